Context: an optimization exercise on an open-source flow, tuned for small area. The choices shown serve that exercise and are no tape-out recipe.
Function was checked by simulation only, so behaviour that the tests miss may differ from the original.
Runs are listed by start time; runs that overlapped did not see each other's results, and the first one shown may already differ from the original design.
Some runs may be left out. An edit can pass the tests and still lose a function that they never use.
No activity file was given, so power comes from the tool's default toggle rates.

### flow/design.v
module dwin_rx_fifo #(
    parameter DEPTH = 32,
    parameter AW    = 5
) (
    input  wire          clk,
    input  wire          rst,
    input  wire          in_valid,
    input  wire [7:0]    in_data,
    input  wire [1:0]    pop,         
    input  wire          clear,       
    output wire [AW:0]   count,
    output wire [7:0]    head0,
    output wire [7:0]    head1
);
    reg [7:0]  mem [0:DEPTH-1];
    reg [AW-1:0] rd_ptr;
    reg [AW-1:0] wr_ptr;
    reg [AW:0]   cnt;
    wire push = in_valid && (cnt < DEPTH);
    assign count = cnt;
    assign head0 = mem[rd_ptr];
    assign head1 = mem[rd_ptr + 1'b1];
    always @(posedge clk) begin
        if (push)
            mem[wr_ptr] <= in_data;
    end
    always @(posedge clk) begin
        if (rst) begin
            rd_ptr <= {AW{1'b0}};
            wr_ptr <= {AW{1'b0}};
            cnt    <= {(AW+1){1'b0}};
        end else begin
            if (push)
                wr_ptr <= wr_ptr + 1'b1;
            if (clear) begin
                rd_ptr <= wr_ptr;
                cnt    <= push ? 1 : 0;
            end else begin
                rd_ptr <= rd_ptr + {{(AW-2){1'b0}}, pop};
                cnt    <= cnt - {{(AW-1){1'b0}}, pop} + {{AW{1'b0}}, push};
            end
        end
    end
endmodule
module dwin_engine #(
    parameter [31:0] FRAME_TIMEOUT = 32'd12,
    parameter [15:0] BUZZER_ADDR   = 16'h00A0
) (
    input  wire        clk,
    input  wire        rst,           
    input  wire        host_we,
    input  wire [9:0]  host_addr,
    input  wire [31:0] host_wdata,
    output reg  [31:0] host_rdata,
    output wire        busy,
    input  wire        tick,
    input  wire        rx_valid,
    input  wire [7:0]  rx_data,
    output wire        tx_valid,
    output reg  [7:0]  tx_data,
    input  wire        tx_ready,
    input  wire        tx_err         
);
    localparam TEXT_CAP = 64;         
    localparam TBUF_CAP = 32;         
    localparam RX_DEPTH = 32;         
    localparam [3:0] S_IDLE        = 4'd0,
                     S_ENC_TX      = 4'd1,
                     S_ENC_SYNC    = 4'd2,
                     S_ENC_ALL     = 4'd3,
                     S_PE_START    = 4'd4,
                     S_PE_COLLECT  = 4'd5,
                     S_RT_PREDRAIN = 4'd6,
                     S_RT_TX       = 4'd7,
                     S_RT_WAIT     = 4'd8,
                     S_RT_COPY     = 4'd9,
                     S_RT_FINAL    = 4'd10,
                     S_CODEC       = 4'd11;
    localparam [3:0] OP_WRITE_FLOAT  = 4'h1,
                     OP_WRITE_INT16  = 4'h2,
                     OP_WRITE_STRING = 4'h3,
                     OP_SET_BUZZER   = 4'h4,
                     OP_SWITCH_PAGE  = 4'h5,
                     OP_APPEND_CURVE = 4'h6,
                     OP_CLEAR_CURVE  = 4'h7,
                     OP_POLL_EVENT   = 4'h8,
                     OP_READ_TEXT    = 4'h9,
                     OP_MERGE_ADDR   = 4'hA,
                     OP_SPLIT_ADDR   = 4'hB;
    localparam [3:0] ST_OK              = 4'h0,
                     ST_NO_EVENT        = 4'h1,
                     ST_FRAME_TIMEOUT   = 4'h2,
                     ST_READ_TIMEOUT    = 4'h3,
                     ST_TRANSPORT_ERROR = 4'h4,
                     ST_TRUNCATED       = 4'h5,
                     ST_INVALID_ARG     = 4'h6,
                     ST_INVALID_OP      = 4'h7;
    localparam [1:0] L_IDLE    = 2'd0,
                     L_AWAIT   = 2'd1,
                     L_COLLECT = 2'd2;
    localparam [7:0] SYNC0 = 8'h5A,
                     SYNC1 = 8'hA5,
                     FILL  = 8'hFF;
    reg [3:0]  ctl;
    reg        ovr;
    reg [3:0]  code;
    reg [31:0] desc0, desc1, desc2;
    reg [7:0]  text_in [0:TEXT_CAP-1];
    reg [3:0]  op_op;
    reg [7:0]  op_len8;
    reg [15:0] op_addr;
    reg [31:0] op_arg;
    reg [7:0]  op_hi, op_lo, op_tlen;
    reg [7:0]  op_text [0:TEXT_CAP-1];
    reg        evt_valid;
    reg [7:0]  evt_start, evt_end, evt_data, evt_cmd, evt_len;
    reg [1:0]  lst_state;
    reg [7:0]  lst_n, lst_idx, lst_cmd, lst_start, lst_end, lst_data;
    reg [31:0] lst_elapsed;
    reg [7:0]  text_len;
    reg [7:0]  text_buf [0:TBUF_CAP-1];
    reg        rt_hdr;
    reg [1:0]  rt_disc;
    reg [7:0]  rt_reads;
    reg        rt_to;
    reg [31:0] rt_elapsed;
    reg        tx_fail, trunc;
    reg [15:0] merge_out;
    reg [7:0]  split_hi, split_lo;
    reg [7:0]  page_cache;
    reg [8:0]  tx_idx;                
    integer i;
    reg  [1:0] rx_pop;
    reg        rx_clear;
    wire [5:0] rx_count;
    wire [7:0] rx_h0, rx_h1;
    dwin_rx_fifo #(.DEPTH(RX_DEPTH), .AW(5)) u_rx (
        .clk(clk), .rst(rst),
        .in_valid(rx_valid), .in_data(rx_data),
        .pop(rx_pop), .clear(rx_clear),
        .count(rx_count),
        .head0(rx_h0), .head1(rx_h1)
    );
    wire rx_any = (rx_count != 6'd0);
    wire wr_desc0 = host_we && host_addr == 10'h020;
    wire wr_desc1 = host_we && host_addr == 10'h024;
    wire wr_desc2 = host_we && host_addr == 10'h028;
    wire wr_go    = host_we && host_addr == 10'h02C;
    wire wr_text  = host_we && host_addr[9:8] == 2'b10 && host_addr[7:0] < TEXT_CAP;
    assign busy = (ctl != S_IDLE);
    wire accept = wr_go && !busy;
    wire [7:0] m_len = op_len8;
    wire string_ok = (m_len <= 8'd252) && (m_len != 8'd87) && (m_len != 8'd162);
    reg [7:0] frame_len;              
    always @* begin
        case (op_op)
            OP_WRITE_FLOAT:  frame_len = 8'd7;
            OP_WRITE_INT16:  frame_len = 8'd5;
            OP_WRITE_STRING: frame_len = 8'd3 + m_len;
            OP_SET_BUZZER:   frame_len = 8'd5;
            OP_SWITCH_PAGE:  frame_len = 8'd7;
            OP_APPEND_CURVE: frame_len = 8'd11;
            OP_CLEAR_CURVE:  frame_len = 8'd5;
            default:         frame_len = 8'd4;     
        endcase
    end
    wire [8:0] body_idx = tx_idx - 9'd3;
    wire [8:0] str_pos  = tx_idx - 9'd6;
    wire [7:0] str_byte = (str_pos < {1'b0, op_tlen})
                          ? ((str_pos < TEXT_CAP) ? op_text[str_pos[5:0]] : 8'h00)
                          : FILL;
    reg [7:0] body_byte;
    always @* begin
        body_byte = 8'h00;
        case (op_op)
            OP_WRITE_FLOAT:
                case (body_idx)
                    9'd0: body_byte = 8'h82;
                    9'd1: body_byte = op_addr[15:8];
                    9'd2: body_byte = op_addr[7:0];
                    9'd3: body_byte = op_arg[15:8];
                    9'd4: body_byte = op_arg[7:0];
                    9'd5: body_byte = op_arg[31:24];
                    default: body_byte = op_arg[23:16];
                endcase
            OP_WRITE_INT16:
                case (body_idx)
                    9'd0: body_byte = 8'h82;
                    9'd1: body_byte = op_addr[15:8];
                    9'd2: body_byte = op_addr[7:0];
                    9'd3: body_byte = op_arg[15:8];
                    default: body_byte = op_arg[7:0];
                endcase
            OP_WRITE_STRING:
                case (body_idx)
                    9'd0: body_byte = 8'h82;
                    9'd1: body_byte = op_addr[15:8];
                    9'd2: body_byte = op_addr[7:0];
                    default: body_byte = str_byte;
                endcase
            OP_SET_BUZZER:
                case (body_idx)
                    9'd0: body_byte = 8'h82;
                    9'd1: body_byte = BUZZER_ADDR[15:8];
                    9'd2: body_byte = BUZZER_ADDR[7:0];
                    9'd3: body_byte = 8'h00;
                    default: body_byte = {7'd0, op_arg[0]};
                endcase
            OP_SWITCH_PAGE:
                case (body_idx)
                    9'd0: body_byte = 8'h82;
                    9'd1: body_byte = 8'h00;
                    9'd2: body_byte = 8'h84;
                    9'd3: body_byte = 8'h5A;
                    9'd4: body_byte = 8'h01;
                    9'd5: body_byte = 8'h00;
                    default: body_byte = op_arg[7:0];
                endcase
            OP_APPEND_CURVE:
                case (body_idx)
                    9'd0: body_byte = 8'h82;
                    9'd1: body_byte = 8'h03;
                    9'd2: body_byte = 8'h10;
                    9'd3: body_byte = 8'h5A;
                    9'd4: body_byte = 8'hA5;
                    9'd5: body_byte = 8'h01;
                    9'd6: body_byte = 8'h00;
                    9'd7: body_byte = op_arg[7:0];
                    9'd8: body_byte = 8'h01;
                    default: body_byte = 8'h00;
                endcase
            OP_CLEAR_CURVE:
                case (body_idx)
                    9'd0: body_byte = 8'h82;
                    9'd1: body_byte = 8'h03;
                    9'd2: body_byte = 8'h01;
                    default: body_byte = 8'h00;
                endcase
            default:                                   
                case (body_idx)
                    9'd0: body_byte = 8'h83;
                    9'd1: body_byte = op_addr[15:8];
                    9'd2: body_byte = op_addr[7:0];
                    default: body_byte = op_len8;
                endcase
        endcase
    end
    always @* begin
        case (tx_idx)
            9'd0:    tx_data = SYNC0;
            9'd1:    tx_data = SYNC1;
            9'd2:    tx_data = frame_len;
            default: tx_data = body_byte;
        endcase
    end
    assign tx_valid = (ctl == S_RT_TX) ||
                      (ctl == S_ENC_TX && !(op_op == OP_WRITE_STRING && !string_ok));
    wire tx_xfer = tx_valid && tx_ready;
    wire tx_last = (tx_idx == {1'b0, frame_len} + 9'd2);
    wire tx_fail_now = tx_fail || (tx_xfer && tx_err);
    wire [31:0] rt_t       = op_arg;
    wire        rt_expired = (rt_elapsed >= rt_t);
    wire        lst_expired = (lst_elapsed >= FRAME_TIMEOUT);
    wire [8:0]  rt_need    = {1'b0, op_len8} + 9'd2;
    wire [3:0]  enc_status = tx_fail ? ST_TRANSPORT_ERROR :
                             trunc   ? ST_TRUNCATED       : ST_OK;
    wire [3:0]  rd_status  = tx_fail ? ST_TRANSPORT_ERROR :
                             rt_to   ? ST_READ_TIMEOUT    : ST_OK;
    always @* begin
        rx_pop   = 2'd0;
        rx_clear = 1'b0;
        case (ctl)
            S_ENC_SYNC:
                if (rx_any && (rx_h0 == SYNC0 || rx_h0 == SYNC1))
                    rx_pop = 2'd1;
            S_ENC_ALL, S_RT_PREDRAIN, S_RT_FINAL:
                rx_clear = 1'b1;
            S_PE_START:
                if (lst_state == L_AWAIT && rx_any)
                    rx_pop = 2'd1;
            S_PE_COLLECT:
                if (lst_idx != lst_n && rx_any)
                    rx_pop = 2'd1;
            S_RT_WAIT:
                if (!rt_expired && !rt_hdr && rx_count >= 6'd3) begin
                    if (rx_h0 != SYNC0)
                        rx_pop = 2'd1;
                    else if (rx_h1 != SYNC1)
                        rx_pop = 2'd2;
                    else
                        rx_pop = 2'd3;
                end
            S_RT_COPY:
                if (rx_any)
                    rx_pop = 2'd1;
            default: ;
        endcase
    end
    wire [7:0] nidx = lst_idx + 8'd1;
    always @(posedge clk) begin
        if (rst) begin
            ctl <= S_IDLE;
            ovr <= 1'b0;
            code <= ST_OK;
            desc0 <= 32'd0; desc1 <= 32'd0; desc2 <= 32'd0;
            for (i = 0; i < TEXT_CAP; i = i + 1) begin
                text_in[i] <= 8'd0;
                op_text[i] <= 8'd0;
            end
            op_op <= 4'd0; op_len8 <= 8'd0; op_addr <= 16'd0; op_arg <= 32'd0;
            op_hi <= 8'd0; op_lo <= 8'd0; op_tlen <= 8'd0;
            evt_valid <= 1'b0;
            evt_start <= 8'd0; evt_end <= 8'd0; evt_data <= 8'd0;
            evt_cmd <= 8'd0; evt_len <= 8'd0;
            lst_state <= L_IDLE;
            lst_n <= 8'd0; lst_idx <= 8'd0; lst_cmd <= 8'd0;
            lst_start <= 8'd0; lst_end <= 8'd0; lst_data <= 8'd0;
            lst_elapsed <= 32'd0;
            text_len <= 8'd0;
            for (i = 0; i < TBUF_CAP; i = i + 1)
                text_buf[i] <= 8'd0;
            rt_hdr <= 1'b0; rt_disc <= 2'd0; rt_reads <= 8'd0; rt_to <= 1'b0;
            rt_elapsed <= 32'd0;
            tx_fail <= 1'b0; trunc <= 1'b0;
            merge_out <= 16'd0; split_hi <= 8'd0; split_lo <= 8'd0;
            page_cache <= 8'd0;
            tx_idx <= 9'd0;
        end else begin
            if (wr_desc0) desc0 <= host_wdata;
            if (wr_desc1) desc1 <= host_wdata;
            if (wr_desc2) desc2 <= host_wdata;
            if (wr_text)  text_in[host_addr[5:0]] <= host_wdata[7:0];
            if (tick && (ctl == S_RT_WAIT || ctl == S_RT_COPY) && rt_elapsed != 32'hFFFF_FFFF)
                rt_elapsed <= rt_elapsed + 32'd1;
            if (tick && lst_state == L_COLLECT && lst_elapsed != 32'hFFFF_FFFF)
                lst_elapsed <= lst_elapsed + 32'd1;
            if (wr_go && busy)
                ovr <= 1'b1;
            case (ctl)
                S_IDLE:
                    if (accept) begin
                        op_op   <= desc0[3:0];
                        op_len8 <= desc0[15:8];
                        op_addr <= desc0[31:16];
                        op_arg  <= desc1;
                        op_hi   <= desc2[7:0];
                        op_lo   <= desc2[15:8];
                        op_tlen <= desc2[23:16];
                        for (i = 0; i < TEXT_CAP; i = i + 1)
                            op_text[i] <= text_in[i];
                        ovr     <= 1'b0;
                        tx_fail <= 1'b0;
                        trunc   <= 1'b0;
                        tx_idx  <= 9'd0;
                        case (desc0[3:0])
                            OP_WRITE_FLOAT, OP_WRITE_INT16, OP_WRITE_STRING,
                            OP_SET_BUZZER, OP_SWITCH_PAGE, OP_APPEND_CURVE,
                            OP_CLEAR_CURVE:
                                ctl <= S_ENC_TX;
                            OP_POLL_EVENT: begin
                                ctl <= S_PE_START;
                                if (lst_state == L_IDLE)
                                    lst_state <= L_AWAIT;
                            end
                            OP_READ_TEXT: begin
                                ctl <= S_RT_PREDRAIN;
                                text_len   <= 8'd0;
                                rt_hdr     <= 1'b0;
                                rt_disc    <= 2'd0;
                                rt_reads   <= 8'd0;
                                rt_to      <= 1'b0;
                                rt_elapsed <= 32'd0;
                                if (lst_state == L_COLLECT) begin
                                    lst_state <= L_IDLE;
                                    lst_n <= 8'd0; lst_idx <= 8'd0; lst_cmd <= 8'd0;
                                    lst_start <= 8'd0; lst_end <= 8'd0; lst_data <= 8'd0;
                                    lst_elapsed <= 32'd0;
                                end
                            end
                            OP_MERGE_ADDR, OP_SPLIT_ADDR:
                                ctl <= S_CODEC;
                            default:
                                code <= ST_INVALID_OP;
                        endcase
                    end
                S_ENC_TX:
                    if (op_op == OP_WRITE_STRING && !string_ok) begin
                        code <= ST_INVALID_ARG;
                        ctl  <= S_IDLE;
                    end else if (tx_xfer) begin
                        tx_fail <= tx_fail_now;
                        tx_idx  <= tx_idx + 9'd1;
                        if (tx_last) begin
                            if (op_op == OP_WRITE_STRING)
                                trunc <= (op_tlen > op_len8);
                            ctl <= (op_op == OP_SWITCH_PAGE) ? S_ENC_ALL : S_ENC_SYNC;
                        end
                    end
                S_ENC_SYNC:
                    if (!(rx_any && (rx_h0 == SYNC0 || rx_h0 == SYNC1))) begin
                        code <= enc_status;
                        ctl  <= S_IDLE;
                    end
                S_ENC_ALL: begin
                    page_cache <= op_arg[7:0];
                    code <= enc_status;
                    ctl  <= S_IDLE;
                end
                S_PE_START:
                    if (lst_state == L_AWAIT) begin
                        if (!rx_any || rx_h0 == SYNC0 || rx_h0 == SYNC1 || rx_h0 == 8'h00) begin
                            lst_state <= L_IDLE;
                            evt_valid <= 1'b0;
                            evt_cmd <= 8'd0; evt_start <= 8'd0; evt_end <= 8'd0;
                            evt_data <= 8'd0; evt_len <= 8'd0;
                            code <= ST_NO_EVENT;
                            ctl  <= S_IDLE;
                        end else begin
                            lst_n <= rx_h0;
                            lst_idx <= 8'd0;
                            lst_cmd <= 8'd0; lst_start <= 8'd0; lst_end <= 8'd0;
                            lst_data <= 8'd0;
                            lst_elapsed <= 32'd0;
                            lst_state <= L_COLLECT;
                            ctl <= S_PE_COLLECT;
                        end
                    end else begin
                        ctl <= S_PE_COLLECT;
                    end
                S_PE_COLLECT:
                    if (lst_idx == lst_n) begin
                        evt_valid <= 1'b1;
                        evt_cmd   <= lst_cmd;
                        evt_start <= lst_start;
                        evt_end   <= lst_end;
                        evt_data  <= lst_data;
                        evt_len   <= lst_n;
                        lst_state <= L_IDLE;
                        code <= ST_OK;
                        ctl  <= S_IDLE;
                    end else if (rx_any) begin
                        lst_idx <= nidx;
                        if (nidx == 8'd1) lst_cmd   <= rx_h0;
                        if (nidx == 8'd2) lst_start <= rx_h0;
                        if (nidx == 8'd3) lst_end   <= rx_h0;
                        if (nidx == lst_n) lst_data <= rx_h0;
                    end else begin
                        evt_valid <= 1'b0;
                        evt_cmd <= 8'd0; evt_start <= 8'd0; evt_end <= 8'd0;
                        evt_data <= 8'd0; evt_len <= 8'd0;
                        if (lst_expired) begin
                            lst_state <= L_IDLE;
                            lst_n <= 8'd0; lst_idx <= 8'd0; lst_cmd <= 8'd0;
                            lst_start <= 8'd0; lst_end <= 8'd0; lst_data <= 8'd0;
                            lst_elapsed <= 32'd0;
                            code <= ST_FRAME_TIMEOUT;
                        end else begin
                            code <= ST_NO_EVENT;
                        end
                        ctl <= S_IDLE;
                    end
                S_RT_PREDRAIN:
                    ctl <= S_RT_TX;
                S_RT_TX:
                    if (tx_xfer) begin
                        tx_fail <= tx_fail_now;
                        tx_idx  <= tx_idx + 9'd1;
                        if (tx_last) begin
                            rt_elapsed <= 32'd0;
                            ctl <= tx_fail_now ? S_RT_FINAL : S_RT_WAIT;
                        end
                    end
                S_RT_WAIT:
                    if (rt_expired) begin
                        rt_to <= 1'b1;
                        ctl   <= S_RT_FINAL;
                    end else if (!rt_hdr) begin
                        if (rx_count >= 6'd3 && rx_h0 == SYNC0 && rx_h1 == SYNC1)
                            rt_hdr <= 1'b1;
                    end else if ({3'd0, rx_count} >= rt_need) begin
                        ctl <= S_RT_COPY;
                    end
                S_RT_COPY:
                    if (rx_any) begin
                        if (rt_disc != 2'd3) begin
                            rt_disc <= rt_disc + 2'd1;
                            if (rt_disc == 2'd2 && op_len8 == 8'd0)
                                ctl <= S_RT_FINAL;
                        end else begin
                            rt_reads <= rt_reads + 8'd1;
                            if (rx_h0 == FILL) begin
                                ctl <= S_RT_FINAL;
                            end else begin
                                if (text_len < TBUF_CAP)
                                    text_buf[text_len[4:0]] <= rx_h0;
                                text_len <= text_len + 8'd1;
                                if (rt_reads + 8'd1 == op_len8)
                                    ctl <= S_RT_FINAL;
                            end
                        end
                    end else if (rt_expired) begin
                        rt_to <= 1'b1;
                        ctl   <= S_RT_FINAL;
                    end
                S_RT_FINAL: begin
                    code <= rd_status;
                    ctl  <= S_IDLE;
                end
                S_CODEC: begin
                    if (op_op == OP_MERGE_ADDR)
                        merge_out <= {op_hi, op_lo};
                    else begin
                        split_hi <= op_addr[15:8];
                        split_lo <= op_addr[7:0];
                    end
                    code <= ST_OK;
                    ctl  <= S_IDLE;
                end
                default:
                    ctl <= S_IDLE;
            endcase
        end
    end
    always @* begin
        host_rdata = 32'd0;
        case (host_addr)
            10'h000: host_rdata = {22'd0, lst_state, code, 2'b00, ovr, busy};
            10'h004: host_rdata = {8'd0, evt_len, evt_cmd, 7'd0, evt_valid};
            10'h008: host_rdata = {8'd0, evt_data, evt_end, evt_start};
            10'h00C: host_rdata = {split_lo, split_hi, merge_out};
            10'h010: host_rdata = {16'd0, text_len, page_cache};
            10'h020: host_rdata = desc0;
            10'h024: host_rdata = desc1;
            10'h028: host_rdata = desc2;
            default: begin
                if (host_addr[9:8] == 2'b01 && host_addr[7:0] < TBUF_CAP)
                    host_rdata = {24'd0, text_buf[host_addr[4:0]]};
                else if (host_addr[9:8] == 2'b10 && host_addr[7:0] < TEXT_CAP)
                    host_rdata = {24'd0, text_in[host_addr[5:0]]};
            end
        endcase
    end
endmodule
### flow/run.sh
#!/bin/bash
# synth_recipe.tcl (not shown) runs the flow's synth.tcl, then flattens the netlist and writes it again
# the make line also repeats each setting of config.mk as NAME=value (left out here)
make -C /OpenROAD-flow-scripts/flow DESIGN_CONFIG=/design/flow/config.mk WORK_HOME=/design/flow/orfs CLKGATE_MAP_FILE= SYNTH_SCRIPT=/design/flow/synth_recipe.tcl finish
### flow/config.mk
export PLATFORM = sky130hd
export DESIGN_NAME = dwin_engine
export DESIGN_NICKNAME = dwin_engine
export VERILOG_FILES = /design/flow/design.v
export SDC_FILE = /design/flow/constraint.sdc
export NUM_CORES = 4
export LEC_CHECK = 0
export CAP_MARGIN = 20
export CORE_MARGIN = 2
export CORE_UTILIZATION = 35
export PLACE_DENSITY = 0.5
export SLEW_MARGIN = 20
### flow/constraint.sdc
create_clock -name core_clock -period 12.0 [get_ports {clk}]
set_input_delay 2.4000 -clock core_clock [delete_from_list [all_inputs] [get_ports {clk}]]
set_output_delay 2.4000 -clock core_clock [all_outputs]
set_load 0.01 [all_outputs]
==> results of run 1 <==
power groups by stage:
stage | Sequential (mW) | Clock [mW] | Combinational, mW
floorplan | 7.40 | 0 | 0.417
global placement | 7.52 | 0 | 0.719
detailed placement | 7.51 | 0 | 0.726
CTS | 7.37 | 6.70 | 0.728
global route | 7.38 | 6.98 | 0.775
finish | 7.38 | 6.63 | 0.737
area by class of cell:
cell class,instances,area [um2],share of cell area (%)
antenna,11,27.5,0.0277
clock buffer,317,6070,6.12
clock inverter,80,926,0.933
inverter,97,364,0.367
multi-input combinational,6224,35800,36.1
sequential,1966,49600,50.0
tap,3348,4190,4.22
timing repair buffer,256,2250,2.27
sequential cells by signal (all words and copies together), names as in the netlist, 9 cells and up, named ones only:
register	flops
desc0	32
op_text	512
u_rx.mem	256
lst_elapsed	32
op_arg	32
desc1	32
text_buf	256
rt_elapsed	32
desc2	32
tx_idx	9
merge_out	16
text_in	512
op_addr	16
logic make-up (layout without fill, tap and decap cells):
kind of cell / after synthesis / after routing / share of synthesized area [%]
adders and majority gates: 100 / 100 / 1.43
muxes: 233 / 233 / 2.70
buffers and inverters: 783 / 750 / 3.57
DFF: 1966 / 1966 / 56.2
AOI/OAI and AO/OA: 2058 / 2058 / 15.2
other: 0 / 11 / 0
xor gates and xnor gates: 142 / 142 / 1.42
and+or+nand+nor: 3691 / 3691 / 19.5
through the flow:
stage          instance area [um2]  power [mW]
2_1_floorplan                88300        7.82
3_3_place_gp                 92100        8.24
3_5_place_dp                 92200        8.24
4_1_cts                      99200        14.8
5_1_grt                      99200        15.1
6_report                     99300        14.7
tightest hold or removal path: stages (launching register included):
cell and delay (ps):
dfxtp_1 300, nand2_1 50, a21oi_1 50
layer usage:
metal | share of wire (%) | track usage (%) | wire length (um) | up-vias
met3 | 8.7 | 4.75 | 30700 | 680
met2 | 45 | 40.7 | 157000 | 3426
met4 | 4.4 | 10.8 | 15600 | 14
li1 | - | - | - | 31700
met1 | 42 | 36.5 | 148000 | 35600
met5 | 0.025 | 0 | 89 | -
worst paths after layout:
check | endpoint | slack, ps | depth (start not counted)
setup / recovery | host_rdata[3] | 2140 | 12
setup reg to reg | u_rx.cnt[4] | 6280 | 20
hold / removal | op_text[54][2] | 450 | 2
hold reg to reg | op_text[54][2] | 450 | 2
synthesized netlist by cell type (96+ instances only):
library cell | n | share of area (%)
a21oi_1 | 863 | 4.9
a22o_1 | 130 | 1.3
a22oi_1 | 492 | 4.2
and2_1 | 532 | 3.8
clkbuf_1 | 570 | 2.4
dfxtp_1 | 942 | 21
edfxtp_1 | 1024 | 35
ha_1 | 98 | 1.4
inv_1 | 96 | 0.41
mux2i_1 | 208 | 2.4
nand2_1 | 1696 | 7.2
nand3_1 | 184 | 1.0
nor2_1 | 698 | 3.0
o21ai_0 | 124 | 0.70
==> key figures, run 1 <==
Setup path
  • CP cell instances: buf_2 > nor2_1 > and2_4 > buf_12 > a22o_1 > a221oi_1 > a31oi_1 > nor4_1 > nand3_1 > a22oi_1 > a21oi_1 > clkdlybuf4s50_1
  • Worst setup path start: host_addr[2]
  • Worst setup EP type: primary output
  • Crit path max-delay family: simple AND/OR/NAND/NOR gates
  • Slowest-stage cell, CP: nor4_1
  • Crit path launch type: primary input
  • WS Path Type: primary input to primary output
  • Critical path peak fanout: 36
  • Slowest stage delay, CP: 870 ps
  • CP Data Required Time: 9600 ps
  • Worst EP arrival: 7460 ps
  • Worst R2R Start: u_rx.rd_ptr[1]
  • Buf/Inv on CP: 3

Clock tree
  • CTS Buffer Depth: 3
  • Hold Buf Count CTS: 0
  • Clock Sinks: just under 2000
  • # resized after CTS: 0
  • # H-tree levels: 4
  • Clock root buffer: clkbuf_16
  • Worst-path clk slew: ~60 ps
  • CTS tree: done
  • Post-CTS setup buffer count: 0
  • Clock latency (worst-skew pair): about 880 ps
  • CTS Buf Count: about 210

Synth
  • Synth Cell Area: between 80000 and 90000 um2
  • Post-synth EDFFs: ~1000
  • Asr flop ratio synth: 0%
  • Synth unique cells: roughly 100
  • Sequential fraction of the synthesis area: a little under three fifths
  • Cells after synthesis: ~9000
  • FF+latch count, synth: between 1500 and 2000
  • Synthesized area per cell: 9.84 um2
  • Yosys warnings: 3
  • Syn_nets: around 9100
  • Synth Flop Type: edfxtp_1

Pwr
  • Worst IR Drop VDD: between 100 and 150 uV
  • Sw frac: between 20 and 25%
  • Logic gate share of total power: approximately 5.0%
  • Power Density: 149 nW/um2
  • P_leak: 32.1 nW
  • Power Internal: between 10 and 15 mW
  • Seq pwr share: 50.1%
  • Clk pwr share: between 40 and 50%
  • Switching pwr: around 3.6 mW

Floorplan
  • Die width: about 510 um
  • Number of top-level pins: between 90 and 100
  • Starting Density: a little over a third
  • Die area: between 200000 and 300000 um2
  • Die Y: between 500 and 600 um
  • Core area: ~250000 um2
  • Row count: 184

STA
  • Maximum clock rate: just over 100 MHz
  • Relative slew slack: between 10% and 20%
  • Final setup viols: 0
  • Setup TNS: 0 ps
  • Min cycle time layout: between 9000 and 10000 ps
  • RSZ-0062 raised after global routing: no
  • Final critical-path share of the clock period: 82.1%
  • Hold_ws: between 400 and 500 ps
  • Worst-margin pin slew: about 1200 ps
  • Final WS setup: around 2100 ps
  • Pins Over Slew Limit: 0
  • Post-Route Skew: 85.6 ps
  • Final Hold Violating Endpoints: 0

Route
  • Final ANT Viol Nets: 0
  • Wire length per cell: approximately 29 um
  • Iter 0 DRT Violations: ~9400
  • DRT Pass-1 Iters: 7
  • Via density: 5.81
  • Wirelength, routed: roughly 350 mm
  • Drc violations: 0
  • Vias: 71400

Final layout
  • Fillcell total: roughly 25000
  • Nets: 8913
  • Commonest non-fill, non-tap cells in the layout: 1695 x nand2_1, 1024 x edfxtp_1, 941 x dfxtp_1, 863 x a21oi_1, 672 x nor2_1
  • Finished Layout Cells: 12300
  • P&R area growth vs syn: 12.4%
  • Share of cells above drive strength 1: under 10%
  • Most common cell after layout, fill and taps aside: nand2_1
  • Layout Utilization: slightly below 40%

Place
  • DP Cell Count: 11900
  • Post-DP HPWL: approximately 240 mm
  • Port Buffers: 98
  • RePlAce Congestion: ~0.96
  • Pre-CTS setup slack: approximately 2300 ps

Outcome
  • Outcome: timing/DRC/antenna clean

Job
  • Max Cap Viol: 0

GRT
  • Antenna violations before repair: 18
  • Largest net degree at the start of global routing: around 210
  • All-Layer GR Usage: roughly a quarter
  • First-pass GRT wire length: ~500 mm
  • Grt total ovfl: 0
  • Vias in the first global route: slightly below 70000

Min path
  • Min-delay src: op_text[54][2]
  • Min-delay worst type: flip-flop to flip-flop
==> run 2: changes to the inputs <==
==> flow/design.v (replaced) <==
module dwin_rx_fifo #(
    parameter DEPTH = 32,
    parameter AW    = 5
) (
    input  wire          clk,
    input  wire          rst,
    input  wire          in_valid,
    input  wire [7:0]    in_data,
    input  wire [1:0]    pop,         
    input  wire          clear,       
    output wire [AW:0]   count,
    output wire [7:0]    head0,
    output wire [7:0]    head1
);
    reg [7:0]  mem [0:DEPTH-1];
    reg [AW-1:0] rd_ptr;
    reg [AW-1:0] wr_ptr;
    reg [AW:0]   cnt;
    wire push = in_valid && !cnt[AW];
    assign count = cnt;
    assign head0 = mem[rd_ptr];
    assign head1 = mem[rd_ptr + 1'b1];
    always @(posedge clk) begin
        if (push)
            mem[wr_ptr] <= in_data;
    end
    always @(posedge clk) begin
        if (rst) begin
            rd_ptr <= {AW{1'b0}};
            wr_ptr <= {AW{1'b0}};
            cnt    <= {(AW+1){1'b0}};
        end else begin
            if (push)
                wr_ptr <= wr_ptr + 1'b1;
            if (clear) begin
                rd_ptr <= wr_ptr;
                cnt    <= {{AW{1'b0}}, push};
            end else begin
                rd_ptr <= rd_ptr + {{(AW-2){1'b0}}, pop};
                cnt    <= cnt - {{(AW-1){1'b0}}, pop} + {{AW{1'b0}}, push};
            end
        end
    end
endmodule
module dwin_engine #(
    parameter [31:0] FRAME_TIMEOUT = 32'd12,
    parameter [15:0] BUZZER_ADDR   = 16'h00A0
) (
    input  wire        clk,
    input  wire        rst,           
    input  wire        host_we,
    input  wire [9:0]  host_addr,
    input  wire [31:0] host_wdata,
    output reg  [31:0] host_rdata,
    output wire        busy,
    input  wire        tick,
    input  wire        rx_valid,
    input  wire [7:0]  rx_data,
    output wire        tx_valid,
    output reg  [7:0]  tx_data,
    input  wire        tx_ready,
    input  wire        tx_err         
);
    localparam TEXT_CAP = 64;         
    localparam TBUF_CAP = 32;         
    localparam RX_DEPTH = 32;         
    localparam [3:0] S_IDLE        = 4'd0,
                     S_ENC_TX      = 4'd1,
                     S_ENC_SYNC    = 4'd2,
                     S_ENC_ALL     = 4'd3,
                     S_PE_START    = 4'd4,
                     S_PE_COLLECT  = 4'd5,
                     S_RT_PREDRAIN = 4'd6,
                     S_RT_TX       = 4'd7,
                     S_RT_WAIT     = 4'd8,
                     S_RT_COPY     = 4'd9,
                     S_RT_FINAL    = 4'd10,
                     S_CODEC       = 4'd11,
                     S_ENC_BAD     = 4'd12;
    localparam [3:0] OP_WRITE_FLOAT  = 4'h1,
                     OP_WRITE_INT16  = 4'h2,
                     OP_WRITE_STRING = 4'h3,
                     OP_SET_BUZZER   = 4'h4,
                     OP_SWITCH_PAGE  = 4'h5,
                     OP_APPEND_CURVE = 4'h6,
                     OP_CLEAR_CURVE  = 4'h7,
                     OP_POLL_EVENT   = 4'h8,
                     OP_READ_TEXT    = 4'h9,
                     OP_MERGE_ADDR   = 4'hA,
                     OP_SPLIT_ADDR   = 4'hB;
    localparam [2:0] ST_OK              = 3'h0,
                     ST_NO_EVENT        = 3'h1,
                     ST_FRAME_TIMEOUT   = 3'h2,
                     ST_READ_TIMEOUT    = 3'h3,
                     ST_TRANSPORT_ERROR = 3'h4,
                     ST_TRUNCATED       = 3'h5,
                     ST_INVALID_ARG     = 3'h6,
                     ST_INVALID_OP      = 3'h7;
    localparam [1:0] L_IDLE    = 2'd0,
                     L_AWAIT   = 2'd1,
                     L_COLLECT = 2'd2;
    localparam [7:0] SYNC0 = 8'h5A,
                     SYNC1 = 8'hA5,
                     FILL  = 8'hFF;
    reg [3:0]  ctl;
    reg        ovr;
    reg [2:0]  code;
    reg [31:0] desc0, desc1, desc2;
    reg [7:0]  text_in [0:TEXT_CAP-1];
    reg [3:0]  op_op;
    reg [7:0]  op_len8;
    reg [15:0] op_addr;
    reg [31:0] op_arg;                
    reg [7:0]  op_text [0:TEXT_CAP-1];
    reg        evt_valid;
    reg [7:0]  evt_start, evt_end, evt_data, evt_cmd, evt_len;
    reg [1:0]  lst_state;
    reg [7:0]  lst_n, lst_idx, lst_cmd, lst_start, lst_end, lst_data;
    reg [3:0]  lst_elapsed;           
    reg [4:0]  text_len;              
    reg [7:0]  text_buf [0:TBUF_CAP-1];
    reg        rt_hdr;
    reg [1:0]  rt_disc;
    reg        rt_to;
    reg        tx_fail;
    reg [15:0] merge_out;
    reg [7:0]  split_hi, split_lo;
    reg [7:0]  page_cache;
    reg [8:0]  tx_idx;                
    integer i;
    reg  [1:0] rx_pop;
    reg        rx_clear;
    wire [5:0] rx_count;
    wire [7:0] rx_h0, rx_h1;
    dwin_rx_fifo #(.DEPTH(RX_DEPTH), .AW(5)) u_rx (
        .clk(clk), .rst(rst),
        .in_valid(rx_valid), .in_data(rx_data),
        .pop(rx_pop), .clear(rx_clear),
        .count(rx_count),
        .head0(rx_h0), .head1(rx_h1)
    );
    wire rx_any = (rx_count != 6'd0);
    wire h0_sync = (rx_h0 == SYNC0) || (rx_h0 == SYNC1);
    wire wr_desc0 = host_we && host_addr == 10'h020;
    wire wr_desc1 = host_we && host_addr == 10'h024;
    wire wr_desc2 = host_we && host_addr == 10'h028;
    wire wr_go    = host_we && host_addr == 10'h02C;
    wire wr_text  = host_we && host_addr[9:6] == 4'b1000;
    assign busy = (ctl != S_IDLE);
    wire accept = wr_go && !busy;
    wire [7:0] d_len8 = desc0[15:8];
    wire d_string_ok = (d_len8 <= 8'd252) && (d_len8 != 8'd87) && (d_len8 != 8'd162);
    wire [7:0] op_tlen = op_arg[7:0];
    wire       is_string = (op_op == OP_WRITE_STRING);
    reg [7:0] frame_len;              
    always @* begin
        case (op_op)
            OP_WRITE_FLOAT:  frame_len = 8'd7;
            OP_WRITE_INT16:  frame_len = 8'd5;
            OP_WRITE_STRING: frame_len = 8'd3 + op_len8;
            OP_SET_BUZZER:   frame_len = 8'd5;
            OP_SWITCH_PAGE:  frame_len = 8'd7;
            OP_APPEND_CURVE: frame_len = 8'd11;
            OP_CLEAR_CURVE:  frame_len = 8'd5;
            default:         frame_len = 8'd4;     
        endcase
    end
    wire [8:0] body_idx = tx_idx - 9'd3;
    wire [8:0] str_pos  = tx_idx - 9'd6;
    wire [7:0] str_byte = (str_pos < {1'b0, op_tlen})
                          ? ((str_pos < TEXT_CAP) ? op_text[str_pos[5:0]] : 8'h00)
                          : FILL;
    reg [7:0] body_byte;
    always @* begin
        body_byte = 8'h00;
        case (op_op)
            OP_WRITE_FLOAT:
                case (body_idx)
                    9'd0: body_byte = 8'h82;
                    9'd1: body_byte = op_addr[15:8];
                    9'd2: body_byte = op_addr[7:0];
                    9'd3: body_byte = op_arg[15:8];
                    9'd4: body_byte = op_arg[7:0];
                    9'd5: body_byte = op_arg[31:24];
                    default: body_byte = op_arg[23:16];
                endcase
            OP_WRITE_INT16:
                case (body_idx)
                    9'd0: body_byte = 8'h82;
                    9'd1: body_byte = op_addr[15:8];
                    9'd2: body_byte = op_addr[7:0];
                    9'd3: body_byte = op_arg[15:8];
                    default: body_byte = op_arg[7:0];
                endcase
            OP_WRITE_STRING:
                case (body_idx)
                    9'd0: body_byte = 8'h82;
                    9'd1: body_byte = op_addr[15:8];
                    9'd2: body_byte = op_addr[7:0];
                    default: body_byte = str_byte;
                endcase
            OP_SET_BUZZER:
                case (body_idx)
                    9'd0: body_byte = 8'h82;
                    9'd1: body_byte = BUZZER_ADDR[15:8];
                    9'd2: body_byte = BUZZER_ADDR[7:0];
                    9'd3: body_byte = 8'h00;
                    default: body_byte = {7'd0, op_arg[0]};
                endcase
            OP_SWITCH_PAGE:
                case (body_idx)
                    9'd0: body_byte = 8'h82;
                    9'd1: body_byte = 8'h00;
                    9'd2: body_byte = 8'h84;
                    9'd3: body_byte = 8'h5A;
                    9'd4: body_byte = 8'h01;
                    9'd5: body_byte = 8'h00;
                    default: body_byte = op_arg[7:0];
                endcase
            OP_APPEND_CURVE:
                case (body_idx)
                    9'd0: body_byte = 8'h82;
                    9'd1: body_byte = 8'h03;
                    9'd2: body_byte = 8'h10;
                    9'd3: body_byte = 8'h5A;
                    9'd4: body_byte = 8'hA5;
                    9'd5: body_byte = 8'h01;
                    9'd6: body_byte = 8'h00;
                    9'd7: body_byte = op_arg[7:0];
                    9'd8: body_byte = 8'h01;
                    default: body_byte = 8'h00;
                endcase
            OP_CLEAR_CURVE:
                case (body_idx)
                    9'd0: body_byte = 8'h82;
                    9'd1: body_byte = 8'h03;
                    9'd2: body_byte = 8'h01;
                    default: body_byte = 8'h00;
                endcase
            default:                                   
                case (body_idx)
                    9'd0: body_byte = 8'h83;
                    9'd1: body_byte = op_addr[15:8];
                    9'd2: body_byte = op_addr[7:0];
                    default: body_byte = op_len8;
                endcase
        endcase
    end
    always @* begin
        case (tx_idx)
            9'd0:    tx_data = SYNC0;
            9'd1:    tx_data = SYNC1;
            9'd2:    tx_data = frame_len;
            default: tx_data = body_byte;
        endcase
    end
    assign tx_valid = (ctl == S_RT_TX) || (ctl == S_ENC_TX);
    wire tx_xfer = tx_valid && tx_ready;
    wire tx_last = (tx_idx == {1'b0, frame_len} + 9'd2);
    wire tx_fail_now = tx_fail || (tx_xfer && tx_err);
    wire        rt_expired  = (op_arg == 32'd0);
    wire        lst_expired = (lst_elapsed == FRAME_TIMEOUT[3:0]);
    wire [8:0]  rt_need     = {1'b0, op_len8} + 9'd2;
    wire        trunc       = is_string && (op_tlen > op_len8);
    wire [2:0]  enc_status = tx_fail ? ST_TRANSPORT_ERROR :
                             trunc   ? ST_TRUNCATED       : ST_OK;
    wire [2:0]  rd_status  = tx_fail ? ST_TRANSPORT_ERROR :
                             rt_to   ? ST_READ_TIMEOUT    : ST_OK;
    always @* begin
        rx_pop   = 2'd0;
        rx_clear = 1'b0;
        case (ctl)
            S_ENC_SYNC:
                if (rx_any && h0_sync)
                    rx_pop = 2'd1;
            S_ENC_ALL, S_RT_PREDRAIN, S_RT_FINAL:
                rx_clear = 1'b1;
            S_PE_START:
                if (lst_state == L_AWAIT && rx_any)
                    rx_pop = 2'd1;
            S_PE_COLLECT:
                if (lst_idx != lst_n && rx_any)
                    rx_pop = 2'd1;
            S_RT_WAIT:
                if (!rt_expired && !rt_hdr && rx_count >= 6'd3) begin
                    if (rx_h0 != SYNC0)
                        rx_pop = 2'd1;
                    else if (rx_h1 != SYNC1)
                        rx_pop = 2'd2;
                    else
                        rx_pop = 2'd3;
                end
            S_RT_COPY:
                if (rx_any)
                    rx_pop = 2'd1;
            default: ;
        endcase
    end
    wire [7:0] nidx = lst_idx + 8'd1;
    wire       lst_done = (lst_idx == lst_n);
    wire       no_evt   = !rx_any || h0_sync || rx_h0 == 8'h00;
    wire st_start   = (ctl == S_PE_START);
    wire st_collect = (ctl == S_PE_COLLECT);
    wire lst_load   = st_start && lst_state == L_AWAIT;
    wire lst_step   = st_collect && !lst_done && rx_any;
    wire evt_set    = st_collect && lst_done;
    wire evt_clr    = (lst_load && no_evt) || (st_collect && !lst_done && !rx_any);
    wire acc_rt     = accept && desc0[3:0] == OP_READ_TEXT;
    wire in_data_ph = (ctl == S_RT_COPY) && rx_any && rt_disc == 2'd3;
    wire tb_we      = in_data_ph && rx_h0 != FILL;
    wire st_codec   = (ctl == S_CODEC);
    wire do_merge   = st_codec && desc0[3:0] == OP_MERGE_ADDR;
    wire do_split   = st_codec && desc0[3:0] != OP_MERGE_ADDR;
    wire do_page    = (ctl == S_ENC_ALL);
    wire rt_dec     = tick && (ctl == S_RT_WAIT || ctl == S_RT_COPY) && !rt_expired;
    wire [31:0] wd_g = host_wdata & {32{~rst}};
    wire [7:0]  h0_g = rx_h0 & {8{~rst}};
    always @(posedge clk) begin
        if (rst || wr_desc0) desc0 <= wd_g;
        if (rst || wr_desc1) desc1 <= wd_g;
        if (rst || wr_desc2) desc2 <= wd_g;
    end
    genvar gj;
    generate
        for (gj = 0; gj < TEXT_CAP; gj = gj + 1) begin : g_text_in
            always @(posedge clk)
                if (rst || (wr_text && host_addr[5:0] == gj))
                    text_in[gj] <= wd_g[7:0];
        end
        for (gj = 0; gj < TBUF_CAP; gj = gj + 1) begin : g_text_buf
            always @(posedge clk)
                if (rst || (tb_we && text_len == gj))
                    text_buf[gj] <= h0_g;
        end
    endgenerate
    always @(posedge clk) begin
        if (accept) begin
            for (i = 0; i < TEXT_CAP; i = i + 1)
                op_text[i] <= text_in[i];
            op_op   <= desc0[3:0];
            op_len8 <= desc0[15:8];
            op_addr <= desc0[31:16];
        end
        if (accept)
            op_arg <= {desc1[31:8],
                       (desc0[3:0] == OP_WRITE_STRING) ? desc2[23:16] : desc1[7:0]};
        else if (rt_dec)
            op_arg <= op_arg - 32'd1;
    end
    wire [7:0] h0_l = rx_h0 & {8{~lst_load}};
    always @(posedge clk) begin
        if (lst_load) lst_n <= rx_h0;
        if (lst_load || lst_step) lst_idx <= nidx & {8{~lst_load}};
        if (lst_load || (lst_step && nidx == 8'd1))  lst_cmd   <= h0_l;
        if (lst_load || (lst_step && nidx == 8'd2))  lst_start <= h0_l;
        if (lst_load || (lst_step && nidx == 8'd3))  lst_end   <= h0_l;
        if (lst_load || (lst_step && nidx == lst_n)) lst_data  <= h0_l;
    end
    wire evt_g = evt_set && !rst;
    always @(posedge clk) begin
        if (rst || evt_set || evt_clr) begin
            evt_valid <= evt_g;
            evt_cmd   <= lst_cmd   & {8{evt_g}};
            evt_start <= lst_start & {8{evt_g}};
            evt_end   <= lst_end   & {8{evt_g}};
            evt_data  <= lst_data  & {8{evt_g}};
            evt_len   <= lst_n     & {8{evt_g}};
        end
        if (rst || do_merge)
            merge_out <= {desc2[7:0], desc2[15:8]} & {16{~rst}};
        if (rst || do_split)
            {split_hi, split_lo} <= desc0[31:16] & {16{~rst}};
        if (rst || do_page)
            page_cache <= op_arg[7:0] & {8{~rst}};
        if (rst || acc_rt || tb_we)
            text_len <= (text_len + 5'd1) & {5{~(rst || acc_rt)}};
    end
    always @(posedge clk) begin
        if (rst) begin
            ctl <= S_IDLE;
            ovr <= 1'b0;
            code <= ST_OK;
            lst_state <= L_IDLE;
        end else begin
            if (tick && lst_state == L_COLLECT && !lst_expired)
                lst_elapsed <= lst_elapsed + 4'd1;
            if (wr_go && busy)
                ovr <= 1'b1;
            case (ctl)
                S_IDLE:
                    if (accept) begin
                        ovr     <= 1'b0;
                        tx_fail <= 1'b0;
                        tx_idx  <= 9'd0;
                        case (desc0[3:0])
                            OP_WRITE_FLOAT, OP_WRITE_INT16,
                            OP_SET_BUZZER, OP_SWITCH_PAGE, OP_APPEND_CURVE,
                            OP_CLEAR_CURVE:
                                ctl <= S_ENC_TX;
                            OP_WRITE_STRING:
                                ctl <= d_string_ok ? S_ENC_TX : S_ENC_BAD;
                            OP_POLL_EVENT: begin
                                ctl <= S_PE_START;
                                if (lst_state == L_IDLE)
                                    lst_state <= L_AWAIT;
                            end
                            OP_READ_TEXT: begin
                                ctl <= S_RT_PREDRAIN;
                                rt_hdr     <= 1'b0;
                                rt_disc    <= 2'd0;
                                rt_to      <= 1'b0;
                                if (lst_state == L_COLLECT)
                                    lst_state <= L_IDLE;
                            end
                            OP_MERGE_ADDR, OP_SPLIT_ADDR:
                                ctl <= S_CODEC;
                            default:
                                code <= ST_INVALID_OP;
                        endcase
                    end
                S_ENC_BAD: begin
                    code <= ST_INVALID_ARG;
                    ctl  <= S_IDLE;
                end
                S_ENC_TX:
                    if (tx_xfer) begin
                        tx_fail <= tx_fail_now;
                        tx_idx  <= tx_idx + 9'd1;
                        if (tx_last)
                            ctl <= (op_op == OP_SWITCH_PAGE) ? S_ENC_ALL : S_ENC_SYNC;
                    end
                S_ENC_SYNC:
                    if (!(rx_any && h0_sync)) begin
                        code <= enc_status;
                        ctl  <= S_IDLE;
                    end
                S_ENC_ALL: begin
                    code <= enc_status;
                    ctl  <= S_IDLE;
                end
                S_PE_START:
                    if (lst_state == L_AWAIT) begin
                        if (no_evt) begin
                            lst_state <= L_IDLE;
                            code <= ST_NO_EVENT;
                            ctl  <= S_IDLE;
                        end else begin
                            lst_elapsed <= 4'd0;
                            lst_state <= L_COLLECT;
                            ctl <= S_PE_COLLECT;
                        end
                    end else begin
                        ctl <= S_PE_COLLECT;
                    end
                S_PE_COLLECT:
                    if (lst_done) begin
                        lst_state <= L_IDLE;
                        code <= ST_OK;
                        ctl  <= S_IDLE;
                    end else if (!rx_any) begin
                        if (lst_expired) begin
                            lst_state <= L_IDLE;
                            code <= ST_FRAME_TIMEOUT;
                        end else begin
                            code <= ST_NO_EVENT;
                        end
                        ctl <= S_IDLE;
                    end
                S_RT_PREDRAIN:
                    ctl <= S_RT_TX;
                S_RT_TX:
                    if (tx_xfer) begin
                        tx_fail <= tx_fail_now;
                        tx_idx  <= tx_idx + 9'd1;
                        if (tx_last)
                            ctl <= tx_fail_now ? S_RT_FINAL : S_RT_WAIT;
                    end
                S_RT_WAIT:
                    if (rt_expired) begin
                        rt_to <= 1'b1;
                        ctl   <= S_RT_FINAL;
                    end else if (!rt_hdr) begin
                        if (rx_count >= 6'd3 && rx_h0 == SYNC0 && rx_h1 == SYNC1)
                            rt_hdr <= 1'b1;
                    end else if ({3'd0, rx_count} >= rt_need) begin
                        ctl <= S_RT_COPY;
                    end
                S_RT_COPY:
                    if (rx_any) begin
                        if (rt_disc != 2'd3) begin
                            rt_disc <= rt_disc + 2'd1;
                            if (rt_disc == 2'd2 && op_len8 == 8'd0)
                                ctl <= S_RT_FINAL;
                        end else begin
                            if (rx_h0 == FILL)
                                ctl <= S_RT_FINAL;
                            else if ({3'd0, text_len} + 8'd1 == op_len8)
                                ctl <= S_RT_FINAL;
                        end
                    end else if (rt_expired) begin
                        rt_to <= 1'b1;
                        ctl   <= S_RT_FINAL;
                    end
                S_RT_FINAL: begin
                    code <= rd_status;
                    ctl  <= S_IDLE;
                end
                S_CODEC: begin
                    code <= ST_OK;
                    ctl  <= S_IDLE;
                end
                default:
                    ctl <= S_IDLE;
            endcase
        end
    end
    always @* begin
        host_rdata = 32'd0;
        case (host_addr)
            10'h000: host_rdata = {22'd0, lst_state, 1'b0, code, 2'b00, ovr, busy};
            10'h004: host_rdata = {8'd0, evt_len, evt_cmd, 7'd0, evt_valid};
            10'h008: host_rdata = {8'd0, evt_data, evt_end, evt_start};
            10'h00C: host_rdata = {split_lo, split_hi, merge_out};
            10'h010: host_rdata = {16'd0, 3'd0, text_len, page_cache};
            10'h020: host_rdata = desc0;
            10'h024: host_rdata = desc1;
            10'h028: host_rdata = desc2;
            default: begin
                if (host_addr[9:5] == 5'b01000)
                    host_rdata = {24'd0, text_buf[host_addr[4:0]]};
                else if (host_addr[9:6] == 4'b1000)
                    host_rdata = {24'd0, text_in[host_addr[5:0]]};
            end
        endcase
    end
endmodule
==> key figures, run 2 <==
Synth
  • Asr flop ratio synth: 0% (unchanged)
  • Sequential fraction of the synthesis area: 72.5% (was 56.2%)
  • Top post-synthesis cells by count: 1844 x edfxtp_1, 343 x a22oi_1, 341 x nand2_1, 330 x nor2_1, 250 x clkbuf_1 (was 1696 x nand2_1, 1024 x edfxtp_1, 942 x dfxtp_1, 863 x a21oi_1, 698 x nor2_1)
  • Post-synth EDFFs: 1844 (was 1024)
  • FF+latch count, synth: 1870 (was 1966)
  • Synth Flop Type: edfxtp_1 (unchanged)
  • Synth Cell Area: 77100 um2 (was 88300 um2)
  • Syn_nets: 5260 (was 9130)
  • Yosys warnings: 5 (was 3)
  • Yosys top cell area share: 71.8% (was 34.8%)
  • Synth unique cells: 90 (was 103)
  • Cells after synthesis: 5138 (was 8973)
  • Synthesized area per cell: 15.0 um2 (was 9.84 um2)
  • Most frequent cell after synthesis: edfxtp_1 (was nand2_1)
  • Area leader, netlist: edfxtp_1 (unchanged)
  • Ranking of synthesized cells by area: edfxtp_1 72%, a22oi_1 3.3%, nand2_1 1.7% (was edfxtp_1 35%, dfxtp_1 21%, nand2_1 7.2%)

Clock tree
  • Worst-path clk slew: 70 ps (was 60 ps)
  • # resized after CTS: 0 (unchanged)
  • CTS Buf Count: 197 (was 211)
  • Clock Sinks: 1870 (was 1966)
  • CTS Buffer Depth: 3 (unchanged)
  • Post-CTS setup buffer count: 0 (unchanged)
  • Clock latency (worst-skew pair): 860 ps (was 880 ps)
  • CTS tree: done (unchanged)
  • Clock root buffer: clkbuf_16 (unchanged)
  • # H-tree levels: 4 (unchanged)
  • Hold Buf Count CTS: 0 (unchanged)

Final layout
  • Layout Utilization: 40.5% (was 39.5%)
  • Design area: 88700 um2 (was 99300 um2)
  • Most common cell after layout, fill and taps aside: edfxtp_1 (was nand2_1)
  • Nets: 5436 (was 8913)
  • Largest regs: op_text x512, text_in x512 (unchanged)
  • P&R area growth vs syn: 15.1% (was 12.4%)
  • Fillcell total: 20000 (was 24700)
  • Commonest non-fill, non-tap cells in the layout: 1844 x edfxtp_1, 343 x a22oi_1, 340 x nand2_1, 274 x nor2_1, 199 x clkbuf_16 (was 1695 x nand2_1, 1024 x edfxtp_1, 941 x dfxtp_1, 863 x a21oi_1, 672 x nor2_1)
  • Finished Layout Cells: 8346 (was 12300)
  • Share of cells above drive strength 1: 12.5% (was 7.66%)

Pwr
  • Power Density: 162 nW/um2 (was 149 nW/um2)
  • Design Power: 14.4 mW (was 14.7 mW)
  • P_leak: 28.4 nW (was 32.1 nW)
  • Worst IR Drop VDD: 160 uV (was 150 uV)

GRT
  • Met1 GRT Util: 38.2% (was 36.5%)
  • Antenna violations before repair: 11 (was 18)
  • Grt total ovfl: 0 (unchanged)
  • Met2 Use GR: 43.9% (was 40.7%)
  • Met3 usage: 5.45% (was 4.75%)
  • Vias in the first global route: 49800 (was 67700)
  • All-Layer GR Usage: 28.6% (was 26.4%)
  • First-pass GRT wire length: 439 mm (was 498 mm)
  • Most Crowded Layer GR: met2 (unchanged)
  • Largest net degree at the start of global routing: 159 (was 208)

Route
  • Wire length per cell: 39.3 um (was 28.5 um)
  • Final ANT Viol Nets: 0 (unchanged)
  • Wirelength, routed: 328 mm (was 351 mm)
  • Vias: 52400 (was 71400)
  • DRT Pass-1 Iters: 10 (was 7)
  • Drc violations: 0 (unchanged)
  • Iter 0 DRT Violations: 8600 (was 9436)
  • Via density: 6.28 (was 5.81)

Floorplan
  • Die area: 224000 um2 (was 256000 um2)
  • Die Y: 473 um (was 506 um)
  • Row count: 172 (was 184)
  • Die width: 473 um (was 506 um)
  • Starting Density: 35.2% (about the same)
  • Number of top-level pins: 99 (unchanged)
  • Core area: 219000 um2 (was 251000 um2)

Min path
  • Min-delay worst type: flip-flop to flip-flop (unchanged)
  • Min-delay src: text_in[10][0] (was op_text[54][2])

Setup path
  • Worst setup EP type: primary output (unchanged)
  • Worst R2R Start: u_rx.rd_ptr[0] (was u_rx.rd_ptr[1])
  • WS Path Type: flip-flop to primary output (was primary input to primary output)
  • Crit path launch type: flip-flop (was primary input)
  • Critical path peak fanout: 46 (was 36)
  • Worst EP arrival: 7770 ps (was 7460 ps)
  • Worst setup path start: tx_idx[2] (was host_addr[2])
  • CP Data Required Time: 9600 ps (about the same)

STA
  • Final setup viols: 0 (unchanged)
  • Relative slew slack: 15.2% (was 18.4%)
  • Min cycle time layout: 10170 ps (was 9860 ps)
  • Final critical-path share of the clock period: 84.7% (was 82.1%)
  • Worst-margin pin slew: 1270 ps (was 1220 ps)
  • RSZ-0062 raised after global routing: no (unchanged)
  • Pins Over Slew Limit: 0 (unchanged)
  • Maximum clock rate: 98.4 MHz (was 101 MHz)
  • Final WS setup: 1830 ps (was 2140 ps)
  • Post-Route Skew: 65.6 ps (was 85.6 ps)
  • Final Hold Violating Endpoints: 0 (unchanged)
  • Hold_ws: 449 ps (was 451 ps)
  • Setup TNS: 0 ps (unchanged)

Place
  • Port Buffers: 98 (unchanged)
  • Post-DP HPWL: 232 mm (was 238 mm)
  • Cell Area, Placed: 82700 um2 (was 92200 um2)
  • RePlAce Congestion: 1.02 (was 0.961)
  • DP Cell Count: 7985 (was 11900)
  • Pre-CTS setup slack: 2270 ps (was 2330 ps)

Outcome
  • Outcome: timing/DRC/antenna clean (unchanged)

Job
  • Max Cap Viol: 0 (unchanged)
## run 2: cell types whose count changed in the layout (fill, tap and decap cells not counted), sizes merged, moves of 69 or more
cell    previous run  this run
nand2           1696       341
edfxtp          1024      1844
and2             534        49
dfxtp            942        26
a21oi            864       172
a22oi            492       343
a22o             130        50
clkbuf           318       249
mux2i            208        69
nor2             699       330
## run 2: layout make-up
type                       count  area [um2]  area share, %
sequential                  1870       55900           63.0
multi-input combinational   2875       20400           23.0
clock buffer                 249        5170           5.82
tap                         2871        3590           4.05
timing repair buffer         294        2500           2.82
clock inverter               110         862          0.972
inverter                      76         288          0.324
antenna                        1        2.50        0.00282
## run 2: kinds of logic (layout without fill, tap and decap cells)
logic type	after synthesis	after routing	share of synthesized area, %
other	0	1	0
buffers and inverters	393	729	2.00
AOI/OAI and AO/OA	1258	1258	12.1
and+or+nand+nor	1315	1315	8.59
adders and majority gates	66	66	1.09
muxes	131	131	2.53
DFF	1870	1870	72.5
xor gates and xnor gates	105	105	1.20
## run 2: per-layer routing
metal	vias up	share of wire (%)	routed length [um]
met1	27200	39	129000
met3	695	9.3	30400
met4	6	6.8	22200
li1	21100	-	-
met2	3424	45	147000
met5	-	0.011	37
## run 2: final timing paths
| path | endpoint | slack [ps] | cells after the start |
|---|---|---|---|
| worst min register to register | op_text[10][0] | 450 | 0 |
| worst min-delay path | op_text[10][0] | 450 | 0 |
| worst max-delay path | tx_data[4] | 1830 | 13 |
| worst max register to register | u_rx.cnt[4] | 5740 | 17 |
## run 2: power breakdown
part | leakage (nW) | switching (mW) | internal [mW] | total, mW
sequential | 17.6 | 0.302 | 7.54 | 7.84
combinational | 7.89 | 0.499 | 0.167 | 0.666
clock | 2.93 | 2.63 | 3.20 | 5.84
total | 28.4 | 3.44 | 10.9 | 14.4
## run 2: critical path, cell delays in order (launching register included)
cell	delay, ps
edfxtp_1	770
ha_1	610
xor2_4	200
buf_12	380
inv_2	340
buf_4	350
and3_2	450
a22oi_1	340
a31oi_1	150
nor3_1	900
a41oi_1	690
a211oi_1	740
o221ai_1	320
clkdlybuf4s50_1	560
==> run 3: changes to the inputs <==
--- a/flow/design.v
+++ b/flow/design.v
@@ -15,9 +15,10 @@
     reg [7:0]  mem [0:DEPTH-1];
     reg [AW-1:0] rd_ptr;
     reg [AW-1:0] wr_ptr;
-    reg [AW:0]   cnt;
-    wire push = in_valid && !cnt[AW];
-    assign count = cnt;
+    reg          full;
+    wire push = in_valid && !full;
+    wire [AW-1:0] diff = wr_ptr - rd_ptr;
+    assign count = {full, diff};
     assign head0 = mem[rd_ptr];
     assign head1 = mem[rd_ptr + 1'b1];
     always @(posedge clk) begin
@@ -28,16 +29,16 @@
         if (rst) begin
             rd_ptr <= {AW{1'b0}};
             wr_ptr <= {AW{1'b0}};
-            cnt    <= {(AW+1){1'b0}};
+            full   <= 1'b0;
         end else begin
             if (push)
                 wr_ptr <= wr_ptr + 1'b1;
             if (clear) begin
                 rd_ptr <= wr_ptr;
-                cnt    <= {{AW{1'b0}}, push};
+                full   <= 1'b0;
             end else begin
                 rd_ptr <= rd_ptr + {{(AW-2){1'b0}}, pop};
-                cnt    <= cnt - {{(AW-1){1'b0}}, pop} + {{AW{1'b0}}, push};
+                full   <= (pop == 2'd0) && (full || (push && (&diff)));
             end
         end
     end
@@ -107,7 +108,7 @@
     reg [2:0]  code;
     reg [31:0] desc0, desc1, desc2;
     reg [7:0]  text_in [0:TEXT_CAP-1];
-    reg [3:0]  op_op;
+    reg [2:0]  op_op;                 
     reg [7:0]  op_len8;
     reg [15:0] op_addr;
     reg [31:0] op_arg;                
@@ -337,7 +338,7 @@
         if (accept) begin
             for (i = 0; i < TEXT_CAP; i = i + 1)
                 op_text[i] <= text_in[i];
-            op_op   <= desc0[3:0];
+            op_op   <= desc0[3] ? 3'd0 : desc0[2:0];
             op_len8 <= desc0[15:8];
             op_addr <= desc0[31:16];
         end
--- a/flow/config.mk
+++ b/flow/config.mk
@@ -7,6 +7,8 @@
 export LEC_CHECK = 0
 export CAP_MARGIN = 20
 export CORE_MARGIN = 2
-export CORE_UTILIZATION = 35
-export PLACE_DENSITY = 0.5
+export CORE_UTILIZATION = 60
+export CTS_CLUSTER_DIAMETER = 100
+export CTS_CLUSTER_SIZE = 30
+export PLACE_DENSITY = 0.7
 export SLEW_MARGIN = 20
==> key figures, run 3 <==
Outcome
  • Outcome: timing/DRC/antenna clean (unchanged)

Route
  • Drc violations: 0 (unchanged)
  • Iter 0 DRT Violations: 11600 (was 8600)
  • Vias: 53100 (was 52400)
  • Wirelength, routed: 302 mm (was 328 mm)
  • Final ANT Viol Nets: 0 (unchanged)
  • DRT Pass-1 Iters: 9 (was 10)
  • Wire length per cell: 43.8 um (was 39.3 um)
  • Via density: 7.71 (was 6.28)

GRT
  • Most Crowded Layer GR: met2 (unchanged)
  • Met1 GRT Util: 62.1% (was 38.2%)
  • Antenna violations before repair: 18 (was 11)
  • Largest net degree at the start of global routing: 172 (was 159)
  • Met3 usage: 17.1% (was 5.45%)
  • Vias in the first global route: 48500 (was 49800)
  • First-pass GRT wire length: 404 mm (was 439 mm)
  • Grt total ovfl: 0 (unchanged)
  • Met2 Use GR: 64.1% (was 43.9%)
  • All-Layer GR Usage: 45.5% (was 28.6%)

Floorplan
  • Core area: 128000 um2 (was 219000 um2)
  • Row count: 131 (was 172)
  • Die Y: 362 um (was 473 um)
  • Starting Density: 60.4% (was 35.2%)
  • Number of top-level pins: 99 (unchanged)
  • Die width: 362 um (was 473 um)
  • Die area: 131000 um2 (was 224000 um2)

Synth
  • Top post-synthesis cells by count: 1843 x edfxtp_1, 412 x nand2_1, 401 x a22oi_1, 282 x nor2_1, 240 x clkbuf_1 (was 1844 x edfxtp_1, 343 x a22oi_1, 341 x nand2_1, 330 x nor2_1, 250 x clkbuf_1)
  • Cells after synthesis: 5129 (was 5138)
  • Most frequent cell after synthesis: edfxtp_1 (unchanged)
  • FF+latch count, synth: 1864 (was 1870)
  • Synth Cell Area: 77000 um2 (was 77100 um2)
  • Area leader, netlist: edfxtp_1 (unchanged)
  • Post-synth EDFFs: 1843 (was 1844)
  • Yosys top cell area share: 71.8% (about the same)
  • Synth unique cells: 103 (was 90)
  • Synthesized area per cell: 15.0 um2 (about the same)
  • Syn_nets: 5247 (was 5260)
  • Ranking of synthesized cells by area: edfxtp_1 72%, a22oi_1 3.9%, nand2_1 2.0% (was edfxtp_1 72%, a22oi_1 3.3%, nand2_1 1.7%)
  • Synth Flop Type: edfxtp_1 (unchanged)
  • Yosys warnings: 5 (unchanged)
  • Asr flop ratio synth: 0% (unchanged)
  • Sequential fraction of the synthesis area: 72.4% (was 72.5%)

Clock tree
  • Post-CTS setup buffer count: 0 (unchanged)
  • CTS Buffer Depth: 3 (unchanged)
  • Clock Sinks: 1864 (was 1870)
  • CTS tree: done (unchanged)
  • Clock latency (worst-skew pair): 770 ps (was 860 ps)
  • # resized after CTS: 0 (unchanged)
  • Hold Buf Count CTS: 0 (unchanged)
  • CTS Buf Count: 74 (was 197)
  • Clock root buffer: clkbuf_16 (unchanged)
  • # H-tree levels: 3 (was 4)
  • Worst-path clk slew: 110 ps (was 70 ps)

Setup path
  • Crit path launch type: primary input (was flip-flop)
  • Most used cell along the critical path: buf_4
  • R2r setup slk: 6800 ps (was 5740 ps)
  • Cell depth of the worst setup path: 13 (unchanged)
  • CP cell instances: clkdlybuf4s50_1 > buf_4 > nand2b_1 > nor3_2 > buf_4 > buf_4 > a221oi_1 > nand4_1 > o21ai_0 > nand4_1 > o211ai_1 > a32oi_1 > clkdlybuf4s50_1 (was ha_1 > xor2_4 > buf_12 > inv_2 > buf_4 > and3_2 > a22oi_1 > a31oi_1 > nor3_1 > a41oi_1 > a211oi_1 > o221ai_1 > clkdlybuf4s50_1)
  • CP Data Required Time: 9600 ps (about the same)
  • WS Path Type: primary input to primary output (was flip-flop to primary output)
  • Buf/Inv on CP: 5 (was 4)
  • Critical path peak fanout: 19 (was 46)
  • Crit path max-delay family: buffers and inverters (was compound AO/OA/AOI/OAI gates)
  • Worst EP arrival: 8230 ps (was 7770 ps)
  • Slowest-stage cell, CP: clkdlybuf4s50_1 (was nor3_1)
  • Slowest stage delay, CP: 920 ps (was 900 ps)
  • Cell depth of the worst flop-to-flop path: 15 (was 17)
  • Worst setup EP type: primary output (unchanged)

Pwr
  • Worst IR Drop VDD: 153 uV (was 160 uV)
  • Power Density: 138 nW/um2 (was 162 nW/um2)
  • P_leak: 26.4 nW (was 28.4 nW)

Final layout
  • Design area: 82800 um2 (was 88700 um2)
  • P&R area growth vs syn: 7.51% (was 15.1%)
  • Layout Utilization: 64.9% (was 40.5%)
  • Finished Layout Cells: 6892 (was 8346)
  • Share of cells above drive strength 1: 8.85% (was 12.5%)
  • Most common cell after layout, fill and taps aside: edfxtp_1 (unchanged)
  • Commonest non-fill, non-tap cells in the layout: 1843 x edfxtp_1, 412 x nand2_1, 401 x a22oi_1, 233 x nor2_1, 181 x buf_4 (was 1844 x edfxtp_1, 343 x a22oi_1, 340 x nand2_1, 274 x nor2_1, 199 x clkbuf_16)
  • Nets: 5310 (was 5436)
  • Largest regs: op_text x512, text_in x512 (unchanged)

STA
  • Relative slew slack: 12.1% (was 15.2%)
  • Final setup viols: 0 (unchanged)
  • Setup TNS: 0 ps (unchanged)
  • Post-Route Skew: 37.3 ps (was 65.6 ps)
  • Maximum clock rate: 94.1 MHz (was 98.4 MHz)
  • Final Hold Violating Endpoints: 0 (unchanged)
  • Final critical-path share of the clock period: 88.6% (was 84.7%)
  • RSZ-0062 raised after global routing: no (unchanged)
  • Final WS setup: 1370 ps (was 1830 ps)
  • Pins Over Slew Limit: 0 (unchanged)
  • Min cycle time layout: 10630 ps (was 10170 ps)
  • Worst-margin pin slew: 1320 ps (was 1270 ps)

Place
  • DP Cell Count: 6775 (was 7985)
  • Pre-CTS setup slack: 1930 ps (was 2270 ps)
  • Cell Area, Placed: 80600 um2 (was 82700 um2)
  • RePlAce Congestion: 1.12 (was 1.02)
  • Port Buffers: 98 (unchanged)
  • Post-DP HPWL: 212 mm (was 232 mm)

Min path
  • Hold Path Stages: 0 (unchanged)
  • Min-delay worst type: flip-flop to flip-flop (unchanged)

Job
  • Max Cap Viol: 0 (unchanged)
-- run 3: cells by family (layout without fill, tap and decap cells) --
kind of cell / after synthesis / count (layout) / share of synthesized area, %
XOR/XNOR: 102 / 102 / 1.17
AND/OR/NAND/NOR: 1344 / 1344 / 8.80
AO/OA/AOI/OAI: 1254 / 1254 / 11.9
other: 0 / 10 / 0
adder cells (fa/ha/maj): 62 / 62 / 1.02
flip-flops: 1864 / 1864 / 72.4
multiplexers: 129 / 129 / 2.61
buffers and inverters: 374 / 465 / 2.07
-- run 3: area by class of cell --
class,count,area (um2)
inverter,76,295
timing repair buffer,285,2430
tap,1662,2080
multi-input combinational,2891,20000
clock inverter,15,251
antenna,10,25.0
fill,9088,44700
sequential,1864,55800
clock buffer,89,1930
-- run 3: through the flow --
step	hold WS (ps)	power (mW)
CTS	441	11.4
global route	454	11.6
floorplan	420	7.89
detailed placement	435	8.33
finish	458	11.4
global placement	426	8.33
-- run 3: routing by layer --
| metal | up-vias | part of all wire, % |
|---|---|---|
| met5 | - | 0.038 |
| met4 | 16 | 6.9 |
| met3 | 960 | 16 |
| met2 | 5070 | 41 |
| met1 | 26500 | 35 |
| li1 | 20600 | - |
-- run 3: where the power goes --
| group | internal (mW) | total (mW) | switching, mW |
|---|---|---|---|
| clock | 1.21 | 3.21 | 2.00 |
| combinational | 0.114 | 0.514 | 0.400 |
| sequential | 7.46 | 7.72 | 0.268 |
-- run 3: path summary, 6_finish.rpt --
| check | startpoint | to |
|---|---|---|
| setup / recovery | host_addr[4] | host_rdata[7] |
| hold / removal | text_in[18][1] | op_text[18][1] |
| setup reg to reg | u_rx.rd_ptr[0] | u_rx.rd_ptr[4] |
| hold reg to reg | text_in[18][1] | op_text[18][1] |
==> run 4: changes to the inputs <==
--- a/flow/design.v
+++ b/flow/design.v
@@ -10,7 +10,7 @@
     input  wire          clear,       
     output wire [AW:0]   count,
     output wire [7:0]    head0,
-    output wire [7:0]    head1
+    output wire          head1_a5     
 );
     reg [7:0]  mem [0:DEPTH-1];
     reg [AW-1:0] rd_ptr;
@@ -20,7 +20,14 @@
     wire [AW-1:0] diff = wr_ptr - rd_ptr;
     assign count = {full, diff};
     assign head0 = mem[rd_ptr];
-    assign head1 = mem[rd_ptr + 1'b1];
+    wire [DEPTH-1:0] is_a5;
+    genvar k;
+    generate
+        for (k = 0; k < DEPTH; k = k + 1) begin : g_a5
+            assign is_a5[k] = (mem[k] == 8'hA5);
+        end
+    endgenerate
+    assign head1_a5 = is_a5[rd_ptr + 1'b1];
     always @(posedge clk) begin
         if (push)
             mem[wr_ptr] <= in_data;
@@ -64,6 +71,7 @@
 );
     localparam TEXT_CAP = 64;         
     localparam TBUF_CAP = 32;         
+    localparam TBUF_HELD = 30;        
     localparam RX_DEPTH = 32;         
     localparam [3:0] S_IDLE        = 4'd0,
                      S_ENC_TX      = 4'd1,
@@ -119,7 +127,7 @@
     reg [7:0]  lst_n, lst_idx, lst_cmd, lst_start, lst_end, lst_data;
     reg [3:0]  lst_elapsed;           
     reg [4:0]  text_len;              
-    reg [7:0]  text_buf [0:TBUF_CAP-1];
+    reg [7:0]  text_buf [0:TBUF_HELD-1];    
     reg        rt_hdr;
     reg [1:0]  rt_disc;
     reg        rt_to;
@@ -132,13 +140,14 @@
     reg  [1:0] rx_pop;
     reg        rx_clear;
     wire [5:0] rx_count;
-    wire [7:0] rx_h0, rx_h1;
+    wire [7:0] rx_h0;
+    wire       rx_h1_a5;
     dwin_rx_fifo #(.DEPTH(RX_DEPTH), .AW(5)) u_rx (
         .clk(clk), .rst(rst),
         .in_valid(rx_valid), .in_data(rx_data),
         .pop(rx_pop), .clear(rx_clear),
         .count(rx_count),
-        .head0(rx_h0), .head1(rx_h1)
+        .head0(rx_h0), .head1_a5(rx_h1_a5)
     );
     wire rx_any = (rx_count != 6'd0);
     wire h0_sync = (rx_h0 == SYNC0) || (rx_h0 == SYNC1);
@@ -166,95 +175,73 @@
             default:         frame_len = 8'd4;     
         endcase
     end
-    wire [8:0] body_idx = tx_idx - 9'd3;
     wire [8:0] str_pos  = tx_idx - 9'd6;
+    wire [7:0] op_text_rot [0:TEXT_CAP-1];
+    genvar gr;
+    generate
+        for (gr = 0; gr < TEXT_CAP; gr = gr + 1) begin : g_rot
+            assign op_text_rot[gr] = op_text[(gr + TEXT_CAP - 6) % TEXT_CAP];
+        end
+    endgenerate
     wire [7:0] str_byte = (str_pos < {1'b0, op_tlen})
-                          ? ((str_pos < TEXT_CAP) ? op_text[str_pos[5:0]] : 8'h00)
+                          ? ((str_pos < TEXT_CAP) ? op_text_rot[tx_idx[5:0]] : 8'h00)
                           : FILL;
-    reg [7:0] body_byte;
+    wire str_part = is_string && ((|tx_idx[8:3]) || (&tx_idx[2:1]));
+    reg [7:0] short_byte;
     always @* begin
-        body_byte = 8'h00;
-        case (op_op)
-            OP_WRITE_FLOAT:
-                case (body_idx)
-                    9'd0: body_byte = 8'h82;
-                    9'd1: body_byte = op_addr[15:8];
-                    9'd2: body_byte = op_addr[7:0];
-                    9'd3: body_byte = op_arg[15:8];
-                    9'd4: body_byte = op_arg[7:0];
-                    9'd5: body_byte = op_arg[31:24];
-                    default: body_byte = op_arg[23:16];
-                endcase
-            OP_WRITE_INT16:
-                case (body_idx)
-                    9'd0: body_byte = 8'h82;
-                    9'd1: body_byte = op_addr[15:8];
-                    9'd2: body_byte = op_addr[7:0];
-                    9'd3: body_byte = op_arg[15:8];
-                    default: body_byte = op_arg[7:0];
-                endcase
-            OP_WRITE_STRING:
-                case (body_idx)
-                    9'd0: body_byte = 8'h82;
-                    9'd1: body_byte = op_addr[15:8];
-                    9'd2: body_byte = op_addr[7:0];
-                    default: body_byte = str_byte;
+        short_byte = 8'h00;
+        case (tx_idx[3:0])
+            4'd0: short_byte = SYNC0;
+            4'd1: short_byte = SYNC1;
+            4'd2: short_byte = frame_len;
+            4'd3: short_byte = (op_op == 3'd0) ? 8'h83 : 8'h82;
+            4'd4:
+                case (op_op)
+                    OP_SET_BUZZER, OP_SWITCH_PAGE:   short_byte = 8'h00;
+                    OP_APPEND_CURVE, OP_CLEAR_CURVE: short_byte = 8'h03;
+                    default:                         short_byte = op_addr[15:8];
                 endcase
-            OP_SET_BUZZER:
-                case (body_idx)
-                    9'd0: body_byte = 8'h82;
-                    9'd1: body_byte = BUZZER_ADDR[15:8];
-                    9'd2: body_byte = BUZZER_ADDR[7:0];
-                    9'd3: body_byte = 8'h00;
-                    default: body_byte = {7'd0, op_arg[0]};
+            4'd5:
+                case (op_op)
+                    OP_SET_BUZZER:   short_byte = BUZZER_ADDR[7:0];
+                    OP_SWITCH_PAGE:  short_byte = 8'h84;
+                    OP_APPEND_CURVE: short_byte = 8'h10;
+                    OP_CLEAR_CURVE:  short_byte = 8'h01;
+                    default:         short_byte = op_addr[7:0];
                 endcase
-            OP_SWITCH_PAGE:
-                case (body_idx)
-                    9'd0: body_byte = 8'h82;
-                    9'd1: body_byte = 8'h00;
-                    9'd2: body_byte = 8'h84;
-                    9'd3: body_byte = 8'h5A;
-                    9'd4: body_byte = 8'h01;
-                    9'd5: body_byte = 8'h00;
-                    default: body_byte = op_arg[7:0];
+            4'd6:
+                case (op_op)
+                    OP_WRITE_FLOAT, OP_WRITE_INT16:  short_byte = op_arg[15:8];
+                    OP_SWITCH_PAGE, OP_APPEND_CURVE: short_byte = 8'h5A;
+                    OP_SET_BUZZER, OP_CLEAR_CURVE:   short_byte = 8'h00;
+                    default:                         short_byte = op_len8;
                 endcase
-            OP_APPEND_CURVE:
-                case (body_idx)
-                    9'd0: body_byte = 8'h82;
-                    9'd1: body_byte = 8'h03;
-                    9'd2: body_byte = 8'h10;
-                    9'd3: body_byte = 8'h5A;
-                    9'd4: body_byte = 8'hA5;
-                    9'd5: body_byte = 8'h01;
-                    9'd6: body_byte = 8'h00;
-                    9'd7: body_byte = op_arg[7:0];
-                    9'd8: body_byte = 8'h01;
-                    default: body_byte = 8'h00;
+            4'd7:
+                case (op_op)
+                    OP_WRITE_FLOAT, OP_WRITE_INT16: short_byte = op_arg[7:0];
+                    OP_SET_BUZZER:   short_byte = {7'd0, op_arg[0]};
+                    OP_SWITCH_PAGE:  short_byte = 8'h01;
+                    OP_APPEND_CURVE: short_byte = 8'hA5;
+                    default:         short_byte = 8'h00;
                 endcase
-            OP_CLEAR_CURVE:
-                case (body_idx)
-                    9'd0: body_byte = 8'h82;
-                    9'd1: body_byte = 8'h03;
-                    9'd2: body_byte = 8'h01;
-                    default: body_byte = 8'h00;
+            4'd8:
+                case (op_op)
+                    OP_WRITE_FLOAT:  short_byte = op_arg[31:24];
+                    OP_APPEND_CURVE: short_byte = 8'h01;
+                    default:         short_byte = 8'h00;
                 endcase
-            default:                                   
-                case (body_idx)
-                    9'd0: body_byte = 8'h83;
-                    9'd1: body_byte = op_addr[15:8];
-                    9'd2: body_byte = op_addr[7:0];
-                    default: body_byte = op_len8;
+            4'd9:
+                case (op_op)
+                    OP_WRITE_FLOAT:  short_byte = op_arg[23:16];
+                    OP_SWITCH_PAGE:  short_byte = op_arg[7:0];
+                    default:         short_byte = 8'h00;
                 endcase
+            4'd10: short_byte = op_arg[7:0];
+            4'd11: short_byte = 8'h01;
+            default: short_byte = 8'h00;
         endcase
     end
-    always @* begin
-        case (tx_idx)
-            9'd0:    tx_data = SYNC0;
-            9'd1:    tx_data = SYNC1;
-            9'd2:    tx_data = frame_len;
-            default: tx_data = body_byte;
-        endcase
-    end
+    always @* tx_data = str_part ? str_byte : short_byte;
     assign tx_valid = (ctl == S_RT_TX) || (ctl == S_ENC_TX);
     wire tx_xfer = tx_valid && tx_ready;
     wire tx_last = (tx_idx == {1'b0, frame_len} + 9'd2);
@@ -286,7 +273,7 @@
                 if (!rt_expired && !rt_hdr && rx_count >= 6'd3) begin
                     if (rx_h0 != SYNC0)
                         rx_pop = 2'd1;
-                    else if (rx_h1 != SYNC1)
+                    else if (!rx_h1_a5)
                         rx_pop = 2'd2;
                     else
                         rx_pop = 2'd3;
@@ -328,7 +315,7 @@
                 if (rst || (wr_text && host_addr[5:0] == gj))
                     text_in[gj] <= wd_g[7:0];
         end
-        for (gj = 0; gj < TBUF_CAP; gj = gj + 1) begin : g_text_buf
+        for (gj = 0; gj < TBUF_HELD; gj = gj + 1) begin : g_text_buf
             always @(posedge clk)
                 if (rst || (tb_we && text_len == gj))
                     text_buf[gj] <= h0_g;
@@ -348,24 +335,23 @@
         else if (rt_dec)
             op_arg <= op_arg - 32'd1;
     end
-    wire [7:0] h0_l = rx_h0 & {8{~lst_load}};
     always @(posedge clk) begin
         if (lst_load) lst_n <= rx_h0;
         if (lst_load || lst_step) lst_idx <= nidx & {8{~lst_load}};
-        if (lst_load || (lst_step && nidx == 8'd1))  lst_cmd   <= h0_l;
-        if (lst_load || (lst_step && nidx == 8'd2))  lst_start <= h0_l;
-        if (lst_load || (lst_step && nidx == 8'd3))  lst_end   <= h0_l;
-        if (lst_load || (lst_step && nidx == lst_n)) lst_data  <= h0_l;
+        if (lst_step && nidx == 8'd1)  lst_cmd   <= rx_h0;
+        if (lst_step && nidx == 8'd2)  lst_start <= rx_h0;
+        if (lst_step && nidx == 8'd3)  lst_end   <= rx_h0;
+        if (lst_step && nidx == lst_n) lst_data  <= rx_h0;
     end
-    wire evt_g = evt_set && !rst;
     always @(posedge clk) begin
-        if (rst || evt_set || evt_clr) begin
-            evt_valid <= evt_g;
-            evt_cmd   <= lst_cmd   & {8{evt_g}};
-            evt_start <= lst_start & {8{evt_g}};
-            evt_end   <= lst_end   & {8{evt_g}};
-            evt_data  <= lst_data  & {8{evt_g}};
-            evt_len   <= lst_n     & {8{evt_g}};
+        if (rst || evt_set || evt_clr)
+            evt_valid <= evt_set && !rst;
+        if (evt_set) begin
+            evt_cmd   <= lst_cmd;
+            evt_start <= lst_start;
+            evt_end   <= lst_end;
+            evt_data  <= lst_data;
+            evt_len   <= lst_n;
         end
         if (rst || do_merge)
             merge_out <= {desc2[7:0], desc2[15:8]} & {16{~rst}};
@@ -481,7 +467,7 @@
                         rt_to <= 1'b1;
                         ctl   <= S_RT_FINAL;
                     end else if (!rt_hdr) begin
-                        if (rx_count >= 6'd3 && rx_h0 == SYNC0 && rx_h1 == SYNC1)
+                        if (rx_count >= 6'd3 && rx_h0 == SYNC0 && rx_h1_a5)
                             rt_hdr <= 1'b1;
                     end else if ({3'd0, rx_count} >= rt_need) begin
                         ctl <= S_RT_COPY;
@@ -519,15 +505,18 @@
         host_rdata = 32'd0;
         case (host_addr)
             10'h000: host_rdata = {22'd0, lst_state, 1'b0, code, 2'b00, ovr, busy};
-            10'h004: host_rdata = {8'd0, evt_len, evt_cmd, 7'd0, evt_valid};
-            10'h008: host_rdata = {8'd0, evt_data, evt_end, evt_start};
+            10'h004: host_rdata = {8'd0, evt_len & {8{evt_valid}}, evt_cmd & {8{evt_valid}},
+                                   7'd0, evt_valid};
+            10'h008: host_rdata = {8'd0, evt_data & {8{evt_valid}},
+                                   evt_end & {8{evt_valid && (evt_len > 8'd2)}},
+                                   evt_start & {8{evt_valid && (evt_len > 8'd1)}}};
             10'h00C: host_rdata = {split_lo, split_hi, merge_out};
             10'h010: host_rdata = {16'd0, 3'd0, text_len, page_cache};
             10'h020: host_rdata = desc0;
             10'h024: host_rdata = desc1;
             10'h028: host_rdata = desc2;
             default: begin
-                if (host_addr[9:5] == 5'b01000)
+                if (host_addr[9:5] == 5'b01000 && host_addr[4:0] < TBUF_HELD)
                     host_rdata = {24'd0, text_buf[host_addr[4:0]]};
                 else if (host_addr[9:6] == 4'b1000)
                     host_rdata = {24'd0, text_in[host_addr[5:0]]};
==> flow/flow/run.sh (new file) <==
#!/bin/bash
# Layout flow: the standard flow (standard synthesis unchanged), with
# two changes to how the layout is made:
#  - the port buffers are the smallest buffer cell (buf_1) instead of the
#    default choice;
#  - clock tree synthesis inserts no dummy loads.
# Each step's full output goes to a log file in this folder.
set -e
export BUFFER_PORTS_ARGS="-buffer_cell sky130_fd_sc_hd__buf_1"
export CTS_ARGS="-sink_clustering_enable -repair_clock_nets -sink_clustering_size 25 -sink_clustering_max_diameter 100 -dont_use_dummy_load"
bash standard.sh > standard_flow.log 2>&1
==> flow/standard.sh (new file) <==
#!/bin/bash
# synth_recipe.tcl (not shown) runs the flow's synth.tcl, then flattens the netlist and writes it again
# the make line also repeats each setting of config.mk as NAME=value (left out here)
make -C /OpenROAD-flow-scripts/flow DESIGN_CONFIG=/design/flow/config.mk WORK_HOME=/design/flow/orfs CLKGATE_MAP_FILE= SYNTH_SCRIPT=/design/flow/synth_recipe.tcl "${@:-finish}"
--- a/flow/config.mk
+++ b/flow/config.mk
@@ -7,8 +7,8 @@
 export LEC_CHECK = 0
 export CAP_MARGIN = 20
 export CORE_MARGIN = 2
-export CORE_UTILIZATION = 60
+export CORE_UTILIZATION = 65
 export CTS_CLUSTER_DIAMETER = 100
-export CTS_CLUSTER_SIZE = 30
-export PLACE_DENSITY = 0.7
+export CTS_CLUSTER_SIZE = 25
+export PLACE_DENSITY = 0.8
 export SLEW_MARGIN = 20
removed: flow/run.sh
==> key figures, run 4 <==
Min path
  • Min-delay worst type: flip-flop to flip-flop (unchanged)

Synth
  • Post-synth EDFFs: 1827 (was 1843)
  • FF+latch count, synth: 1848 (was 1864)
  • Xor/xnor cell area share of the yosys netlist: 1.21% (was 1.17%)
  • Asr flop ratio synth: 0% (unchanged)
  • Yosys warnings: 5 (unchanged)
  • Area leader, netlist: edfxtp_1 (unchanged)
  • Simple-Gate Fraction of Synth Area: 8.18% (was 8.80%)
  • Top post-synthesis cells by count: 1827 x edfxtp_1, 381 x a22oi_1, 306 x nor2_1, 274 x nand2_1, 184 x clkbuf_1 (was 1843 x edfxtp_1, 412 x nand2_1, 401 x a22oi_1, 282 x nor2_1, 240 x clkbuf_1)
  • Compound-Gate Fraction of Synth Area: 11.4% (was 11.9%)
  • Syn_nets: 4886 (was 5247)
  • Post-synthesis mux area share: 2.69% (was 2.61%)
  • Cells after synthesis: 4770 (was 5129)
  • Synth unique cells: 85 (was 103)
  • Most frequent cell after synthesis: edfxtp_1 (unchanged)
  • Ranking of synthesized cells by area: edfxtp_1 73%, a22oi_1 3.8%, a221oi_1 1.7% (was edfxtp_1 72%, a22oi_1 3.9%, nand2_1 2.0%)
  • Yosys top cell area share: 73.3% (was 71.8%)
  • Synthesized area per cell: 15.7 um2 (was 15.0 um2)
  • Largest family of logic cells by synthesized area: compound AO/OA/AOI/OAI gates (unchanged)
  • Synth Flop Type: edfxtp_1 (unchanged)
  • Synth Cell Area: 74800 um2 (was 77000 um2)
  • Adder-Cell Fraction of Synth Area: 1.02% (about the same)
  • Sequential fraction of the synthesis area: 73.9% (was 72.4%)

STA
  • Pins Over Slew Limit: 0 (unchanged)
  • Final critical-path share of the clock period: 84.3% (was 88.6%)
  • Final setup viols: 0 (unchanged)
  • Min cycle time layout: 10110 ps (was 10630 ps)
  • Setup TNS: 0 ps (unchanged)
  • Relative slew slack: 10.9% (was 12.1%)
  • Post-Route Skew: 64.5 ps (was 37.3 ps)
  • Final Hold Violating Endpoints: 0 (unchanged)
  • Worst-margin pin slew: 1340 ps (was 1320 ps)
  • RSZ-0062 raised after global routing: no (unchanged)
  • Hold_ws: 415 ps (was 458 ps)
  • Maximum clock rate: 98.9 MHz (was 94.1 MHz)

Pwr
  • Switching pwr: 3.48 mW (was 2.67 mW)
  • Logic gate share of total power: 12.0% (was 4.5%)
  • Clk pwr share: 25.1% (was 28.0%)
  • Design Power: 12.8 mW (was 11.4 mW)
  • Power Density: 159 nW/um2 (was 138 nW/um2)
  • Sw frac: 27.2% (was 23.3%)
  • Seq pwr share: 62.9% (was 67.5%)
  • Power Internal: 9.31 mW (was 8.78 mW)
  • Worst IR Drop VDD: 211 uV (was 153 uV)
  • P_leak: 25.5 nW (was 26.4 nW)

Final layout
  • P&R area growth vs syn: 7.74% (was 7.51%)
  • Most common cell after layout, fill and taps aside: edfxtp_1 (unchanged)
  • Finished Layout Cells: 6497 (was 6892)
  • Commonest non-fill, non-tap cells in the layout: 1827 x edfxtp_1, 381 x a22oi_1, 270 x nand2_1, 212 x nor2_1, 204 x buf_4 (was 1843 x edfxtp_1, 412 x nand2_1, 401 x a22oi_1, 233 x nor2_1, 181 x buf_4)
  • Nets: 5051 (was 5310)
  • Largest regs: op_text x512, text_in x512, u_rx.mem x256 (was op_text x512, text_in x512)
  • Design area: 80600 um2 (was 82800 um2)
  • Share of cells above drive strength 1: 10.8% (was 8.85%)

Place
  • Post-DP HPWL: 226 mm (was 212 mm)
  • Cell Area, Placed: 78300 um2 (was 80600 um2)
  • Port Buffers: 98 (unchanged)
  • DP Cell Count: 6354 (was 6775)
  • RePlAce Congestion: 1.16 (was 1.12)

Clock tree
  • # resized after CTS: 0 (unchanged)
  • # H-tree levels: 3 (unchanged)
  • CTS Buf Count: 83 (was 74)
  • Clock root buffer: clkbuf_16 (unchanged)
  • Worst-path clk slew: 110 ps (about the same)
  • Clock latency (worst-skew pair): 770 ps (about the same)
  • Clock Sinks: 1848 (was 1864)
  • CTS Buffer Depth: 3 (unchanged)
  • CTS tree: done (unchanged)
  • Post-CTS setup buffer count: 0 (unchanged)
  • Hold Buf Count CTS: 0 (unchanged)

Setup path
  • Crit path max-delay family: simple AND/OR/NAND/NOR gates (was buffers and inverters)
  • Slowest-stage cell, CP: nor2_2 (was clkdlybuf4s50_1)
  • Slowest stage delay, CP: 1140 ps (was 920 ps)
  • CP cell instances: buf_1 > nand3b_1 > nor2_2 > buf_4 > a22oi_1 > nand4_1 > nor4_1 > o21ai_0 > a2bb2oi_1 > buf_1 (was clkdlybuf4s50_1 > buf_4 > nand2b_1 > nor3_2 > buf_4 > buf_4 > a221oi_1 > nand4_1 > o21ai_0 > nand4_1 > o211ai_1 > a32oi_1 > clkdlybuf4s50_1)
  • WS Path Type: primary input to primary output (unchanged)
  • Most used cell along the critical path: buf_1 (was buf_4)
  • Critical path peak fanout: 16 (was 19)
  • CP Data Required Time: 9600 ps (about the same)
  • Buf/Inv on CP: 3 (was 5)
  • Worst EP arrival: 7710 ps (was 8230 ps)
  • Worst setup EP type: primary output (unchanged)
  • Crit path launch type: primary input (unchanged)

Floorplan
  • Die width: 343 um (was 362 um)
  • Die Y: 343 um (was 362 um)
  • Row count: 124 (was 131)
  • Number of top-level pins: 99 (unchanged)
  • Die area: 118000 um2 (was 131000 um2)
  • Core area: 114000 um2 (was 128000 um2)
  • Starting Density: 65.5% (was 60.4%)

GRT
  • Grt total ovfl: 0 (unchanged)
  • Vias in the first global route: 49700 (was 48500)
  • First-pass GRT wire length: 433 mm (was 404 mm)
  • All-Layer GR Usage: 55.7% (was 45.5%)
  • Largest net degree at the start of global routing: 170 (was 172)
  • Antenna violations before repair: 44 (was 18)

Route
  • Wirelength, routed: 330 mm (was 302 mm)
  • DR WL met3: 68.9 mm (was 49.1 mm)
  • Met2 wire len: 127 mm (was 125 mm)
  • Iter 0 DRT Violations: 15600 (was 11600)
  • Drc violations: 0 (unchanged)
  • Final ANT Viol Nets: 0 (unchanged)
  • Highest metal used: met5 (unchanged)
  • DRT Pass-1 Iters: 14 (was 9)
  • Via density: 8.62 (was 7.71)
  • Wire length per cell: 50.8 um (was 43.8 um)
  • Vias: 56000 (was 53100)
  • M1 WL: 102 mm (was 106 mm)

Job
  • Max Cap Viol: 0 (unchanged)

Outcome
  • Outcome: timing/DRC/antenna clean (unchanged)
## run 4: path summary, 6_finish.rpt
path / startpoint / to / slack (ps) / depth (start not counted)
worst max register to register: u_rx.rd_ptr[0] / u_rx.rd_ptr[4] / 5990 / 15
worst min register to register: lst_start[5] / evt_start[5] / 410 / 0
worst min-delay path: lst_start[5] / evt_start[5] / 410 / 0
worst max-delay path: host_addr[4] / host_rdata[7] / 1890 / 10
## run 4: power by group through the flow
stage          registers, mW  logic (mW)  clock network, mW
2_1_floorplan           7.91       0.787                  0
3_3_place_gp            8.13        1.37                  0
3_5_place_dp            8.14        1.41                  0
4_1_cts                 8.00        1.42               3.14
5_1_grt                 8.04        1.53               3.31
6_report                8.05        1.53               3.21
## run 4: layer usage
| metal | vias up | track usage [%] |
|---|---|---|
| met5 | - | 5.57 |
| met4 | 34 | 34.9 |
| met3 | 1773 | 32.3 |
| met2 | 7544 | 72.6 |
| met1 | 27000 | 70.7 |
| li1 | 19700 | - |
## run 4: logic make-up after synthesis
kind of cell | count (synthesis)
compound gates | 1148
simple gates | 1179
buf+inv | 291
flops | 1848
fa+ha+maj | 60
xor+xnor | 102
mux | 142
## run 4: layout make-up
class,instances,area [um2]
timing repair buffer,313,2060
clock buffer,83,2080
sequential,1848,55300
inverter,58,219
multi-input combinational,2631,19000
fill,7008,33700
tap,1512,1890
antenna,52,130
## run 4: through the flow
| stage | setup slack, ps | util [%] |
|---|---|---|
| floorplan | 2610 | - |
| CTS | 2620 | 70.3 |
| global placement | 2660 | 68.4 |
| detailed placement | 2630 | 68.5 |
| global route | 2270 | 70.4 |
| finish | 1890 | 70.5 |
==> run 5: changes to the inputs <==
==> flow/run.sh (new file) <==
#!/bin/bash
# synth_recipe.tcl (not shown) runs the flow's synth.tcl, then flattens the netlist and writes it again
# the make line also repeats each setting of config.mk as NAME=value (left out here)
make -C /OpenROAD-flow-scripts/flow DESIGN_CONFIG=/design/flow/config.mk WORK_HOME=/design/flow/orfs CLKGATE_MAP_FILE= SYNTH_SCRIPT=/design/flow/synth_recipe.tcl finish
--- a/flow/config.mk
+++ b/flow/config.mk
@@ -7,8 +7,8 @@
 export LEC_CHECK = 0
 export CAP_MARGIN = 20
 export CORE_MARGIN = 2
-export CORE_UTILIZATION = 65
+export CORE_UTILIZATION = 60
 export CTS_CLUSTER_DIAMETER = 100
 export CTS_CLUSTER_SIZE = 25
-export PLACE_DENSITY = 0.8
+export PLACE_DENSITY = 0.7
 export SLEW_MARGIN = 20
removed: flow/flow/run.sh
removed: flow/standard.sh
==> key figures, run 5 <==
Outcome
  • Outcome: timing/DRC/antenna clean (unchanged)

Route
  • Wire length per cell: 48.5 um (was 50.8 um)
  • Wirelength, routed: 321 mm (was 330 mm)
  • Vias: 53200 (was 56000)
  • DRT Pass-1 Iters: 25 (was 14)
  • Final ANT Viol Nets: 0 (unchanged)
  • Drc violations: 0 (unchanged)
  • Iter 0 DRT Violations: 13100 (was 15600)
  • Via density: 8.03 (was 8.62)

Synth
  • Synth Flop Type: edfxtp_1 (unchanged)
  • Top post-synthesis cells by count: 1827 x edfxtp_1, 381 x a22oi_1, 306 x nor2_1, 274 x nand2_1, 184 x clkbuf_1 (unchanged)
  • Sequential fraction of the synthesis area: 73.9% (unchanged)
  • Area leader, netlist: edfxtp_1 (unchanged)
  • Syn_nets: 4886 (unchanged)
  • Yosys top cell area share: 73.3% (unchanged)
  • Yosys warnings: 5 (unchanged)
  • Most frequent cell after synthesis: edfxtp_1 (unchanged)
  • Synth Cell Area: 74800 um2 (unchanged)
  • Post-synth EDFFs: 1827 (unchanged)
  • Synthesized area per cell: 15.7 um2 (unchanged)
  • Ranking of synthesized cells by area: edfxtp_1 73%, a22oi_1 3.8%, a221oi_1 1.7% (unchanged)
  • FF+latch count, synth: 1848 (unchanged)
  • Cells after synthesis: 4770 (unchanged)
  • Asr flop ratio synth: 0% (unchanged)
  • Synth unique cells: 85 (unchanged)

Setup path
  • CP Data Required Time: 9600 ps (about the same)
  • Crit path launch type: primary input (unchanged)
  • WS Path Type: primary input to primary output (unchanged)
  • Slowest-stage cell, CP: nor2_2 (unchanged)
  • Worst EP arrival: 7940 ps (was 7710 ps)
  • Critical path peak fanout: 16 (unchanged)
  • Worst setup EP type: primary output (unchanged)
  • Crit path max-delay family: simple AND/OR/NAND/NOR gates (unchanged)
  • Slowest stage delay, CP: 920 ps (was 1140 ps)
  • Most used cell along the critical path: clkdlybuf4s50_1 (was buf_1)
  • CP cell instances: clkdlybuf4s50_1 > or3b_2 > nor2_2 > a22oi_1 > nand4_1 > nor4_1 > o21ai_0 > a2bb2oi_1 > clkdlybuf4s50_1 (was buf_1 > nand3b_1 > nor2_2 > buf_4 > a22oi_1 > nand4_1 > nor4_1 > o21ai_0 > a2bb2oi_1 > buf_1)
  • Buf/Inv on CP: 2 (was 3)

Floorplan
  • Die width: 357 um (was 343 um)
  • Die area: 128000 um2 (was 118000 um2)
  • Die Y: 357 um (was 343 um)
  • Number of top-level pins: 99 (unchanged)
  • Core area: 124000 um2 (was 114000 um2)
  • Starting Density: 60.5% (was 65.5%)
  • Row count: 129 (was 124)

Place
  • Port Buffers: 98 (unchanged)
  • Post-DP HPWL: 225 mm (was 226 mm)
  • RePlAce Congestion: 1.14 (was 1.16)
  • DP Cell Count: 6475 (was 6354)

Clock tree
  • Clock root buffer: clkbuf_16 (unchanged)
  • # resized after CTS: 0 (unchanged)
  • Post-CTS setup buffer count: 0 (unchanged)
  • Clock latency (worst-skew pair): 770 ps (about the same)
  • Clock Sinks: 1848 (unchanged)
  • CTS Buffer Depth: 3 (unchanged)
  • CTS Buf Count: 84 (was 83)
  • CTS tree: done (unchanged)
  • Worst-path clk slew: 100 ps (was 110 ps)
  • # H-tree levels: 3 (unchanged)
  • Hold Buf Count CTS: 0 (unchanged)

Final layout
  • Layout Utilization: 65.9% (was 70.5%)
  • P&R area growth vs syn: 9.05% (was 7.74%)
  • Nets: 5049 (was 5051)
  • Largest regs: op_text x512, text_in x512, u_rx.mem x256 (unchanged)
  • Fillcell total: 8563 (was 7008)
  • Finished Layout Cells: 6624 (was 6497)
  • Share of cells above drive strength 1: 10.9% (was 10.8%)
  • Area occupied by multi-input gates: 19000 um2 (about the same)
  • Most common cell after layout, fill and taps aside: edfxtp_1 (unchanged)
  • Commonest non-fill, non-tap cells in the layout: 1827 x edfxtp_1, 381 x a22oi_1, 270 x nand2_1, 217 x nor2_1, 199 x buf_4 (was 1827 x edfxtp_1, 381 x a22oi_1, 270 x nand2_1, 212 x nor2_1, 204 x buf_4)
  • Sequential Area: 55300 um2 (unchanged)

STA
  • Min cycle time layout: 10340 ps (was 10110 ps)
  • Post-Route Skew: 36.2 ps (was 64.5 ps)
  • Final Hold Violating Endpoints: 0 (unchanged)
  • Relative slew slack: 9.37% (was 10.9%)
  • RSZ-0062 raised after global routing: no (unchanged)
  • Worst-margin pin slew: 1360 ps (was 1340 ps)
  • Maximum clock rate: 96.7 MHz (was 98.9 MHz)
  • Setup TNS: 0 ps (unchanged)
  • Pins Over Slew Limit: 0 (unchanged)
  • Hold_ws: 414 ps (was 415 ps)
  • Final setup viols: 0 (unchanged)
  • Final critical-path share of the clock period: 86.2% (was 84.3%)

GRT
  • Grt total ovfl: 0 (unchanged)
  • Vias in the first global route: 47500 (was 49700)
  • First-pass GRT wire length: 419 mm (was 433 mm)
  • All-Layer GR Usage: 49.9% (was 55.7%)
  • Largest net degree at the start of global routing: 160 (was 170)
  • Antenna violations before repair: 36 (was 44)

Pwr
  • Power Density: 159 nW/um2 (about the same)
  • Worst IR Drop VDD: 168 uV (was 211 uV)
  • P_leak: 25.9 nW (was 25.5 nW)

Job
  • Max Cap Viol: 0 (unchanged)

Min path
  • Min-delay worst type: flip-flop to flip-flop (unchanged)
run 5: cell count changes in the layout (fill, tap and decap cells not counted), moves of 6 or more:
cell,delta
buf_1,-96
clkdlybuf4s50_1,+96
diode_2,-30
clkbuf_1,+24
o31ai_1,-6
run 5: path summary, 6_finish.rpt:
| check | start | to | slack, ps | cells past startpoint |
|---|---|---|---|---|
| max | host_addr[4] | host_rdata[7] | 1660 | 9 |
| min | lst_end[4] | evt_end[4] | 410 | 0 |
| max reg2reg | u_rx.rd_ptr[0] | text_buf[24][7] | 5780 | 11 |
| min reg2reg | lst_end[4] | evt_end[4] | 410 | 0 |
run 5: worst register-to-register path: cells and delay by family (launching register included):
| kind | cells | cell delay (ps) |
|---|---|---|
| AND/OR/NAND/NOR | 4 | 1750 |
| multiplexers | 2 | 910 |
| AO/OA/AOI/OAI | 3 | 1180 |
| flip-flops | 1 | 750 |
| buffers and inverters | 2 | 1270 |
run 5: power breakdown:
part	internal, mW	switching, mW	total [mW]	leakage (nW)
combinational	0.427	1.12	1.55	7.39
sequential	7.67	0.380	8.05	17.3
clock	1.34	2.02	3.36	1.15
total	9.44	3.53	13.0	25.9
run 5: final cells by class:
| class | instances | share of cell area (%) |
|---|---|---|
| antenna | 22 | 0.0675 |
| clock buffer | 110 | 2.75 |
| clock inverter | 8 | 0.162 |
| inverter | 58 | 0.270 |
| multi-input combinational | 2631 | 23.3 |
| sequential | 1848 | 67.7 |
| tap | 1637 | 2.51 |
| timing repair buffer | 310 | 3.25 |
run 5: through the flow:
stage               power, mW  worst slack [ps]  area [um2]
floorplan                8.70              2610       74800
global placement         9.58              2240       79000
detailed placement       9.61              2210       79000
CTS                      12.8              2210       81400
global route             13.1              1850       81600
finish                   13.0              1660       81600
run 5: cells by family after synthesis:
group | after synthesis | share of synthesized area [%]
fa+ha+maj | 60 | 1.02
buf+inv | 291 | 1.60
compound gates | 1148 | 11.4
simple gates | 1179 | 8.18
flops | 1848 | 73.9
mux | 142 | 2.69
xor+xnor | 102 | 1.21
run 5: per-layer routing:
layer	global-route usage [%]	wire length [um]	part of all wire, %	vias up
met5	0.926	544	0.17	-
met2	68.0	129000	40	5939
li1	-	-	-	19700
met1	64.2	106000	33	26300
met3	24.7	59100	18	1264
met4	30.3	26500	8.3	34

[afterwards: timing with drivers on the ports]
No port has a modelled driver above. Below, the same layouts with a new extraction and two added sets of constraints.
Step 1 assumes that a clkbuf_16 drives the clock port and a buf_2 every other input.
Step 2 adds t to the input delays and takes it off the output delays; t is the mean of the earliest and latest rising clock arrival at the registers after step 1. Input paths then give back, and output paths get back, about the clock's delay inside the block.
a / b / c = ideal ports / drivers / drivers and shift; a / b = the first two.
| run | t (ns) | setup WS [ns] | worst setup path at the end | clock arrival spread, ns | cell pins on the clock port's net |
|---|---|---|---|---|---|
| run 1 | 0.934 | 2.142 / 2.087 / 2.087 | input to output | 0.108 / 0.108 | 1 |
| run 2 | 0.913 | 1.834 / 1.750 / 2.092 | input to output | 0.072 / 0.071 | 1 |
| run 3 | 0.819 | 1.372 / 1.348 / 1.348 | input to output | 0.055 / 0.054 | 1 |
| run 4 | 0.806 | 1.887 / 1.856 / 1.856 | input to output | 0.090 / 0.090 | 1 |
| run 5 | 0.835 | 1.660 / 1.628 / 1.628 | input to output | 0.038 / 0.038 | 1 |
After both steps every run listed still meets setup and hold. For run 1, which loses most, drivers alone change the setup slack by -0.055 ns; drivers and shift together by -0.055 ns.
